From an optimization exercise on the open Yosys and OpenROAD flow, aimed at small area; shortcuts taken in it are not production practice. Function was checked by simulation only, so behaviour that the tests miss may differ from the original. Order is by start time. A run may have started before the one above it ended, and the first run may already hold edits. Not every run is shown, and edits may drop behaviour that the tests do not exercise.

--- flow/run.sh ---
#!/bin/bash
# synth_recipe.tcl (not shown) runs the flow's synth.tcl, then flattens the netlist and writes it again
# the make line also repeats each setting of config.mk as NAME=value (left out here)
make -C /OpenROAD-flow-scripts/flow DESIGN_CONFIG=/design/flow/config.mk WORK_HOME=/design/flow/orfs CLKGATE_MAP_FILE= SYNTH_SCRIPT=/design/flow/synth_recipe.tcl finish
--- flow/config.mk ---
export PLATFORM = sky130hd
export DESIGN_NAME = ps_engine
export DESIGN_NICKNAME = ps_engine
export VERILOG_FILES = /design/flow/design.v
export SDC_FILE = /design/flow/constraint.sdc
export NUM_CORES = 4
export LEC_CHECK = 0
export CAP_MARGIN = 20
export CORE_MARGIN = 2
export CORE_UTILIZATION = 40
export PLACE_DENSITY = 0.6
export SLEW_MARGIN = 20
--- flow/constraint.sdc ---
create_clock -name core_clock -period 10.0 [get_ports {clk}]
set_input_delay 2.0000 -clock core_clock [delete_from_list [all_inputs] [get_ports {clk}]]
set_output_delay 2.0000 -clock core_clock [all_outputs]
set_load 0.01 [all_outputs]
--- flow/design.v ---
module ps_engine (
    input             clk,
    input             rst,           
    input             two_pads,      
    input             req_valid,
    output            req_ready,
    input      [31:0] req_word,
    output reg        rsp_valid,
    output reg  [1:0] rsp_status,
    output reg  [1:0] rsp_tag,
    output reg [15:0] rsp_buttons,
    output reg [31:0] rsp_axes,
    output reg [95:0] rsp_pressure,
    output reg  [3:0] rsp_flags,
    output reg  [7:0] rsp_level1,
    output reg  [7:0] rsp_level2,
    output reg  [4:0] rsp_len,
    output            cfg_req,
    input             cfg_ack,
    input             cfg_err,
    output reg        rel,
    output            xb_valid,
    output            xb_ch,
    output            xb_first,
    output            xb_last,
    output      [7:0] xb_tx,
    input             xb_ack,
    input       [7:0] xb_rx,
    input             xb_err
);
    localparam [1:0] L_UNINIT = 2'd0, L_READY = 2'd1, L_FAILED = 2'd2, L_CLOSED = 2'd3;
    localparam [1:0] ST_OK = 2'd0, ST_INVALID = 2'd1, ST_TFAIL = 2'd2;
    localparam [3:0] OP_INIT = 4'h1, OP_POLL_ALL = 4'h2, OP_SET_LEVEL = 4'h3,
                     OP_SET_ANALOG = 4'h4, OP_SET_MOTOR = 4'h5, OP_READ_KEY = 4'h6,
                     OP_READ_PAD = 4'h7, OP_CLOSE = 4'h8;
    localparam [2:0] F_POLL = 3'd0, F_ENTER = 3'd1, F_EXIT = 3'd2, F_MODE = 3'd3,
                     F_INITP = 3'd4, F_ALLP = 3'd5, F_MOTOR = 3'd6;
    localparam [1:0] S_IDLE = 2'd0, S_CFG = 2'd1, S_XFER = 2'd2;
    reg  [1:0] life;
    reg        two_q;                  
    reg  [7:0] lvl1    [0:1];          
    reg  [7:0] lvl2    [0:1];          
    reg  [3:0] flags   [0:1];          
    reg  [4:0] rlen    [0:1];          
    reg  [7:0] resp0   [0:20];         
    reg  [7:0] resp1   [0:20];         
    reg  [7:0] rxbuf   [0:20];         
    reg  [1:0] state;
    reg  [3:0] op_q;
    reg        ch_q;
    reg        b0_q, b1_q;             
    reg  [2:0] step;                   
    reg  [4:0] idx;                    
    integer i;
    wire [3:0] w_op  = req_word[3:0];
    wire       w_ch  = req_word[4];
    wire [7:0] w_a0  = req_word[15:8];
    wire [7:0] w_a1  = req_word[23:16];
    wire       rsv_bad = (req_word[7:5] != 3'd0) || (req_word[31:24] != 8'd0);
    reg        dec_invalid;
    reg        per_channel;
    always @* begin
        dec_invalid = 1'b0;
        per_channel = 1'b0;
        case (w_op)
            OP_INIT, OP_POLL_ALL, OP_CLOSE:
                dec_invalid = w_ch || (w_a0 != 8'd0) || (w_a1 != 8'd0);
            OP_SET_LEVEL, OP_SET_ANALOG, OP_SET_MOTOR:
                per_channel = 1'b1;
            OP_READ_KEY, OP_READ_PAD: begin
                per_channel = 1'b1;
                dec_invalid = (w_a0 != 8'd0) || (w_a1 != 8'd0);
            end
            default:
                dec_invalid = 1'b1;
        endcase
        if (rsv_bad)
            dec_invalid = 1'b1;
    end
    wire ch_bad = per_channel && w_ch && !two_q;
    reg        rej;           
    reg  [1:0] rej_status;
    always @* begin
        rej = 1'b1;
        rej_status = ST_INVALID;
        if (dec_invalid)                                       rej_status = ST_INVALID;
        else if (ch_bad)                                       rej_status = ST_INVALID;
        else if (life == L_CLOSED)                             rej_status = ST_INVALID;
        else if (w_op == OP_INIT && life != L_UNINIT)          rej_status = ST_INVALID;
        else if (life == L_UNINIT && w_op != OP_INIT && w_op != OP_CLOSE)
                                                               rej_status = ST_INVALID;
        else if (life == L_FAILED && w_op != OP_CLOSE)         rej_status = ST_TFAIL;
        else                                                   rej = 1'b0;
    end
    reg  [7:0] kr [0:20];
    reg  [4:0] klen;
    reg  [1:0] k_tag;
    reg [15:0] k_buttons;
    reg [31:0] k_axes;
    reg [95:0] k_pressure;
    always @* begin
        for (i = 0; i < 21; i = i + 1)
            kr[i] = w_ch ? resp1[i] : resp0[i];
        klen = w_ch ? rlen[1] : rlen[0];
        if (klen < 5'd2)              k_tag = 2'd0;
        else if (kr[1] == 8'h79)      k_tag = 2'd3;
        else if (kr[1] == 8'h73)      k_tag = 2'd2;
        else if (kr[1] == 8'h41)      k_tag = 2'd1;
        else                          k_tag = 2'd0;
        k_buttons[0]  = ~kr[3][4];     
        k_buttons[1]  = ~kr[3][6];     
        k_buttons[2]  = ~kr[3][7];     
        k_buttons[3]  = ~kr[3][5];     
        k_buttons[4]  = ~kr[4][4];     
        k_buttons[5]  = ~kr[4][5];     
        k_buttons[6]  = ~kr[4][6];     
        k_buttons[7]  = ~kr[4][7];     
        k_buttons[8]  = ~kr[3][0];     
        k_buttons[9]  = ~kr[3][3];     
        k_buttons[10] = ~kr[4][2];     
        k_buttons[11] = ~kr[4][0];     
        k_buttons[12] = ~kr[4][3];     
        k_buttons[13] = ~kr[4][1];     
        k_buttons[14] = ~kr[3][1];     
        k_buttons[15] = ~kr[3][2];     
        k_axes = {kr[8], kr[7], kr[6], kr[5]};           
        for (i = 0; i < 12; i = i + 1)
            k_pressure[8*i +: 8] = kr[9 + i];
    end
    reg  [2:0] frame;
    reg  [2:0] nsteps;
    always @* begin
        frame  = F_POLL;
        nsteps = 3'd1;
        case (op_q)
            OP_POLL_ALL: begin
                frame  = F_POLL;
                nsteps = two_q ? 3'd2 : 3'd1;
            end
            OP_SET_ANALOG: begin
                nsteps = 3'd5;
                case (step)
                    3'd0:    frame = F_ENTER;
                    3'd1:    frame = F_MODE;
                    3'd2:    frame = F_INITP;
                    3'd3:    frame = F_ALLP;
                    default: frame = F_EXIT;
                endcase
            end
            OP_SET_MOTOR: begin
                nsteps = 3'd3;
                case (step)
                    3'd0:    frame = F_ENTER;
                    3'd1:    frame = F_MOTOR;
                    default: frame = F_EXIT;
                endcase
            end
            default: ;
        endcase
    end
    wire       xch      = (op_q == OP_POLL_ALL) ? step[0] : ch_q;
    wire [4:0] flen     = (frame == F_POLL) ? 5'd21 : 5'd9;
    wire       fr_last  = (idx == flen - 5'd1);
    wire       seq_last = (step == nsteps - 3'd1);
    reg  [7:0] cmd_byte;
    always @* begin
        cmd_byte = 8'h00;
        case (idx)
            5'd0: cmd_byte = 8'h01;
            5'd1: case (frame)
                      F_POLL:  cmd_byte = 8'h42;
                      F_ENTER: cmd_byte = 8'h43;
                      F_EXIT:  cmd_byte = 8'h43;
                      F_MODE:  cmd_byte = 8'h44;
                      F_INITP: cmd_byte = 8'h40;
                      F_ALLP:  cmd_byte = 8'h4F;
                      default: cmd_byte = 8'h4D;
                  endcase
            5'd2: cmd_byte = 8'h00;
            5'd3: case (frame)
                      F_POLL:  cmd_byte = lvl1[xch];
                      F_ENTER: cmd_byte = 8'h01;
                      F_EXIT:  cmd_byte = 8'h00;
                      F_MODE:  cmd_byte = b0_q ? 8'h01 : 8'h00;
                      F_INITP: cmd_byte = 8'h00;
                      F_ALLP:  cmd_byte = 8'hFF;
                      default: cmd_byte = b0_q ? 8'h00 : 8'hFF;
                  endcase
            5'd4: case (frame)
                      F_POLL:  cmd_byte = lvl2[xch];
                      F_ENTER: cmd_byte = 8'h00;
                      F_EXIT:  cmd_byte = 8'h5A;
                      F_MODE:  cmd_byte = b1_q ? 8'h03 : 8'h00;
                      F_INITP: cmd_byte = 8'h02;
                      F_ALLP:  cmd_byte = 8'hFF;
                      default: cmd_byte = b1_q ? 8'h01 : 8'hFF;
                  endcase
            5'd5: case (frame)
                      F_EXIT:  cmd_byte = 8'h5A;
                      F_ALLP:  cmd_byte = 8'h03;
                      F_MOTOR: cmd_byte = 8'hFF;
                      default: cmd_byte = 8'h00;
                  endcase
            5'd6, 5'd8: case (frame)
                      F_EXIT:  cmd_byte = 8'h5A;
                      F_MOTOR: cmd_byte = 8'hFF;
                      default: cmd_byte = 8'h00;
                  endcase
            5'd7: case (frame)
                      F_EXIT:  cmd_byte = 8'h5A;
                      F_INITP: cmd_byte = 8'h5A;
                      F_MOTOR: cmd_byte = 8'hFF;
                      default: cmd_byte = 8'h00;
                  endcase
            default: cmd_byte = 8'h00;
        endcase
    end
    assign xb_valid = (state == S_XFER);
    assign xb_ch    = xch;
    assign xb_first = (idx == 5'd0);
    assign xb_last  = fr_last;
    assign xb_tx    = {cmd_byte[0], cmd_byte[1], cmd_byte[2], cmd_byte[3],
                       cmd_byte[4], cmd_byte[5], cmd_byte[6], cmd_byte[7]};
    assign cfg_req  = (state == S_CFG);
    assign req_ready = (state == S_IDLE);
    wire [7:0] rx_log = {xb_rx[0], xb_rx[1], xb_rx[2], xb_rx[3],
                         xb_rx[4], xb_rx[5], xb_rx[6], xb_rx[7]};
    always @(posedge clk) begin
        rsp_valid <= 1'b0;
        rel       <= 1'b0;
        if (rst) begin
            two_q <= two_pads;
            life  <= L_UNINIT;
            state <= S_IDLE;
            for (i = 0; i < 2; i = i + 1) begin
                lvl1[i]  <= 8'hFF;
                lvl2[i]  <= 8'hFF;
                flags[i] <= 4'd0;
                rlen[i]  <= 5'd0;
            end
        end else begin
            case (state)
                S_IDLE: if (req_valid) begin
                    rsp_status <= ST_OK;
                    op_q  <= w_op;
                    ch_q  <= w_ch;
                    b0_q  <= (w_a0 != 8'd0);
                    b1_q  <= (w_a1 != 8'd0);
                    step  <= 3'd0;
                    idx   <= 5'd0;
                    if (rej) begin
                        rsp_valid  <= 1'b1;
                        rsp_status <= rej_status;
                    end else begin
                        case (w_op)
                            OP_INIT:
                                state <= S_CFG;
                            OP_POLL_ALL, OP_SET_ANALOG, OP_SET_MOTOR:
                                state <= S_XFER;
                            OP_SET_LEVEL: begin
                                lvl1[w_ch] <= (w_a0 != 8'd0) ? 8'hFF : 8'h00;
                                lvl2[w_ch] <= w_a1;
                                rsp_valid  <= 1'b1;
                            end
                            OP_READ_KEY: begin
                                rsp_tag      <= k_tag;
                                rsp_buttons  <= k_buttons;
                                rsp_axes     <= k_axes;
                                rsp_pressure <= k_pressure;
                                rsp_valid    <= 1'b1;
                            end
                            OP_READ_PAD: begin
                                rsp_flags  <= flags[w_ch];
                                rsp_level1 <= lvl1[w_ch];
                                rsp_level2 <= lvl2[w_ch];
                                rsp_len    <= rlen[w_ch];
                                rsp_valid  <= 1'b1;
                            end
                            default: begin             
                                if (life != L_UNINIT)
                                    rel <= 1'b1;
                                life      <= L_CLOSED;
                                rsp_valid <= 1'b1;
                            end
                        endcase
                    end
                end
                S_CFG: if (cfg_ack) begin
                    state     <= S_IDLE;
                    rsp_valid <= 1'b1;
                    if (cfg_err) begin
                        life       <= L_FAILED;
                        rsp_status <= ST_TFAIL;
                    end else begin
                        life       <= L_READY;
                    end
                end
                S_XFER: if (xb_ack) begin
                    rxbuf[idx] <= rx_log;
                    if (!fr_last) begin
                        idx <= idx + 5'd1;
                    end else if (xb_err) begin
                        life       <= L_FAILED;
                        rsp_status <= ST_TFAIL;
                        rsp_valid  <= 1'b1;
                        state      <= S_IDLE;
                    end else begin
                        for (i = 0; i < 21; i = i + 1) begin
                            if (i < flen) begin
                                if (xch)
                                    resp1[i] <= (i == idx) ? rx_log : rxbuf[i];
                                else
                                    resp0[i] <= (i == idx) ? rx_log : rxbuf[i];
                            end
                        end
                        rlen[xch] <= flen;
                        idx <= 5'd0;
                        if (!seq_last) begin
                            step <= step + 3'd1;
                        end else begin
                            if (op_q == OP_SET_ANALOG)
                                flags[ch_q][1:0] <= {b1_q, b0_q};
                            else if (op_q == OP_SET_MOTOR)
                                flags[ch_q][3:2] <= {b1_q, b0_q};
                            rsp_valid <= 1'b1;
                            state     <= S_IDLE;
                        end
                    end
                end
                default: state <= S_IDLE;
            endcase
        end
    end
endmodule
==> results of run 1 <==
-- per-stage QoR --
stage	cell area [um2]	instances	setup slack, ns	utilization (%)
6_report	31800	2652	4.13	48.6
5_1_grt	31800	2652	3.92	48.6
4_1_cts	31800	2652	4.14	48.6
3_5_place_dp	29600	2524	4.43	45.2
3_3_place_gp	29600	2524	4.38	45.2
2_1_floorplan	26300	1481	1.89	-
-- final timing paths --
| kind | from | endpoint |
|---|---|---|
| max | op_q[0]$_DFFE_PP_ | xb_tx[7] |
| min reg2reg | rxbuf[5][5]$_DFFE_PP_ | resp0[5][5]$_DFFE_PP_ |
| max reg2reg | idx[0]$_SDFFCE_PN0P_ | resp1[9][7]$_DFFE_PP_ |
| min | rxbuf[5][5]$_DFFE_PP_ | resp0[5][5]$_DFFE_PP_ |
-- flip-flops by register name, summed over array words and instances (netlist names), 4 cells and up --
register and count:
resp0 152, lvl2 16, rsp_buttons 16, rsp_level2 8
rxbuf 152, rlen 6, rsp_axes 32, idx 5
rsp_flags 4, flags 8, resp1 152, rsp_pressure 96
op_q 4
-- logic make-up (layout without fill, tap and decap cells) --
family / count (synthesis) / in the layout
flops: 674 / 674
mux: 298 / 298
xor+xnor: 8 / 8
compound gates: 86 / 86
buf+inv: 107 / 414
other cells: 1 / 1
fa+ha+maj: 15 / 15
simple gates: 292 / 292
-- Yosys cell counts, types with 7 or more instances --
library cell,n
nor4_1,15
nor3_1,13
a21oi_1,21
clkbuf_1,46
or2_1,18
a31oi_1,8
edfxtp_1,666
nor2b_1,7
nand3_1,14
and2_1,8
mux2_2,271
buf_4,10
mux2i_1,26
buf_1,11
o21ai_0,14
inv_1,30
nand2_1,103
nand4_1,7
nand2b_1,12
ha_1,15
dfxtp_1,8
nor2_1,53
-- cell type report --
| class | count | area [um2] |
|---|---|---|
| Sequential cell | 674 | 20200 |
| Clock buffer | 87 | 1920 |
| Multi-Input combinational cell | 700 | 5740 |
| Fill cell | 5489 | 33600 |
| Inverter | 32 | 120 |
| Timing Repair Buffer | 254 | 2470 |
| Clock inverter | 41 | 299 |
| Tap cell | 864 | 1080 |
-- metal layers --
metal | part of all wire [%] | track usage, % | up-vias
li1 | - | - | 6198
met1 | 44 | 21.6 | 6782
met2 | 49 | 27.1 | 376
met3 | 5.3 | 3.35 | 79
met4 | 1.7 | 4.59 | 0
met5 | 0 | 0 | -
-- worst max-delay path: stages, from the launching register on --
cell             delay, ns
edfxtp_1              0.59
nor4b_4               0.43
mux2i_1               0.22
buf_4                 0.24
mux2i_1               0.40
nor2_1                0.09
o311a_1               0.29
or4_1                 0.47
clkdlybuf4s50_1       0.52
==> results.json, run 1 <==
{
  "synth_compound_area_share_pct": 2.32,
  "clk_latency_ns": 0.60,
  "synth_edf_count": 666,
  "drv_cap": 0,
  "area_growth_syn_to_layout_pct": 20.9,
  "period_needed_ns": 5.87,
  "synth_cells": 1481,
  "cts_sinks": 674,
  "cts-buffers-inserted": 71,
  "grt_max_degree": 147,
  "final_max_slew_viol_count": 0,
  "worstPathMaxFanout": 14,
  "die_y_um": 260,
  "hold_path.class": "reg -> reg",
  "drc": 0,
  "ys_warn_count": 4,
  "yosysSeqAreaShare_pct": 76.6,
  "synth_fa_ha_area_share_pct": 0.713,
  "final.setup.tns_ns": 0,
  "ys_ff_latch": 674,
  "clk_pin_slew_worst_paths_ns": 0.06,
  "grt_usage_pct": 16.2,
  "synth_nets": 1544,
  "finClkSkew_ns": 0.0204,
  "max_slew_margin_pct": 26.6,
  "synth.top_cells.by_area": "edfxtp_1, mux2_2, nand2_1",
  "synth.area.mux_share_pct": 12.6,
  "drive_gt1_share_pct": 23.4,
  "most-common-layout-cells": "edfxtp_1, mux2_2, clkdlybuf4s50_1",
  "hold_path_depth": 2,
  "crit_required_ns": 8.00,
  "setup_viol": 0,
  "finalCritPeriodShare_pct": 58.7,
  "drt_wl_total_um": 55600,
  "ys_types": 73,
  "finalWeightedCongestion": 0.869,
  "vias_per_cell": 5.07,
  "synth_area_um2": 26300,
  "clock_path_buffers": 3,
  "rrSetupSlack_ns": 5.73,
  "grt_pass1_vias": 13600,
  "cts-htree-levels": 3,
  "antenna_found_initial": 1,
  "initial_core_util_pct": 40.2,
  "wl_per_cell_um": 21.0,
  "synth-simple-area-share_pct": 5.65,
  "cts-root-buf": "clkbuf_16",
  "ant_nets": 0,
  "synth_top_area_share_pct": 76.0,
  "rows": 94,
  "port_buffers": 235,
  "postSynthAreaPerCell_um2": 17.8,
  "synth_comb_area_leader": "multiplexers",
  "synthArstFlopShare_pct": 0,
  "die_x_um": 260,
  "whs_ns": 0.532,
  "synth_ff_type": "edfxtp_1",
  "n_antenna_cell": 0,
  "final_nets": 1796,
  "ff2ff_path_depth": 10,
  "drtIter0Drc": 898,
  "yosysTopAreaCell": "edfxtp_1",
  "grt_pass1_wl_um": 82900,
  "synthXorXnorAreaFrac_pct": 0.266,
  "dieArea_um2": 67800,
  "worst_slew_pin_slew_ns": 1.10,
  "post_cts_buffers": 0,
  "start_kind": "flip-flop",
  "crit_type": "reg -> out",
  "core_area_um2": 65400,
  "fmax_ghz": 0.170,
  "cts_tree": "done",
  "cts_hold_buf": 0,
  "drt_pre_antenna_iters": 5,
  "rsz0062_at_grt": "no",
  "hpwlAfterDp_um": 33600,
  "final-hold-violation-count": 0,
  "via_count": 13400,
  "ios": 237,
  "gr-total-overflow": 0,
  "status": "complete, no violations",
  "critPathArrivalTime_ns": 3.87,
  "layout_commonest_cell": "edfxtp_1",
  "post_cts_resized": 0,
  "worstSetupEndpointType": "primary output"
}
Power of run 1 is not shown: the default activity estimate is doubtful for this run.
==> run 2, diff against run 1 <==
==> flow/design.v (replaced) <==
module ps_engine (
    input             clk,
    input             rst,           
    input             two_pads,      
    input             req_valid,
    output            req_ready,
    input      [31:0] req_word,
    output reg        rsp_valid,
    output reg  [1:0] rsp_status,
    output      [1:0] rsp_tag,
    output     [15:0] rsp_buttons,
    output     [31:0] rsp_axes,
    output     [95:0] rsp_pressure,
    output      [3:0] rsp_flags,
    output      [7:0] rsp_level1,
    output      [7:0] rsp_level2,
    output      [4:0] rsp_len,
    output            cfg_req,
    input             cfg_ack,
    input             cfg_err,
    output reg        rel,
    output            xb_valid,
    output            xb_ch,
    output            xb_first,
    output            xb_last,
    output      [7:0] xb_tx,
    input             xb_ack,
    input       [7:0] xb_rx,
    input             xb_err
);
    localparam [1:0] L_UNINIT = 2'd0, L_READY = 2'd1, L_FAILED = 2'd2, L_CLOSED = 2'd3;
    localparam [1:0] ST_OK = 2'd0, ST_INVALID = 2'd1, ST_TFAIL = 2'd2;
    localparam [3:0] OP_INIT = 4'h1, OP_POLL_ALL = 4'h2, OP_SET_LEVEL = 4'h3,
                     OP_SET_ANALOG = 4'h4, OP_SET_MOTOR = 4'h5, OP_READ_KEY = 4'h6,
                     OP_READ_PAD = 4'h7, OP_CLOSE = 4'h8;
    localparam [2:0] F_POLL = 3'd0, F_ENTER = 3'd1, F_MODE = 3'd2, F_INITP = 3'd3,
                     F_ALLP = 3'd4, F_EXIT = 3'd5, F_MOTOR = 3'd6;
    localparam [1:0] K_POLL = 2'd0, K_ANALOG = 2'd1, K_MOTOR = 2'd2, K_LEVEL = 2'd3;
    localparam [2:0] S_CLR = 3'd0, S_IDLE = 3'd1, S_CFG = 3'd2, S_RD = 3'd3,
                     S_PASS = 3'd4, S_XV = 3'd5, S_ST = 3'd6, S_PREP = 3'd7;
    reg  [2:0] state;
    reg  [5:0] ph;                     
    reg  [8:0] r [0:35];               
    reg  [7:0] bq;                     
    reg  [1:0] cls;                    
    reg  [1:0] life;
    reg        two_q;                  
    reg  [1:0] opk;
    reg        ch_q;
    reg        b0_q, b1_q;             
    reg  [2:0] frame;                  
    reg  [4:0] idx;                    
    integer i;
    wire [3:0] w_op  = req_word[3:0];
    wire       w_ch  = req_word[4];
    wire [7:0] w_a0  = req_word[15:8];
    wire [7:0] w_a1  = req_word[23:16];
    wire       rsv_bad = (req_word[7:5] != 3'd0) || (req_word[31:24] != 8'd0);
    reg        dec_invalid;
    reg        per_channel;
    always @* begin
        dec_invalid = 1'b0;
        per_channel = 1'b0;
        case (w_op)
            OP_INIT, OP_POLL_ALL, OP_CLOSE:
                dec_invalid = w_ch || (w_a0 != 8'd0) || (w_a1 != 8'd0);
            OP_SET_LEVEL, OP_SET_ANALOG, OP_SET_MOTOR:
                per_channel = 1'b1;
            OP_READ_KEY, OP_READ_PAD: begin
                per_channel = 1'b1;
                dec_invalid = (w_a0 != 8'd0) || (w_a1 != 8'd0);
            end
            default:
                dec_invalid = 1'b1;
        endcase
        if (rsv_bad)
            dec_invalid = 1'b1;
    end
    wire ch_bad = per_channel && w_ch && !two_q;
    reg        rej;           
    reg  [1:0] rej_status;
    always @* begin
        rej = 1'b1;
        rej_status = ST_INVALID;
        if (dec_invalid)                                       rej_status = ST_INVALID;
        else if (ch_bad)                                       rej_status = ST_INVALID;
        else if (life == L_CLOSED)                             rej_status = ST_INVALID;
        else if (w_op == OP_INIT && life != L_UNINIT)          rej_status = ST_INVALID;
        else if (life == L_UNINIT && w_op != OP_INIT && w_op != OP_CLOSE)
                                                               rej_status = ST_INVALID;
        else if (life == L_FAILED && w_op != OP_CLOSE)         rej_status = ST_TFAIL;
        else                                                   rej = 1'b0;
    end
    wire [7:0] R3 = r[34][7:0];
    wire [7:0] R4 = r[32][7:0];
    wire       m_is9  = r[30][8];
    wire       m_is21 = r[28][8];
    wire       m_nz   = m_is9 | m_is21;
    assign rsp_tag = {r[32][8] & m_nz, r[34][8] & m_nz};
    assign rsp_buttons = ~{R3[2], R3[1], R4[1], R4[3], R4[0], R4[2], R3[3], R3[0],
                           R4[7], R4[6], R4[5], R4[4], R3[5], R3[7], R3[6], R3[4]};
    assign rsp_axes = {r[24][7:0], r[26][7:0], r[28][7:0], r[30][7:0]};
    genvar g;
    generate
        for (g = 0; g < 12; g = g + 1) begin : g_pr
            assign rsp_pressure[8*g +: 8] = r[22 - 2*g][7:0];
        end
        for (g = 0; g < 8; g = g + 1) begin : g_l2
            assign rsp_level2[g] = r[16 - 2*g][8];
        end
    endgenerate
    assign rsp_flags  = {r[20][8], r[22][8], r[24][8], r[26][8]};
    assign rsp_level1 = {8{r[18][8]}};
    assign rsp_len    = {m_is21, m_is9, m_is21, 1'b0, m_nz};
    wire [7:0] l2_win = {r[3][8], r[5][8], r[7][8], r[9][8],
                         r[11][8], r[13][8], r[15][8], r[17][8]};
    wire       l1_win = r[17][8];
    wire       seq_last = (frame == F_EXIT) || (frame == F_POLL && (ch_q || !two_q));
    wire       is_poll  = (frame == F_POLL);
    wire [4:0] flen     = is_poll ? 5'd21 : 5'd9;
    wire       fr_last  = (idx == flen - 5'd1);
    reg  [7:0] cmd_byte;
    always @* begin
        cmd_byte = 8'h00;
        case (idx)
            5'd0: cmd_byte = 8'h01;
            5'd1: case (frame)
                      F_POLL:  cmd_byte = 8'h42;
                      F_ENTER: cmd_byte = 8'h43;
                      F_EXIT:  cmd_byte = 8'h43;
                      F_MODE:  cmd_byte = 8'h44;
                      F_INITP: cmd_byte = 8'h40;
                      F_ALLP:  cmd_byte = 8'h4F;
                      default: cmd_byte = 8'h4D;
                  endcase
            5'd2: cmd_byte = 8'h00;
            5'd3: case (frame)
                      F_POLL:  cmd_byte = bq;
                      F_ENTER: cmd_byte = 8'h01;
                      F_EXIT:  cmd_byte = 8'h00;
                      F_MODE:  cmd_byte = b0_q ? 8'h01 : 8'h00;
                      F_INITP: cmd_byte = 8'h00;
                      F_ALLP:  cmd_byte = 8'hFF;
                      default: cmd_byte = b0_q ? 8'h00 : 8'hFF;
                  endcase
            5'd4: case (frame)
                      F_POLL:  cmd_byte = bq;
                      F_ENTER: cmd_byte = 8'h00;
                      F_EXIT:  cmd_byte = 8'h5A;
                      F_MODE:  cmd_byte = b1_q ? 8'h03 : 8'h00;
                      F_INITP: cmd_byte = 8'h02;
                      F_ALLP:  cmd_byte = 8'hFF;
                      default: cmd_byte = b1_q ? 8'h01 : 8'hFF;
                  endcase
            5'd5: case (frame)
                      F_EXIT:  cmd_byte = 8'h5A;
                      F_ALLP:  cmd_byte = 8'h03;
                      F_MOTOR: cmd_byte = 8'hFF;
                      default: cmd_byte = 8'h00;
                  endcase
            5'd6, 5'd8: case (frame)
                      F_EXIT:  cmd_byte = 8'h5A;
                      F_MOTOR: cmd_byte = 8'hFF;
                      default: cmd_byte = 8'h00;
                  endcase
            5'd7: case (frame)
                      F_EXIT:  cmd_byte = 8'h5A;
                      F_INITP: cmd_byte = 8'h5A;
                      F_MOTOR: cmd_byte = 8'hFF;
                      default: cmd_byte = 8'h00;
                  endcase
            default: cmd_byte = 8'h00;
        endcase
    end
    assign xb_valid = (state == S_XV);
    assign xb_ch    = ch_q;
    assign xb_first = (idx == 5'd0);
    assign xb_last  = fr_last;
    assign xb_tx    = {cmd_byte[0], cmd_byte[1], cmd_byte[2], cmd_byte[3],
                       cmd_byte[4], cmd_byte[5], cmd_byte[6], cmd_byte[7]};
    assign cfg_req  = (state == S_CFG);
    assign req_ready = (state == S_IDLE);
    wire [7:0] rx_log = {xb_rx[0], xb_rx[1], xb_rx[2], xb_rx[3],
                         xb_rx[4], xb_rx[5], xb_rx[6], xb_rx[7]};
    wire [1:0] rx_cls = (rx_log == 8'h79) ? 2'd3 :
                        (rx_log == 8'h73) ? 2'd2 :
                        (rx_log == 8'h41) ? 2'd1 : 2'd0;
    wire [4:0] hq   = ph[5:1];                       
    wire       hit  = (ph[0] == ch_q) && (hq == idx);
    wire       at17 = (ph == {5'd20, ch_q});
    wire       st_wr = (state == S_ST) && hit;
    reg        we8, nb8;
    always @* begin
        we8 = 1'b0;
        nb8 = 1'b0;
        case (state)
            S_CLR: begin
                we8 = 1'b1;
                nb8 = (hq >= 5'd11);
            end
            S_ST: if (hit && hq < 5'd7) begin
                we8 = 1'b1;
                case (hq[1:0])
                    2'd3: nb8 = cls[0];
                    2'd0: nb8 = cls[1];
                    2'd1: nb8 = !is_poll;
                    default: nb8 = is_poll;
                endcase
            end
            S_PASS: if (hit) begin
                we8 = 1'b1;
                nb8 = (hq >= 5'd12) ? bq[hq[2:0] ^ 3'd4] : (hq[0] ? b0_q : b1_q);
            end
            default: ;
        endcase
    end
    wire [8:0] head = {we8 ? nb8 : r[35][8], st_wr ? bq : r[35][7:0]};
    always @(posedge clk) begin
        r[0] <= head;
        for (i = 1; i < 36; i = i + 1)
            r[i] <= r[i - 1];
    end
    always @(posedge clk) begin
        rsp_valid <= 1'b0;
        rel       <= 1'b0;
        ph        <= (ph == 6'd41) ? 6'd6 : ph + 6'd1;
        if (rst) begin
            two_q <= two_pads;
            life  <= L_UNINIT;
            state <= S_CLR;
            ph    <= 6'd6;
        end else begin
            case (state)
                S_CLR: if (ph == 6'd41) state <= S_IDLE;
                S_IDLE: if (req_valid) begin
                    rsp_status <= ST_OK;
                    ch_q  <= w_ch;
                    b0_q  <= (w_a0 != 8'd0);
                    b1_q  <= (w_a1 != 8'd0);
                    bq    <= w_a1;
                    frame <= (w_op == OP_POLL_ALL) ? F_POLL : F_ENTER;
                    idx   <= 5'd0;
                    if (rej) begin
                        rsp_valid  <= 1'b1;
                        rsp_status <= rej_status;
                    end else begin
                        case (w_op)
                            OP_INIT:
                                state <= S_CFG;
                            OP_POLL_ALL: begin
                                opk   <= K_POLL;
                                state <= S_XV;
                            end
                            OP_SET_ANALOG: begin
                                opk   <= K_ANALOG;
                                state <= S_XV;
                            end
                            OP_SET_MOTOR: begin
                                opk   <= K_MOTOR;
                                state <= S_XV;
                            end
                            OP_SET_LEVEL: begin
                                opk   <= K_LEVEL;
                                idx   <= 5'd11;        
                                state <= S_PASS;
                            end
                            OP_READ_KEY, OP_READ_PAD:
                                state <= S_RD;
                            default: begin             
                                if (life != L_UNINIT)
                                    rel <= 1'b1;
                                life      <= L_CLOSED;
                                rsp_valid <= 1'b1;
                            end
                        endcase
                    end
                end
                S_CFG: if (cfg_ack) begin
                    state     <= S_IDLE;
                    rsp_valid <= 1'b1;
                    if (cfg_err) begin
                        life       <= L_FAILED;
                        rsp_status <= ST_TFAIL;
                    end else begin
                        life       <= L_READY;
                    end
                end
                S_RD: if (at17) begin
                    rsp_valid <= 1'b1;
                    state     <= S_IDLE;
                end
                S_PREP: if (at17) begin
                    bq    <= {8{l1_win}};
                    state <= S_XV;
                end
                S_XV: if (xb_ack) begin
                    bq <= rx_log;
                    if (idx == 5'd1)
                        cls <= rx_cls;
                    if (fr_last && xb_err) begin
                        life       <= L_FAILED;
                        rsp_status <= ST_TFAIL;
                        rsp_valid  <= 1'b1;
                        state      <= S_IDLE;
                    end else if (idx >= 5'd3) begin
                        state <= S_ST;
                    end else begin
                        idx <= idx + 5'd1;
                        if (is_poll && idx == 5'd2)
                            state <= S_PREP;
                    end
                end
                S_ST: if (hit) begin
                    if (fr_last) begin
                        idx <= 5'd0;
                        if (!seq_last) begin
                            if (frame == F_POLL)
                                ch_q <= 1'b1;
                            frame <= (frame == F_ENTER) ? ((opk == K_ANALOG) ? F_MODE : F_MOTOR) :
                                     (frame == F_MOTOR) ? F_EXIT :
                                     (frame == F_POLL)  ? F_POLL : frame + 3'd1;
                            state <= S_XV;
                        end else if (opk == K_POLL) begin
                            rsp_valid <= 1'b1;
                            state     <= S_IDLE;
                        end else begin
                            idx   <= (opk == K_ANALOG) ? 5'd7 : 5'd9;
                            state <= S_PASS;
                        end
                    end else begin
                        idx <= idx + 5'd1;
                        if (is_poll && idx == 5'd3)
                            bq <= l2_win;
                        state <= S_XV;
                    end
                end
                S_PASS: if (hit) begin
                    idx <= idx + 5'd1;
                    if (idx == ((opk == K_LEVEL) ? 5'd19 : (opk == K_ANALOG) ? 5'd8 : 5'd10)) begin
                        rsp_valid <= 1'b1;
                        state     <= S_IDLE;
                    end
                end
                default: state <= S_IDLE;
            endcase
        end
    end
endmodule
==> flow/flow/run.sh (new file) <==
#!/bin/bash
# Standard ORFS layout (standard.sh), with two knobs changed:
#  - port buffers use the smallest buffer cell instead of the default pick
#  - clock tree built from small clock buffers, without dummy loads
set -euo pipefail
export BUFFER_PORTS_ARGS="-buffer_cell sky130_fd_sc_hd__buf_1"
export CTS_ARGS="-sink_clustering_enable -repair_clock_nets -dont_use_dummy_load -buf_list sky130_fd_sc_hd__clkbuf_4 -sink_clustering_size 8 -sink_clustering_max_diameter 40"
bash standard.sh finish > flow_standard.log 2>&1
==> flow/standard.sh (new file) <==
#!/bin/bash
# synth_recipe.tcl (not shown) runs the flow's synth.tcl, then flattens the netlist and writes it again
# the make line also repeats each setting of config.mk as NAME=value (left out here)
make -C /OpenROAD-flow-scripts/flow DESIGN_CONFIG=/design/flow/config.mk WORK_HOME=/design/flow/orfs CLKGATE_MAP_FILE= SYNTH_SCRIPT=/design/flow/synth_recipe.tcl "${@:-finish}"
removed: flow/run.sh
==> results.json, run 2 <==
{
  "worst_slew_pin_slew_ns": 0.906,
  "start_kind": "flip-flop",
  "r2r-start": "frame[0]$_DFFE_PP_",
  "post_cts_buffers": 0,
  "drtIter0Drc": 382,
  "largest_register_ffs": 324,
  "dieArea_um2": 26800,
  "grt_max_degree": 22,
  "grt_pass1_vias": 6167,
  "synth.top_cells.by_area": "dfxtp_1, edfxtp_1, a21oi_1",
  "port_buffers": 235,
  "hold_path.class": "reg -> reg",
  "vias_per_cell": 4.73,
  "ys_ff_latch": 363,
  "finalWeightedCongestion": 0.856,
  "final-hold-violation-count": 0,
  "finalCritPeriodShare_pct": 50.5,
  "wl_met1_um": 10600,
  "synthTopCellsByCount": "dfxtp_1, nor2_1, a21oi_1",
  "drt_wl_total_um": 21600,
  "initial_core_util_pct": 40.6,
  "synth_cells": 803,
  "core_area_um2": 25100,
  "cp-endpoint": "xb_tx[0]",
  "wl_met3_um": 1700,
  "crit_required_ns": 8.00,
  "synth_ff_type": "dfxtp_1",
  "drv_cap": 0,
  "hpwlAfterDp_um": 15700,
  "multi_input_area_um2": 2260,
  "r2r-end": "state[0]$_SDFFE_PP0P_",
  "synthArstFlopShare_pct": 0,
  "fmax_ghz": 0.198,
  "postSynthAreaPerCell_um2": 12.7,
  "rrSetupSlack_ns": 7.01,
  "synth_fa_ha_area_share_pct": 1.47,
  "min_from": "r[19][7]$_DFF_P_",
  "setup_viol": 0,
  "rsz0062_at_grt": "no",
  "cts_sinks": 363,
  "die_y_um": 164,
  "max_slew_margin_pct": 39.1,
  "cts-buffers-inserted": 54,
  "synth_comb_area_leader": "simple AND/OR/NAND/NOR gates",
  "cts-htree-levels": 2,
  "synth_edf_count": 26,
  "drive_gt1_share_pct": 7.25,
  "synth.area.mux_share_pct": 1.72,
  "antenna_found_initial": 1,
  "finClkSkew_ns": 0.0978,
  "period_needed_ns": 5.05,
  "critPathArrivalTime_ns": 3.05,
  "worstPathMaxFanout": 11,
  "nFillCells": 2355,
  "area_growth_syn_to_layout_pct": 14.4,
  "final_nets": 1110,
  "grt_pass1_wl_um": 32800,
  "ios": 237,
  "ff2ff_path_depth": 8,
  "synth_area_um2": 10200,
  "crit_type": "reg -> out",
  "ys_warn_count": 2,
  "status": "complete, no violations",
  "synth_compound_area_share_pct": 8.50,
  "cts-root-buf": "clkbuf_4",
  "drc": 0,
  "cts_hold_buf": 0,
  "wl_per_cell_um": 15.6,
  "worstSetupEndpointType": "primary output",
  "ys_types": 65,
  "ant_nets": 0,
  "yosysTopAreaCell": "dfxtp_1",
  "wl_met2_um": 8850,
  "reg_top3": "r: 324 flops, bq: 8 flops, ph: 6 flops",
  "final.setup.tns_ns": 0,
  "synth_nets": 863,
  "synthXorXnorAreaFrac_pct": 1.38,
  "seq_area_um2": 7530,
  "clock_path_buffers": 3,
  "synth.most_common_cell": "dfxtp_1",
  "crit_path_start": "idx[3]$_DFFE_PP_",
  "synth-simple-area-share_pct": 9.13,
  "gr-total-overflow": 0,
  "grt_usage_pct": 15.6,
  "die_x_um": 164,
  "rows": 58,
  "post_cts_resized": 0,
  "clk_pin_slew_worst_paths_ns": 0.08,
  "final_max_slew_viol_count": 0,
  "clk_latency_ns": 0.69,
  "via_count": 6533,
  "cts_tree": "done",
  "yosysSeqAreaShare_pct": 73.9,
  "layout_commonest_cell": "dfxtp_1",
  "drt_pre_antenna_iters": 5,
  "most-common-layout-cells": "dfxtp_1, buf_1, clkbuf_4",
  "top_layer": "met4",
  "largest-register": "r",
  "synth_top_area_share_pct": 66.2
}
run 2: final cells by class:
class / instances / area share (%)
Clock buffer: 54 / 3.48
Multi-Input combinational cell: 359 / 19.4
Sequential cell: 363 / 64.6
Timing Repair Buffer: 236 / 7.64
Tap cell: 330 / 3.55
Inverter: 36 / 1.16
Antenna cell: 4 / 0.0860
run 2: logic make-up (layout without fill, tap and decap cells):
kind of cell,after synthesis,in the layout
compound gates,137,137
xor+xnor,16,16
simple gates,179,179
fa+ha+maj,12,12
mux,14,14
other cells,1,5
buf+inv,81,326
flops,363,363
run 2: metrics by stage:
| stage | cells | utilization (%) | area [um2] | hold slack, ns | setup WS [ns] |
|---|---|---|---|---|---|
| after floorplan | 803 | - | 10200 | 0.310 | 6.07 |
| after global placement | 1324 | 44.7 | 11200 | 0.310 | 5.64 |
| after detailed placement | 1324 | 44.7 | 11200 | 0.312 | 5.54 |
| after CTS | 1378 | 46.3 | 11600 | 0.271 | 5.00 |
| after global routing | 1382 | 46.4 | 11600 | 0.269 | 4.71 |
| final | 1382 | 46.4 | 11600 | 0.265 | 4.95 |
run 2: worst max-delay path, cell delays in order (launching register included):
cell      delay [ns]
edfxtp_1        0.56
nor3_1          0.81
nand2_1         0.25
a21oi_1         0.24
nor2_1          0.15
o21ai_0         0.23
buf_1           0.22
run 2: worst min-delay path by stage:
stage          slack (ns)               end  cells after the start
2_1_floorplan        0.31  r[10][0]$_DFF_P_                      0
3_3_place_gp         0.31  r[22][8]$_DFF_P_                      0
3_5_place_dp         0.31  r[10][7]$_DFF_P_                      0
4_1_cts              0.27  r[20][7]$_DFF_P_                      0
5_1_grt              0.27  r[20][7]$_DFF_P_                      0
6_report             0.26  r[20][7]$_DFF_P_                      0
run 2: metal layers:
layer | track usage (%) | vias to the layer above
met5 | 0 | -
met2 | 22.2 | 292
li1 | - | 3209
met1 | 23.0 | 2994
met3 | 3.78 | 38
met4 | 5.42 | 0
Power of run 2 is not shown: the default activity estimate is doubtful for this run.
==> run 3, diff against run 2 <==
--- a/flow/design.v
+++ b/flow/design.v
@@ -5,8 +5,8 @@
     input             req_valid,
     output            req_ready,
     input      [31:0] req_word,
-    output reg        rsp_valid,
-    output reg  [1:0] rsp_status,
+    output            rsp_valid,
+    output      [1:0] rsp_status,
     output      [1:0] rsp_tag,
     output     [15:0] rsp_buttons,
     output     [31:0] rsp_axes,
@@ -34,23 +34,23 @@
                      OP_SET_ANALOG = 4'h4, OP_SET_MOTOR = 4'h5, OP_READ_KEY = 4'h6,
                      OP_READ_PAD = 4'h7, OP_CLOSE = 4'h8;
     localparam [2:0] F_POLL = 3'd0, F_ENTER = 3'd1, F_MODE = 3'd2, F_INITP = 3'd3,
-                     F_ALLP = 3'd4, F_EXIT = 3'd5, F_MOTOR = 3'd6;
-    localparam [1:0] K_POLL = 2'd0, K_ANALOG = 2'd1, K_MOTOR = 2'd2, K_LEVEL = 2'd3;
-    localparam [2:0] S_CLR = 3'd0, S_IDLE = 3'd1, S_CFG = 3'd2, S_RD = 3'd3,
-                     S_PASS = 3'd4, S_XV = 3'd5, S_ST = 3'd6, S_PREP = 3'd7;
+                     F_ALLP = 3'd4, F_EXIT = 3'd5, F_MOTOR = 3'd6, F_LEVEL = 3'd7;
+    localparam [2:0] S_IDLE = 3'd0, S_RSP = 3'd1, S_XV = 3'd2, S_CLR = 3'd3,
+                     S_CFG = 3'd4, S_ST = 3'd5, S_PASS = 3'd6, S_W17 = 3'd7;
     reg  [2:0] state;
     reg  [5:0] ph;                     
     reg  [8:0] r [0:35];               
     reg  [7:0] bq;                     
-    reg  [1:0] cls;                    
     reg  [1:0] life;
     reg        two_q;                  
-    reg  [1:0] opk;
+    reg        inv_q;                  
+    reg  [2:0] frame;                  
+    reg        mot_q;                  
     reg        ch_q;
     reg        b0_q, b1_q;             
-    reg  [2:0] frame;                  
     reg  [4:0] idx;                    
     integer i;
+    assign rsp_status = {~inv_q & (life == L_FAILED), inv_q};
     wire [3:0] w_op  = req_word[3:0];
     wire       w_ch  = req_word[4];
     wire [7:0] w_a0  = req_word[15:8];
@@ -115,10 +115,9 @@
     wire [7:0] l2_win = {r[3][8], r[5][8], r[7][8], r[9][8],
                          r[11][8], r[13][8], r[15][8], r[17][8]};
     wire       l1_win = r[17][8];
-    wire       seq_last = (frame == F_EXIT) || (frame == F_POLL && (ch_q || !two_q));
     wire       is_poll  = (frame == F_POLL);
-    wire [4:0] flen     = is_poll ? 5'd21 : 5'd9;
-    wire       fr_last  = (idx == flen - 5'd1);
+    wire       fr_last  = (idx == (is_poll ? 5'd20 : 5'd8));
+    wire       seq_last = (frame == F_EXIT) || (is_poll && (ch_q || !two_q));
     reg  [7:0] cmd_byte;
     always @* begin
         cmd_byte = 8'h00;
@@ -135,7 +134,7 @@
                   endcase
             5'd2: cmd_byte = 8'h00;
             5'd3: case (frame)
-                      F_POLL:  cmd_byte = bq;
+                      F_POLL:  cmd_byte = {8{b0_q}};
                       F_ENTER: cmd_byte = 8'h01;
                       F_EXIT:  cmd_byte = 8'h00;
                       F_MODE:  cmd_byte = b0_q ? 8'h01 : 8'h00;
@@ -179,49 +178,42 @@
     assign xb_tx    = {cmd_byte[0], cmd_byte[1], cmd_byte[2], cmd_byte[3],
                        cmd_byte[4], cmd_byte[5], cmd_byte[6], cmd_byte[7]};
     assign cfg_req  = (state == S_CFG);
+    assign rsp_valid = (state == S_RSP);
     assign req_ready = (state == S_IDLE);
     wire [7:0] rx_log = {xb_rx[0], xb_rx[1], xb_rx[2], xb_rx[3],
                          xb_rx[4], xb_rx[5], xb_rx[6], xb_rx[7]};
-    wire [1:0] rx_cls = (rx_log == 8'h79) ? 2'd3 :
-                        (rx_log == 8'h73) ? 2'd2 :
-                        (rx_log == 8'h41) ? 2'd1 : 2'd0;
+    wire [1:0] bq_cls = (bq == 8'h79) ? 2'd3 :
+                        (bq == 8'h73) ? 2'd2 :
+                        (bq == 8'h41) ? 2'd1 : 2'd0;
     wire [4:0] hq   = ph[5:1];                       
     wire       hit  = (ph[0] == ch_q) && (hq == idx);
     wire       at17 = (ph == {5'd20, ch_q});
     wire       st_wr = (state == S_ST) && hit;
-    reg        we8, nb8;
+    reg        nb8;
     always @* begin
-        we8 = 1'b0;
-        nb8 = 1'b0;
-        case (state)
-            S_CLR: begin
-                we8 = 1'b1;
-                nb8 = (hq >= 5'd11);
-            end
-            S_ST: if (hit && hq < 5'd7) begin
-                we8 = 1'b1;
-                case (hq[1:0])
-                    2'd3: nb8 = cls[0];
-                    2'd0: nb8 = cls[1];
-                    2'd1: nb8 = !is_poll;
-                    default: nb8 = is_poll;
-                endcase
-            end
-            S_PASS: if (hit) begin
-                we8 = 1'b1;
-                nb8 = (hq >= 5'd12) ? bq[hq[2:0] ^ 3'd4] : (hq[0] ? b0_q : b1_q);
-            end
-            default: ;
+        case (hq)
+            5'd3:    nb8 = bq_cls[0];
+            5'd4:    nb8 = bq_cls[1];
+            5'd5:    nb8 = !is_poll;
+            5'd6:    nb8 = is_poll;
+            5'd7, 5'd9, 5'd11:
+                     nb8 = b0_q;
+            5'd8, 5'd10:
+                     nb8 = b1_q;
+            default: nb8 = bq[hq[2:0] ^ 3'd4];
         endcase
     end
-    wire [8:0] head = {we8 ? nb8 : r[35][8], st_wr ? bq : r[35][7:0]};
+    wire       keep8 = (hq == 5'd7 || hq == 5'd8) ? (mot_q | is_poll) :
+                       (hq == 5'd9 || hq == 5'd10) ? (!mot_q | is_poll) : 1'b0;
+    wire       we8 = (state == S_CLR) || ((state == S_PASS) && hit && !keep8);
+    wire       nv8 = (state == S_CLR) ? (hq >= 5'd11) : nb8;
+    wire [8:0] head = {we8 ? nv8 : r[35][8], st_wr ? bq : r[35][7:0]};
     always @(posedge clk) begin
         r[0] <= head;
         for (i = 1; i < 36; i = i + 1)
             r[i] <= r[i - 1];
     end
     always @(posedge clk) begin
-        rsp_valid <= 1'b0;
         rel       <= 1'b0;
         ph        <= (ph == 6'd41) ? 6'd6 : ph + 6'd1;
         if (rst) begin
@@ -233,99 +225,75 @@
             case (state)
                 S_CLR: if (ph == 6'd41) state <= S_IDLE;
                 S_IDLE: if (req_valid) begin
-                    rsp_status <= ST_OK;
+                    inv_q <= 1'b0;
                     ch_q  <= w_ch;
                     b0_q  <= (w_a0 != 8'd0);
                     b1_q  <= (w_a1 != 8'd0);
                     bq    <= w_a1;
-                    frame <= (w_op == OP_POLL_ALL) ? F_POLL : F_ENTER;
+                    mot_q <= w_op[0];
+                    frame <= (w_op == OP_POLL_ALL) ? F_POLL :
+                             (w_op == OP_SET_LEVEL) ? F_LEVEL : F_ENTER;
                     idx   <= 5'd0;
                     if (rej) begin
-                        rsp_valid  <= 1'b1;
-                        rsp_status <= rej_status;
+                        inv_q <= (rej_status == ST_INVALID);
+                        state <= S_RSP;
                     end else begin
                         case (w_op)
                             OP_INIT:
                                 state <= S_CFG;
-                            OP_POLL_ALL: begin
-                                opk   <= K_POLL;
-                                state <= S_XV;
-                            end
-                            OP_SET_ANALOG: begin
-                                opk   <= K_ANALOG;
+                            OP_POLL_ALL, OP_SET_ANALOG, OP_SET_MOTOR:
                                 state <= S_XV;
-                            end
-                            OP_SET_MOTOR: begin
-                                opk   <= K_MOTOR;
-                                state <= S_XV;
-                            end
                             OP_SET_LEVEL: begin
-                                opk   <= K_LEVEL;
                                 idx   <= 5'd11;        
                                 state <= S_PASS;
                             end
                             OP_READ_KEY, OP_READ_PAD:
-                                state <= S_RD;
+                                state <= S_W17;
                             default: begin             
                                 if (life != L_UNINIT)
                                     rel <= 1'b1;
-                                life      <= L_CLOSED;
-                                rsp_valid <= 1'b1;
+                                life  <= L_CLOSED;
+                                state <= S_RSP;
                             end
                         endcase
                     end
                 end
                 S_CFG: if (cfg_ack) begin
-                    state     <= S_IDLE;
-                    rsp_valid <= 1'b1;
-                    if (cfg_err) begin
-                        life       <= L_FAILED;
-                        rsp_status <= ST_TFAIL;
-                    end else begin
-                        life       <= L_READY;
-                    end
-                end
-                S_RD: if (at17) begin
-                    rsp_valid <= 1'b1;
-                    state     <= S_IDLE;
+                    state <= S_RSP;
+                    life  <= cfg_err ? L_FAILED : L_READY;
                 end
-                S_PREP: if (at17) begin
-                    bq    <= {8{l1_win}};
-                    state <= S_XV;
+                S_W17: if (at17) begin
+                    b0_q  <= l1_win;
+                    state <= is_poll ? S_XV : S_RSP;
                 end
                 S_XV: if (xb_ack) begin
                     bq <= rx_log;
-                    if (idx == 5'd1)
-                        cls <= rx_cls;
                     if (fr_last && xb_err) begin
-                        life       <= L_FAILED;
-                        rsp_status <= ST_TFAIL;
-                        rsp_valid  <= 1'b1;
-                        state      <= S_IDLE;
+                        life  <= L_FAILED;
+                        state <= S_RSP;
+                    end else if (idx == 5'd1) begin
+                        idx   <= 5'd3;                 
+                        state <= S_PASS;
                     end else if (idx >= 5'd3) begin
                         state <= S_ST;
                     end else begin
                         idx <= idx + 5'd1;
                         if (is_poll && idx == 5'd2)
-                            state <= S_PREP;
+                            state <= S_W17;
                     end
                 end
                 S_ST: if (hit) begin
                     if (fr_last) begin
                         idx <= 5'd0;
                         if (!seq_last) begin
-                            if (frame == F_POLL)
+                            if (is_poll)
                                 ch_q <= 1'b1;
-                            frame <= (frame == F_ENTER) ? ((opk == K_ANALOG) ? F_MODE : F_MOTOR) :
+                            frame <= (frame == F_ENTER) ? (mot_q ? F_MOTOR : F_MODE) :
                                      (frame == F_MOTOR) ? F_EXIT :
-                                     (frame == F_POLL)  ? F_POLL : frame + 3'd1;
+                                     is_poll ? F_POLL : frame + 3'd1;
                             state <= S_XV;
-                        end else if (opk == K_POLL) begin
-                            rsp_valid <= 1'b1;
-                            state     <= S_IDLE;
                         end else begin
-                            idx   <= (opk == K_ANALOG) ? 5'd7 : 5'd9;
-                            state <= S_PASS;
+                            state <= S_RSP;
                         end
                     end else begin
                         idx <= idx + 5'd1;
@@ -336,12 +304,14 @@
                 end
                 S_PASS: if (hit) begin
                     idx <= idx + 5'd1;
-                    if (idx == ((opk == K_LEVEL) ? 5'd19 : (opk == K_ANALOG) ? 5'd8 : 5'd10)) begin
-                        rsp_valid <= 1'b1;
-                        state     <= S_IDLE;
+                    if (idx == 5'd10) begin            
+                        idx   <= 5'd2;
+                        state <= S_XV;
+                    end else if (idx == 5'd19) begin   
+                        state <= S_RSP;
                     end
                 end
-                default: state <= S_IDLE;
+                default: state <= S_IDLE;              
             endcase
         end
     end
==> flow/flow/run.sh (replaced) <==
#!/bin/bash
# Layout flow: the standard ORFS flow (standard.sh) with three changes.
#  1. After the standard synthesis, the combinational logic between the
#     registers is re-mapped by ABC with area-oriented scripts. Registers
#     (cells, instance names, connections) are left as they are. Each
#     candidate netlist is proven equivalent to the standard netlist with
#     yosys (equiv_simple/equiv_induct, matching ports and register state by
#     name); the smallest proven candidate
#     replaces 1_2_yosys.v. If none is proven, the standard netlist is kept.
#  2. Port buffers use sky130_fd_sc_hd__buf_1.
#  3. The clock tree uses clkbuf_4 with small sink clusters and no dummy loads.
# The remap candidates run four at a time (NUM_CORES is 4).
# Every tool writes its full output to a log_*.log file in the work folder.
set -euo pipefail
HERE=$(pwd)
PLAT=${FLOW_PLATFORM:-sky130hd}
YOSYS=${FLOW_HOME}/../tools/install/yosys/bin/yosys
[ -x "$YOSYS" ] || YOSYS=yosys
LIB=${FLOW_HOME}/platforms/${PLAT}/lib/sky130_fd_sc_hd__tt_025C_1v80.lib
export BUFFER_PORTS_ARGS="-buffer_cell sky130_fd_sc_hd__buf_1"
export CTS_ARGS="-sink_clustering_enable -repair_clock_nets -dont_use_dummy_load -buf_list sky130_fd_sc_hd__clkbuf_4 -sink_clustering_size 12 -sink_clustering_max_diameter 30"

bash standard.sh synth > log_synth.log 2>&1

R=$HERE/orfs/results/${PLAT}/ps_engine/base
cp "$R/1_2_yosys.v" "$HERE/remap_std.v"
DU=""
for c in $(cat "$HERE/flow/dont_use.txt"); do DU="$DU -dont_use $c"; done

remap() {   # remap NAME "abc commands;..."
  local n=$1
  printf '%s\n' "$2" | tr ';' '\n' > "$HERE/remap_$n.abc"
  cat > "$HERE/remap_$n.ys" <<EOY
read_liberty -ignore_miss_func $LIB
read_verilog $HERE/remap_std.v
hierarchy -top ps_engine
setattr -mod -set keep_hierarchy 1 sky130_fd_sc_hd__df* sky130_fd_sc_hd__edf* sky130_fd_sc_hd__sdf* sky130_fd_sc_hd__sedf* sky130_fd_sc_hd__dlx* sky130_fd_sc_hd__dlr* sky130_fd_sc_hd__dlclkp* sky130_fd_sc_hd__sdlclkp*
flatten
opt_clean -purge
abc -liberty $LIB $DU -script $HERE/remap_$n.abc
opt_clean -purge
hilomap -singleton -hicell sky130_fd_sc_hd__conb_1 HI -locell sky130_fd_sc_hd__conb_1 LO
insbuf -buf sky130_fd_sc_hd__buf_4 A X
select ps_engine
tee -o $HERE/remap_$n.stat stat -liberty $LIB
write_verilog -noattr -noexpr -nohex -nodec -selected $HERE/remap_$n.v
EOY
  timeout 600 "$YOSYS" -s "$HERE/remap_$n.ys" > "$HERE/log_remap_$n.log" 2>&1 || return 1
  cat > "$HERE/equiv_$n.ys" <<EOY
read_liberty -ignore_miss_func $LIB
read_verilog $HERE/remap_std.v
rename ps_engine gold
read_verilog $HERE/remap_$n.v
rename ps_engine gate
flatten gold gate
rename -hide w:_*
opt_clean
equiv_make gold gate eq
hierarchy -top eq
equiv_simple -seq 2
equiv_induct
equiv_status -assert
EOY
  timeout 600 "$YOSYS" -s "$HERE/equiv_$n.ys" > "$HERE/log_equiv_$n.log" 2>&1 || return 1
  awk '/Chip area/ {print $NF}' "$HERE/remap_$n.stat" | tail -1
}

SCRIPTS=(
  "strash;dc2;dc2;dch -f;map -a;topo"
  "strash;dc2;&get -n;&dch -f;&nf -p -R 1000;&put;topo"
  "strash;&get -n;&deepsyn -T 10 -S 0;&put;&get -n;&dch -f;&nf -p -R 1000;&put;topo"
  "strash;&get -n;&deepsyn -T 10 -S 1;&put;&get -n;&dch -f;&nf -p -R 1000;&put;topo"
  "strash;&get -n;&deepsyn -T 10 -S 2;&put;&get -n;&dch -f;&nf -p -R 1000;&put;topo"
  "strash;&get -n;&deepsyn -T 10 -S 3;&put;&get -n;&dch -f;&nf -p -R 1000;&put;topo"
  "strash;&get -n;&deepsyn -T 10 -S 0;&put;dch -f;map -a;topo"
  "strash;&get -n;&deepsyn -T 10 -S 2;&put;dch -f;map -a;topo"
)
# run the candidates four at a time
n=${#SCRIPTS[@]}
for ((i=1; i<=n; i++)); do
  ( if a=$(remap $i "${SCRIPTS[$((i-1))]}"); then echo "$a" > "$HERE/remap_$i.ok"; fi ) &
  if (( i % 4 == 0 )); then wait; fi
done
wait
best=""; best_area=""
for ((i=1; i<=n; i++)); do
  if [ -f "$HERE/remap_$i.ok" ]; then
    a=$(cat "$HERE/remap_$i.ok")
    echo "remap $i: area $a (${SCRIPTS[$((i-1))]})" >> "$HERE/log_remap_summary.log"
    if [ -z "$best" ] || awk "BEGIN{exit !($a < $best_area)}"; then best=$i; best_area=$a; fi
  else
    echo "remap $i: failed or not proven (${SCRIPTS[$((i-1))]})" >> "$HERE/log_remap_summary.log"
  fi
done
if [ -n "$best" ]; then
  echo "using remap $best ($best_area)" >> "$HERE/log_remap_summary.log"
  cp "$HERE/remap_$best.v" "$R/1_2_yosys.v"
  touch "$R/1_2_yosys.v"
else
  echo "using the standard netlist" >> "$HERE/log_remap_summary.log"
fi

bash standard.sh finish > log_finish.log 2>&1
==> flow/flow/dont_use.txt (new file) <==
sky130_fd_sc_hd__probe_p_8 sky130_fd_sc_hd__probec_p_8 sky130_fd_sc_hd__lpflow_bleeder_1 sky130_fd_sc_hd__lpflow_clkbufkapwr_1 sky130_fd_sc_hd__lpflow_clkbufkapwr_16 sky130_fd_sc_hd__lpflow_clkbufkapwr_2 sky130_fd_sc_hd__lpflow_clkbufkapwr_4 sky130_fd_sc_hd__lpflow_clkbufkapwr_8 sky130_fd_sc_hd__lpflow_clkinvkapwr_1 sky130_fd_sc_hd__lpflow_clkinvkapwr_16 sky130_fd_sc_hd__lpflow_clkinvkapwr_2 sky130_fd_sc_hd__lpflow_clkinvkapwr_4 sky130_fd_sc_hd__lpflow_clkinvkapwr_8 sky130_fd_sc_hd__lpflow_decapkapwr_12 sky130_fd_sc_hd__lpflow_decapkapwr_3 sky130_fd_sc_hd__lpflow_decapkapwr_4 sky130_fd_sc_hd__lpflow_decapkapwr_6 sky130_fd_sc_hd__lpflow_decapkapwr_8 sky130_fd_sc_hd__lpflow_inputiso0n_1 sky130_fd_sc_hd__lpflow_inputiso0p_1 sky130_fd_sc_hd__lpflow_inputiso1n_1 sky130_fd_sc_hd__lpflow_inputiso1p_1 sky130_fd_sc_hd__lpflow_inputisolatch_1 sky130_fd_sc_hd__lpflow_isobufsrc_1 sky130_fd_sc_hd__lpflow_isobufsrc_16 sky130_fd_sc_hd__lpflow_isobufsrc_2 sky130_fd_sc_hd__lpflow_isobufsrc_4 sky130_fd_sc_hd__lpflow_isobufsrc_8 sky130_fd_sc_hd__lpflow_isobufsrckapwr_16 sky130_fd_sc_hd__lpflow_lsbuf_lh_hl_isowell_tap_1 sky130_fd_sc_hd__lpflow_lsbuf_lh_hl_isowell_tap_2 sky130_fd_sc_hd__lpflow_lsbuf_lh_hl_isowell_tap_4 sky130_fd_sc_hd__lpflow_lsbuf_lh_isowell_4 sky130_fd_sc_hd__lpflow_lsbuf_lh_isowell_tap_1 sky130_fd_sc_hd__lpflow_lsbuf_lh_isowell_tap_2 sky130_fd_sc_hd__lpflow_lsbuf_lh_isowell_tap_4 
--- a/flow/config.mk
+++ b/flow/config.mk
@@ -7,6 +7,6 @@
 export LEC_CHECK = 0
 export CAP_MARGIN = 20
 export CORE_MARGIN = 2
-export CORE_UTILIZATION = 40
-export PLACE_DENSITY = 0.6
+export CORE_UTILIZATION = 65
+export PLACE_DENSITY = 0.75
 export SLEW_MARGIN = 20
==> results.json, run 3 <==
{
  "drv_cap": 0,
  "ios": 237,
  "status": "complete, no violations",
  "use_met3_pct": 6.91,
  "gr-total-overflow": 0,
  "slowest_delay_ns": 0.70,
  "cts-htree-levels": 2,
  "antenna_found_initial": 1,
  "crit_path_cell_trace": "clkinv_1 > a211oi_1 > o21ai_0 > or3_1 > nand2_1 > o21ai_0 > nand2_1 > a21o_1 > o31ai_1 > o21ai_0 > buf_1",
  "cts-buffers-inserted": 44,
  "cp_common_cell": "o21ai_0",
  "reg_top3": "r: 324 flops, bq: 8 flops, ph: 6 flops",
  "core_area_um2": 13900,
  "most-common-layout-cells": "dfxtp_1, buf_1, nand2_1",
  "synth_area_um2": 9320,
  "rsz0062_at_grt": "no",
  "clk_latency_ns": 0.64,
  "grt_max_degree": 22,
  "max_slew_margin_pct": 44.0,
  "drc": 0,
  "post_cts_resized": 0,
  "dpl_cell_area_um2": 10300,
  "die_x_um": 124,
  "grt_usage_pct": 24.0,
  "finalCritPeriodShare_pct": 53.2,
  "grt_pass1_wl_um": 28100,
  "use_met1_pct": 31.6,
  "hpwlAfterDp_um": 13800,
  "drive_gt1_share_pct": 4.81,
  "grt_use_met2_pct": 38.2,
  "postSynthAreaPerCell_um2": 13.4,
  "setup_viol": 0,
  "cts_sinks": 358,
  "finalWeightedCongestion": 0.890,
  "clk_pin_slew_worst_paths_ns": 0.09,
  "finClkSkew_ns": 0.103,
  "area_growth_syn_to_layout_pct": 13.8,
  "critPathArrivalTime_ns": 3.32,
  "cts-root-buf": "clkbuf_4",
  "synth_nets": 745,
  "hold_path.class": "reg -> reg",
  "vias_per_cell": 5.26,
  "rows": 43,
  "period_needed_ns": 5.32,
  "drtIter0Drc": 468,
  "worstPathMaxFanout": 17,
  "crit_required_ns": 8.00,
  "cts_tree": "done",
  "largest-register": "r",
  "dieArea_um2": 15300,
  "final_util_pct": 76.2,
  "worst_slew_pin_slew_ns": 0.836,
  "ys_warn_count": 2,
  "layout_commonest_cell": "dfxtp_1",
  "worstSetupEndpointType": "primary output",
  "wl_per_cell_um": 16.5,
  "die_y_um": 124,
  "initial_core_util_pct": 66.9,
  "crit_type": "reg -> out",
  "fmax_ghz": 0.188,
  "largest_register_ffs": 324,
  "grt_pass1_vias": 5661,
  "worst_slack_ns": 4.68,
  "via_count": 5985,
  "final_nets": 1006,
  "final-hold-violation-count": 0,
  "stdcell_area_um2": 10600,
  "drt_pre_antenna_iters": 5,
  "start_kind": "flip-flop",
  "ant_nets": 0,
  "drt_wl_total_um": 18800,
  "port_buffers": 235,
  "cp_slowest_cell": "edfxtp_1",
  "post_cts_buffers": 0,
  "final_max_slew_viol_count": 0,
  "cts_hold_buf": 0,
  "top_usage_layer": "met2",
  "clock_path_buffers": 3,
  "synth_cells": 697,
  "dpl_worst_slack_ns": 5.31,
  "final.setup.tns_ns": 0
}
run 3: worst paths after layout:
kind	endpoint	cells after the start	slack, ns	startpoint
hold reg to reg	r[4][8]$_DFF_P_	0	0.27	r[3][8]$_DFF_P_
setup reg to reg	state[1]$_SDFFE_PP1P_	8	7.17	frame[2]$_DFFE_PP_
hold / removal	r[4][8]$_DFF_P_	0	0.27	r[3][8]$_DFF_P_
setup / recovery	xb_tx[5]	11	4.68	idx[0]$_DFFE_PP_
run 3: cell type report:
class                           count  area (um2)
Sequential cell                   358        7390
Inverter                           28         105
Multi-Input combinational cell    290        1670
Tap cell                          180         225
Timing Repair Buffer              236         890
Antenna cell                        1        2.50
Fill cell                         938        3320
Clock buffer                       44         330
run 3: per-layer routing:
metal	share of wire [%]	up-vias
li1	-	2868
met1	43	2781
met2	47	310
met3	9.2	26
met4	1.4	0
met5	0	-
run 3: per-stage QoR:
| step | std cells | hold slack, ns |
|---|---|---|
| floorplan | 697 | 0.310 |
| global placement | 1092 | 0.310 |
| detailed placement | 1092 | 0.312 |
| CTS | 1136 | 0.264 |
| global route | 1137 | 0.260 |
| finish | 1137 | 0.267 |
run 3: worst max-delay path, delay by kind of cell (launching register included):
| family | cells | cell delay [ns] |
|---|---|---|
| buf+inv | 2 | 0.44 |
| simple gates | 3 | 0.68 |
| compound gates | 6 | 0.95 |
| flops | 1 | 0.70 |
Power of run 3 is not shown: the default activity estimate is doubtful for this run.
==> run 4, diff against run 3 <==
--- a/flow/design.v
+++ b/flow/design.v
@@ -35,8 +35,8 @@
                      OP_READ_PAD = 4'h7, OP_CLOSE = 4'h8;
     localparam [2:0] F_POLL = 3'd0, F_ENTER = 3'd1, F_MODE = 3'd2, F_INITP = 3'd3,
                      F_ALLP = 3'd4, F_EXIT = 3'd5, F_MOTOR = 3'd6, F_LEVEL = 3'd7;
-    localparam [2:0] S_IDLE = 3'd0, S_RSP = 3'd1, S_XV = 3'd2, S_CLR = 3'd3,
-                     S_CFG = 3'd4, S_ST = 3'd5, S_PASS = 3'd6, S_W17 = 3'd7;
+    localparam [2:0] S_ST = 3'd0, S_W17 = 3'd1, S_CLR = 3'd2, S_PASS = 3'd3,
+                     S_CFG = 3'd4, S_IDLE = 3'd5, S_RSP = 3'd6, S_XV = 3'd7;
     reg  [2:0] state;
     reg  [5:0] ph;                     
     reg  [8:0] r [0:35];               
--- a/flow/flow/run.sh
+++ b/flow/flow/run.sh
@@ -72,8 +72,8 @@
   "strash;&get -n;&deepsyn -T 10 -S 1;&put;&get -n;&dch -f;&nf -p -R 1000;&put;topo"
   "strash;&get -n;&deepsyn -T 10 -S 2;&put;&get -n;&dch -f;&nf -p -R 1000;&put;topo"
   "strash;&get -n;&deepsyn -T 10 -S 3;&put;&get -n;&dch -f;&nf -p -R 1000;&put;topo"
-  "strash;&get -n;&deepsyn -T 10 -S 0;&put;dch -f;map -a;topo"
-  "strash;&get -n;&deepsyn -T 10 -S 2;&put;dch -f;map -a;topo"
+  "strash;&get -n;&deepsyn -T 30 -S 0;&put;&get -n;&dch -f;&nf -p -R 1000;&put;topo"
+  "strash;&get -n;&deepsyn -T 10 -S 0;&put;dch -f;amap;topo"
 )
 # run the candidates four at a time
 n=${#SCRIPTS[@]}
==> results.json, run 4 <==
{
  "status": "complete, no violations",
  "reg_top3": "r: 324 flops, bq: 8 flops, ph: 6 flops",
  "setup_viol": 0,
  "wl_per_cell_um": 16.9,
  "drv_cap": 0,
  "crit_path_cell_trace": "or3_1 > a21oi_1 > a32oi_1 > a21oi_1 > a21boi_0 > nor2_1 > a211o_1 > buf_1",
  "ant_nets": 0,
  "post_cts_buffers": 0,
  "synth_cells": 682,
  "die_y_um": 123,
  "clock_path_buffers": 3,
  "drt_wl_total_um": 18900,
  "grt_max_degree": 16,
  "min_from": "r[1][6]$_DFF_P_",
  "cp_common_cell": "a21oi_1",
  "drtIter0Drc": 266,
  "largest-register": "r",
  "clk_pin_slew_worst_paths_ns": 0.11,
  "worst_slew_pin_slew_ns": 0.802,
  "initial_core_util_pct": 66.8,
  "worstSetupEndpointType": "primary output",
  "cts_sinks": 358,
  "cts-root-buf": "clkbuf_4",
  "period_needed_ns": 5.02,
  "rows": 43,
  "vias_per_cell": 5.21,
  "crit_type": "reg -> out",
  "fmax_ghz": 0.199,
  "crit_path_start": "idx[2]$_DFFE_PP_",
  "largest_register_ffs": 324,
  "finalWeightedCongestion": 0.846,
  "finClkSkew_ns": 0.0775,
  "cts_hold_buf": 0,
  "core_area_um2": 13900,
  "antenna_found_initial": 1,
  "cts-buffers-inserted": 42,
  "most-common-layout-cells": "dfxtp_1, buf_1, nand2_1",
  "hpwlAfterDp_um": 13800,
  "r2r-start": "idx[2]$_DFFE_PP_",
  "final_nets": 990,
  "layout_commonest_cell": "dfxtp_1",
  "max_slew_margin_pct": 46.0,
  "post_cts_resized": 0,
  "ios": 237,
  "worstPathMaxFanout": 12,
  "cp_slowest_cell": "edfxtp_1",
  "drive_gt1_share_pct": 4.79,
  "gr-total-overflow": 0,
  "crit_required_ns": 8.00,
  "die_x_um": 123,
  "dieArea_um2": 15200,
  "nFillCells": 918,
  "start_kind": "flip-flop",
  "grt_usage_pct": 24.4,
  "postSynthAreaPerCell_um2": 13.6,
  "final.setup.tns_ns": 0,
  "ys_warn_count": 2,
  "final-hold-violation-count": 0,
  "via_count": 5836,
  "grt_pass1_vias": 5668,
  "final_max_slew_viol_count": 0,
  "cts-htree-levels": 2,
  "rsz0062_at_grt": "no",
  "hold_path_depth": 0,
  "whs_ns": 0.297,
  "drc": 0,
  "seq_area_um2": 7390,
  "port_buffers": 235,
  "grt_pass1_wl_um": 28400,
  "critPathArrivalTime_ns": 3.02,
  "finalCritPeriodShare_pct": 50.2,
  "slowest_delay_ns": 0.56,
  "multi_input_area_um2": 1620,
  "hold_path.class": "reg -> reg",
  "synth_area_um2": 9270,
  "drt_pre_antenna_iters": 5,
  "synth_nets": 730,
  "ff2ff_path_depth": 11,
  "cts_tree": "done",
  "area_growth_syn_to_layout_pct": 13.8,
  "clk_latency_ns": 0.63
}
==> run 4: cell count changes in the layout (fill, tap and decap cells not counted), moves of 5 or more <==
cell,previous run,this run
nand2b_1,8,2
a21oi_1,27,22
o21ai_0,32,26
nand3_1,14,6
nand2_1,49,57
==> run 4: layout make-up <==
cell class	instances	area share (%)
tap	180	2.13
inverter	28	0.996
sequential	358	70.0
timing repair buffer	237	8.50
multi-input combinational	275	15.3
clock buffer	42	2.99
antenna	1	0.0237
==> run 4: stage by stage <==
step           cell area [um2]  utilization, %  std cells  setup WS (ns)
3_5_place_dp             10200            73.7       1078           5.63
4_1_cts                  10500            76.0       1120           5.00
6_report                 10600            76.0       1121           4.98
3_3_place_gp             10200            73.7       1078           5.71
5_1_grt                  10600            76.0       1121           4.76
2_1_floorplan             9270               -        682           6.04
==> run 4: worst max-delay path, delay by kind of cell, from the launching register on <==
family / cells / cell delay, ns
buffers and inverters: 1 / 0.14
DFF: 1 / 0.56
and+or+nand+nor: 2 / 0.71
AOI/OAI and AO/OA: 5 / 1.05
==> run 4: per-layer routing <==
layer | global-route usage, % | share of wire, % | up-vias
li1 | - | - | 2816
met1 | 31.1 | 42 | 2716
met2 | 40.4 | 48 | 277
met3 | 5.44 | 8.1 | 27
met4 | 9.80 | 1.8 | 0
met5 | 0 | 0 | -
==> run 4: worst paths after layout <==
path,to,slack [ns]
worst max register to register,state[0]$_SDFFE_PP0P_,7.11
worst max-delay path,xb_tx[5],4.98
worst min register to register,r[2][6]$_DFF_P_,0.30
worst min-delay path,r[2][6]$_DFF_P_,0.30
Power of run 4 is not shown: the default activity estimate is doubtful for this run.
==> run 5, diff against run 4 <==
--- a/flow/flow/run.sh
+++ b/flow/flow/run.sh
@@ -18,7 +18,7 @@
 [ -x "$YOSYS" ] || YOSYS=yosys
 LIB=${FLOW_HOME}/platforms/${PLAT}/lib/sky130_fd_sc_hd__tt_025C_1v80.lib
 export BUFFER_PORTS_ARGS="-buffer_cell sky130_fd_sc_hd__buf_1"
-export CTS_ARGS="-sink_clustering_enable -repair_clock_nets -dont_use_dummy_load -buf_list sky130_fd_sc_hd__clkbuf_4 -sink_clustering_size 12 -sink_clustering_max_diameter 30"
+export CTS_ARGS="-sink_clustering_enable -repair_clock_nets -dont_use_dummy_load -buf_list sky130_fd_sc_hd__clkbuf_4 -sink_clustering_size 10 -sink_clustering_max_diameter 35"
 
 bash standard.sh synth > log_synth.log 2>&1
 
==> results.json, run 5 <==
{
  "clock_path_buffers": 3,
  "worst_slew_pin_slew_ns": 0.771,
  "drt_wl_total_um": 19000,
  "ios": 237,
  "drc": 0,
  "critPathArrivalTime_ns": 3.05,
  "final.setup.tns_ns": 0,
  "final-hold-violation-count": 0,
  "cp_common_cell": "a21oi_1",
  "initial_core_util_pct": 66.8,
  "clk_latency_ns": 0.62,
  "antenna_found_initial": 0,
  "crit_path_cell_trace": "or3_1 > a21oi_1 > a32oi_1 > a21oi_1 > a21boi_0 > nor2_1 > a211o_1 > buf_1",
  "area_growth_syn_to_layout_pct": 14.1,
  "reg_top3": "r: 324 flops, bq: 8 flops, ph: 6 flops",
  "cts_sinks": 358,
  "multi_input_area_um2": 1620,
  "drv_cap": 0,
  "dieArea_um2": 15200,
  "cts_tree": "done",
  "ant_nets": 0,
  "rsz0062_at_grt": "no",
  "crit_required_ns": 8.00,
  "cts_hold_buf": 0,
  "die_x_um": 123,
  "slowest_delay_ns": 0.56,
  "hpwlAfterDp_um": 13800,
  "post_cts_buffers": 0,
  "drtIter0Drc": 350,
  "period_needed_ns": 5.05,
  "n_antenna_cell": 0,
  "ys_warn_count": 2,
  "grt_max_degree": 16,
  "largest_register_ffs": 324,
  "worstSetupEndpointType": "primary output",
  "cp_num_buf_inv": 1,
  "vias_per_cell": 5.23,
  "cpLargestDelayFamily": "compound AO/OA/AOI/OAI gates",
  "worstPathMaxFanout": 12,
  "cts-buffers-inserted": 45,
  "port_buffers": 235,
  "grt_pass1_wl_um": 28500,
  "crit_type": "reg -> out",
  "layout_commonest_cell": "dfxtp_1",
  "gr-total-overflow": 0,
  "max_slew_margin_pct": 48.2,
  "hold_path.class": "reg -> reg",
  "rows": 43,
  "grt_usage_pct": 24.3,
  "largest-register": "r",
  "cp_slowest_cell": "edfxtp_1",
  "start_kind": "flip-flop",
  "drive_gt1_share_pct": 5.09,
  "finalCritPeriodShare_pct": 50.5,
  "place_inst": 1078,
  "postSynthAreaPerCell_um2": 13.6,
  "synth_cells": 682,
  "drt_pre_antenna_iters": 5,
  "wl_per_cell_um": 16.9,
  "clk_pin_slew_worst_paths_ns": 0.10,
  "post_cts_resized": 0,
  "finalNonFillerCells": 1123,
  "finalWeightedCongestion": 0.846,
  "via_count": 5877,
  "finClkSkew_ns": 0.0761,
  "die_y_um": 123,
  "grt_pass1_vias": 5767,
  "status": "complete, no violations",
  "final_nets": 993,
  "final_max_slew_viol_count": 0,
  "cts-root-buf": "clkbuf_4",
  "nFillCells": 912,
  "seq_area_um2": 7390,
  "setup_viol": 0,
  "synth_nets": 730,
  "cts-htree-levels": 2,
  "core_area_um2": 13900,
  "synth_area_um2": 9270,
  "fmax_ghz": 0.198,
  "most-common-layout-cells": "dfxtp_1, buf_1, nand2_1"
}
## run 5: stage by stage
step	hold slack, ns	instance area [um2]	setup slack (ns)	util [%]
after global placement	0.310	10200	5.71	73.7
after CTS	0.275	10600	4.99	76.2
after global routing	0.285	10600	4.76	76.2
after detailed placement	0.313	10200	5.63	73.7
final	0.271	10600	4.95	76.2
after floorplan	0.310	9270	6.04	-
## run 5: layout make-up
cell class                      instances  area share [%]
Tap cell                              180            2.13
Multi-Input combinational cell        275            15.3
Sequential cell                       358            69.9
Clock buffer                           45            3.20
Inverter                               28           0.994
Timing Repair Buffer                  237            8.49
## run 5: final timing paths
| check | from | end | slack [ns] | cells after the start |
|---|---|---|---|---|
| worst min register to register | r[0][4]$_DFF_P_ | r[1][4]$_DFF_P_ | 0.27 | 0 |
| worst min-delay path | r[0][4]$_DFF_P_ | r[1][4]$_DFF_P_ | 0.27 | 0 |
| worst max register to register | idx[2]$_DFFE_PP_ | state[0]$_SDFFE_PP0P_ | 7.13 | 11 |
| worst max-delay path | idx[2]$_DFFE_PP_ | xb_tx[5] | 4.95 | 8 |
## run 5: per-layer routing
layer | wire length, um | part of all wire, % | track usage, %
met1 | 7970 | 42 | 30.9
met2 | 8950 | 47 | 40.3
met3 | 1690 | 8.9 | 5.86
met4 | 344 | 1.8 | 9.09
met5 | 0 | 0 | 0
## run 5: worst register-to-register path: stages, from the launching register on
cell and delay, ns:
edfxtp_1 0.56, nor3b_1 0.35, and2_0 0.21, nor2_1 0.05, a21oi_1 0.42, nor2_1 0.11, nor2_1 0.28, clkinv_1 0.15
o21ai_0 0.18, a21oi_1 0.10, a211oi_1 0.22, a21oi_1 0.09
Power of run 5 is not shown: the default activity estimate is doubtful for this run.
==> run 6, diff against run 5 <==
--- a/flow/flow/run.sh
+++ b/flow/flow/run.sh
@@ -66,12 +66,12 @@
 }
 
 SCRIPTS=(
+  "strash;&get -n;&deepsyn -T 60 -S 0;&put;&get -n;&dch -f;&nf -p -R 1000;&put;topo"
+  "strash;&get -n;&deepsyn -T 60 -S 1;&put;&get -n;&dch -f;&nf -p -R 1000;&put;topo"
+  "strash;&get -n;&deepsyn -T 60 -S 2;&put;&get -n;&dch -f;&nf -p -R 1000;&put;topo"
+  "strash;&get -n;&deepsyn -T 60 -S 3;&put;&get -n;&dch -f;&nf -p -R 1000;&put;topo"
   "strash;dc2;dc2;dch -f;map -a;topo"
   "strash;dc2;&get -n;&dch -f;&nf -p -R 1000;&put;topo"
-  "strash;&get -n;&deepsyn -T 10 -S 0;&put;&get -n;&dch -f;&nf -p -R 1000;&put;topo"
-  "strash;&get -n;&deepsyn -T 10 -S 1;&put;&get -n;&dch -f;&nf -p -R 1000;&put;topo"
-  "strash;&get -n;&deepsyn -T 10 -S 2;&put;&get -n;&dch -f;&nf -p -R 1000;&put;topo"
-  "strash;&get -n;&deepsyn -T 10 -S 3;&put;&get -n;&dch -f;&nf -p -R 1000;&put;topo"
   "strash;&get -n;&deepsyn -T 30 -S 0;&put;&get -n;&dch -f;&nf -p -R 1000;&put;topo"
   "strash;&get -n;&deepsyn -T 10 -S 0;&put;dch -f;amap;topo"
 )
==> results.json, run 6 <==
{
  "finClkSkew_ns": 0.0664,
  "final_nets": 989,
  "dpl_worst_slack_ns": 5.77,
  "top_usage_layer": "met2",
  "clk_pin_slew_worst_paths_ns": 0.09,
  "drc": 0,
  "fmax_ghz": 0.204,
  "via_count": 5833,
  "cts-root-buf": "clkbuf_4",
  "post_cts_resized": 0,
  "synth_cells": 679,
  "layout_commonest_cell": "dfxtp_1",
  "status": "complete, no violations",
  "wl_per_cell_um": 16.8,
  "crit_required_ns": 8.00,
  "hold_path.class": "reg -> reg",
  "area_growth_syn_to_layout_pct": 14.1,
  "ys_warn_count": 2,
  "clk_latency_ns": 0.61,
  "use_met1_pct": 31.9,
  "cts_tree": "done",
  "nFillCells": 917,
  "ant_nets": 0,
  "use_met3_pct": 6.37,
  "worst_slew_pin_slew_ns": 0.851,
  "synth_area_um2": 9230,
  "max_slew_margin_pct": 43.1,
  "drtIter0Drc": 307,
  "largest_register_ffs": 324,
  "final_max_slew_viol_count": 0,
  "grt_usage_pct": 24.4,
  "drt_pre_antenna_iters": 5,
  "start_kind": "flip-flop",
  "postSynthAreaPerCell_um2": 13.6,
  "worstSetupEndpointType": "primary output",
  "worst_slack_ns": 5.10,
  "finalWeightedCongestion": 0.935,
  "crit_type": "reg -> out",
  "dieArea_um2": 15200,
  "die_x_um": 123,
  "crit_path_start": "idx[0]$_DFFE_PP_",
  "drt_wl_total_um": 18800,
  "finalCritPeriodShare_pct": 49.0,
  "min_from": "r[31][1]$_DFF_P_",
  "final.setup.tns_ns": 0,
  "finalNonFillerCells": 1121,
  "drv_cap": 0,
  "critPathArrivalTime_ns": 2.90,
  "final-hold-violation-count": 0,
  "setup_viol": 0,
  "cts-buffers-inserted": 44,
  "antenna_found_initial": 2,
  "clock_path_buffers": 3,
  "post_cts_buffers": 0,
  "hpwlAfterDp_um": 13700,
  "most-common-layout-cells": "dfxtp_1, buf_1, nand2_1",
  "place_inst": 1075,
  "cts_sinks": 358,
  "drive_gt1_share_pct": 5.01,
  "grt_pass1_vias": 5618,
  "period_needed_ns": 4.90,
  "reg_top3": "r: 324 flops, bq: 8 flops, ph: 6 flops",
  "port_buffers": 235,
  "core_area_um2": 13900,
  "initial_core_util_pct": 66.5,
  "synth_nets": 727,
  "largest-register": "r",
  "gr-total-overflow": 0,
  "worstPathMaxFanout": 10,
  "rows": 43,
  "cts-htree-levels": 2,
  "cts_hold_buf": 0,
  "r2r-start": "ch_q$_SDFFCE_PP1P_",
  "rsz0062_at_grt": "no",
  "grt_use_met2_pct": 38.5,
  "die_y_um": 123,
  "vias_per_cell": 5.20,
  "ios": 237,
  "grt_max_degree": 16,
  "grt_pass1_wl_um": 28600
}
==> run 6: changes by cell type in the layout (fill, tap and decap cells not counted), sizes merged, moves of 3 or more <==
cell,before,now
o22ai,2,5
or4,5,1
or3,4,1
o211ai,0,4
nor3,13,17
nand2,57,54
nand3,6,9
a211o,4,0
==> run 6: worst paths after layout <==
path,cells after the start,end,slack (ns)
worst max-delay path,9,xb_tx[5],5.10
worst min register to register,0,r[32][1]$_DFF_P_,0.31
worst min-delay path,0,r[32][1]$_DFF_P_,0.31
worst max register to register,6,ch_q$_SDFFCE_PP1P_,7.02
==> run 6: cell type report <==
cell class                      instances  area, um2  share of cell area [%]
Sequential cell                       358       7390                    70.1
Multi-Input combinational cell        272       1580                    15.0
Timing Repair Buffer                  237        897                    8.52
Clock buffer                           44        330                    3.14
Tap cell                              180        225                    2.14
Inverter                               28        105                   0.998
Antenna cell                            2       5.00                  0.0475
==> run 6: metal layers <==
layer / vias up / wire length, um
li1: 2804 / -
met5: - / 0
met2: 301 / 8840
met1: 2688 / 8020
met3: 40 / 1480
met4: 0 / 501
==> run 6: critical path, cell delays in order, from the launching register on <==
cell and delay (ns):
edfxtp_1 0.56, clkinv_1 0.22, nor2_1 0.34, nand2_1 0.15, a211oi_1 0.27, a311oi_1 0.14, nor2_1 0.28, a21oi_1 0.07
o31ai_1 0.08, buf_1 0.18
==> run 6: through the flow <==
| step | hold WS, ns | cell area, um2 | util (%) |
|---|---|---|---|
| 5_1_grt | 0.309 | 10500 | 75.9 |
| 2_1_floorplan | 0.310 | 9230 | - |
| 3_5_place_dp | 0.312 | 10200 | 73.4 |
| 6_report | 0.309 | 10500 | 75.9 |
| 4_1_cts | 0.313 | 10500 | 75.8 |
| 3_3_place_gp | 0.310 | 10200 | 73.4 |
Power of run 6 is not shown: the default activity estimate is doubtful for this run.
==> run 7, diff against run 6 <==
--- a/flow/design.v
+++ b/flow/design.v
@@ -96,7 +96,7 @@
     wire       m_is9  = r[30][8];
     wire       m_is21 = r[28][8];
     wire       m_nz   = m_is9 | m_is21;
-    assign rsp_tag = {r[32][8] & m_nz, r[34][8] & m_nz};
+    assign rsp_tag = {r[32][8], r[34][8]};
     assign rsp_buttons = ~{R3[2], R3[1], R4[1], R4[3], R4[0], R4[2], R3[3], R3[0],
                            R4[7], R4[6], R4[5], R4[4], R3[5], R3[7], R3[6], R3[4]};
     assign rsp_axes = {r[24][7:0], r[26][7:0], r[28][7:0], r[30][7:0]};
--- a/flow/flow/run.sh
+++ b/flow/flow/run.sh
@@ -70,10 +70,12 @@
   "strash;&get -n;&deepsyn -T 60 -S 1;&put;&get -n;&dch -f;&nf -p -R 1000;&put;topo"
   "strash;&get -n;&deepsyn -T 60 -S 2;&put;&get -n;&dch -f;&nf -p -R 1000;&put;topo"
   "strash;&get -n;&deepsyn -T 60 -S 3;&put;&get -n;&dch -f;&nf -p -R 1000;&put;topo"
+  "strash;&get -n;&deepsyn -T 60 -S 4;&put;&get -n;&dch -f;&nf -p -R 1000;&put;topo"
+  "strash;&get -n;&deepsyn -T 60 -S 5;&put;&get -n;&dch -f;&nf -p -R 1000;&put;topo"
+  "strash;&get -n;&deepsyn -T 60 -S 6;&put;&get -n;&dch -f;&nf -p -R 1000;&put;topo"
+  "strash;&get -n;&deepsyn -T 60 -S 7;&put;&get -n;&dch -f;&nf -p -R 1000;&put;topo"
+  "strash;&get -n;&deepsyn -T 30 -S 0;&put;&get -n;&dch -f;&nf -p -R 1000;&put;topo"
   "strash;dc2;dc2;dch -f;map -a;topo"
-  "strash;dc2;&get -n;&dch -f;&nf -p -R 1000;&put;topo"
-  "strash;&get -n;&deepsyn -T 30 -S 0;&put;&get -n;&dch -f;&nf -p -R 1000;&put;topo"
-  "strash;&get -n;&deepsyn -T 10 -S 0;&put;dch -f;amap;topo"
 )
 # run the candidates four at a time
 n=${#SCRIPTS[@]}
==> results.json, run 7 <==
{
  "drive_gt1_share_pct": 4.90,
  "die_x_um": 123,
  "largest-register": "r",
  "post_cts_resized": 0,
  "finClkSkew_ns": 0.0778,
  "antenna_found_initial": 1,
  "worst_slew_pin_slew_ns": 0.694,
  "ys_warn_count": 2,
  "final-hold-violation-count": 0,
  "wl_per_cell_um": 16.9,
  "grt_pass1_wl_um": 28400,
  "clk_latency_ns": 0.62,
  "synth_cells": 679,
  "start_kind": "flip-flop",
  "layout_commonest_cell": "dfxtp_1",
  "grt_max_degree": 16,
  "critPathArrivalTime_ns": 2.76,
  "drt_pre_antenna_iters": 5,
  "die_y_um": 123,
  "max_slew_margin_pct": 53.4,
  "port_buffers": 235,
  "cts_tree": "done",
  "cts-htree-levels": 2,
  "synth_nets": 727,
  "initial_core_util_pct": 66.4,
  "finalCritPeriodShare_pct": 47.6,
  "status": "complete, no violations",
  "worst_slack_ns": 5.24,
  "largest_register_ffs": 324,
  "postSynthAreaPerCell_um2": 13.6,
  "stdcell_area_um2": 10500,
  "clock_path_buffers": 3,
  "drv_cap": 0,
  "gr-total-overflow": 0,
  "setup_viol": 0,
  "post_cts_buffers": 0,
  "cts-buffers-inserted": 45,
  "most-common-layout-cells": "dfxtp_1, buf_1, nand2_1",
  "period_needed_ns": 4.76,
  "core_area_um2": 13900,
  "worstPathMaxFanout": 7,
  "hpwlAfterDp_um": 13800,
  "worstSetupEndpointType": "primary output",
  "cts_hold_buf": 0,
  "seq_area_um2": 7390,
  "reg_top3": "r: 324 flops, bq: 8 flops, ph: 6 flops",
  "cts-root-buf": "clkbuf_4",
  "crit_required_ns": 8.00,
  "final_nets": 989,
  "final.setup.tns_ns": 0,
  "drc": 0,
  "whs_ns": 0.267,
  "clk_pin_slew_worst_paths_ns": 0.09,
  "area_growth_syn_to_layout_pct": 14.1,
  "synth_area_um2": 9220,
  "dieArea_um2": 15200,
  "hold_path.class": "reg -> reg",
  "dpl_worst_slack_ns": 5.85,
  "drtIter0Drc": 364,
  "cts_sinks": 358,
  "final_max_slew_viol_count": 0,
  "ant_nets": 0,
  "rsz0062_at_grt": "no",
  "drt_wl_total_um": 18900,
  "fmax_ghz": 0.210,
  "dpl_cell_area_um2": 10200,
  "multi_input_area_um2": 1580,
  "finalWeightedCongestion": 0.997,
  "rows": 43,
  "crit_type": "reg -> out",
  "ios": 237,
  "via_count": 5924,
  "grt_usage_pct": 24.5,
  "vias_per_cell": 5.29,
  "grt_pass1_vias": 5717,
  "nFillCells": 872
}
==> run 7: area by class of cell <==
class	instances	share of cell area, %
diodes	1	0.0238
clock buffers	45	3.21
inverters	26	0.928
multi-input cells	274	15.0
flip-flops and latches	358	70.2
well taps	180	2.14
repair buffers	236	8.46
==> run 7: path summary, 6_finish.rpt <==
check	start	end	slack, ns	depth (start not counted)
setup / recovery	idx[4]$_DFFE_PP_	xb_tx[1]	5.24	9
hold / removal	r[31][0]$_DFF_P_	r[32][0]$_DFF_P_	0.27	0
setup reg to reg	idx[1]$_DFFE_PP_	bq[6]$_DFFE_PP_	6.87	7
hold reg to reg	r[31][0]$_DFF_P_	r[32][0]$_DFF_P_	0.27	0
==> run 7: stage by stage <==
step | cells | utilization, %
global route | 1120 | 75.8
global placement | 1074 | 73.3
CTS | 1119 | 75.7
finish | 1120 | 75.8
detailed placement | 1074 | 73.3
floorplan | 679 | -
==> run 7: routing by layer <==
layer / part of all wire [%] / up-vias / GRT usage [%] / wire [um]
met1: 41 / 2751 / 31.2 / 7770
li1: - / 2798 / - / -
met2: 47 / 331 / 40.1 / 8890
met4: 3.2 / 0 / 11.6 / 606
met5: 0 / - / 0 / 0
met3: 8.5 / 44 / 5.35 / 1610
==> run 7: critical path: stages (launching register included) <==
cell and delay, ns:
edfxtp_1 0.51, nor3_1 0.47, nand2_1 0.19, a211o_1 0.27, o31ai_1 0.09, a31oi_1 0.14
o21ai_0 0.20, a21oi_1 0.07, o21ai_0 0.09, buf_1 0.19
Power of run 7 is not shown: the default activity estimate is doubtful for this run.

==> what the ideal ports hide <==
The flow's constraints put no driver on any port. The routed layouts listed below were extracted and timed again, unchanged, in two steps.
Step 1, drivers: a clkbuf_16 drives clk and a buf_2 each remaining input, both assumed.
Step 2 moves the port delays by t, midway between the first and last clock arrival at a register: inputs arrive t later, outputs are due t later. That takes back most of the time a late clock gives input paths.
Three values: no drivers, after step 1, after step 2; two values: the first two.
run | shift t [ns] | setup WS [ns] | hold WS [ns] | worst setup path at the end | worst data-port slew with drivers (ns)
run 1 | 0.652 | 4.127 / 4.069 / 4.449 | 0.532 / 0.532 / 0.532 | input to register | 0.04
run 2 | 0.685 | 4.954 / 4.906 / 5.503 | 0.265 / 0.265 / 0.265 | input to register | 0.05
run 3 | 0.638 | 4.680 / 4.637 / 5.276 | 0.267 / 0.267 / 0.267 | register to output | 0.05
run 4 | 0.631 | 4.981 / 4.941 / 5.572 | 0.297 / 0.297 / 0.297 | register to output | 0.05
run 5 | 0.621 | 4.949 / 4.913 / 5.535 | 0.271 / 0.271 / 0.271 | register to output | 0.05
run 6 | 0.621 | 5.104 / 5.064 / 5.685 | 0.309 / 0.309 / 0.309 | register to output | 0.05
run 7 | 0.624 | 5.239 / 5.200 / 5.808 | 0.267 / 0.267 / 0.267 | input to register | 0.03
After both steps every run listed still meets setup and hold.
